From an optimization exercise on the open Yosys and OpenROAD flow, aimed at small area, a short achievable clock period and few clock cycles; shortcuts taken in it are not production practice. In this exercise RTL edits were held to simulation tests only and were not proved equivalent to the original. Order is by start time. A run may have started before the one above it ended, and the first run may already hold edits. Not every run is shown, and edits may drop behaviour that the tests do not exercise. Power is estimated from default activity; no workload was simulated.

**run.sh**
```bash
#!/bin/bash
# synth_recipe.tcl (not shown) runs the flow's synth.tcl, then flattens the netlist and writes it again
# the make line also repeats each setting of config.mk as NAME=value (left out here)
make -C /OpenROAD-flow-scripts/flow DESIGN_CONFIG=/design/flow/config.mk WORK_HOME=/design/flow/orfs CLKGATE_MAP_FILE= SYNTH_SCRIPT=/design/flow/synth_recipe.tcl finish
```
**config.mk**
```make
export PLATFORM = sky130hd
export DESIGN_NAME = ddr_cipher
export DESIGN_NICKNAME = ddr_cipher
export VERILOG_FILES = /design/flow/design.v
export SDC_FILE = /design/flow/constraint.sdc
export NUM_CORES = 4
export LEC_CHECK = 0
export CAP_MARGIN = 20
export CORE_MARGIN = 2
export CORE_UTILIZATION = 30
export PLACE_DENSITY = 0.4
export SLEW_MARGIN = 20
```
**constraint.sdc**
```tcl
create_clock -name core_clock -period 14.0 [get_ports {clk}]
set_input_delay 2.8000 -clock core_clock [delete_from_list [all_inputs] [get_ports {clk}]]
set_output_delay 2.8000 -clock core_clock [all_outputs]
set_load 0.01 [all_outputs]
```
**design.v**
```verilog
module ddr_cipher (
    input  wire         clk,
    input  wire         rst,           
    input  wire         cmd_valid,
    output wire         cmd_ready,
    input  wire [2:0]   cmd_op,
    input  wire [63:0]  cmd_block,     
    input  wire [127:0] cmd_key,       
    input  wire [4:0]   cmd_key_len,   
    input  wire [3:0]   cmd_rounds,    
    input  wire         cmd_srot,      
    output reg          rsp_valid,
    output reg  [63:0]  rsp_block,
    output reg          rsp_err,
    output wire [63:0]  rsp_nonce
);
    localparam [2:0] OP_KSCHED = 3'd0,
                     OP_NLOAD  = 3'd1,
                     OP_BENC   = 3'd2,
                     OP_BDEC   = 3'd3,
                     OP_MENC   = 3'd4,
                     OP_MDEC   = 3'd5;
    localparam [31:0] KP = 32'hB7E15163;
    localparam [31:0] KQ = 32'h9E3779B9;
    localparam TMAX = 34;    
    localparam [2:0] S_IDLE = 3'd0,
                     S_KS   = 3'd1,    
                     S_ENC  = 3'd2,    
                     S_DEC  = 3'd3;    
    function [31:0] rotl32;
        input [31:0] a;
        input [4:0]  s;
        begin
            rotl32 = (a << s) | (a >> (6'd32 - {1'b0, s}));
        end
    endfunction
    function [31:0] rotr32;
        input [31:0] a;
        input [4:0]  s;
        begin
            rotr32 = (a >> s) | (a << (6'd32 - {1'b0, s}));
        end
    endfunction
    reg [2:0]  state;
    reg [2:0]  op;           
    reg        phase;        
    reg        kvalid;
    reg [4:0]  rnd;          
    reg        srot;
    reg [63:0] nonce;
    reg [32*TMAX-1:0] S;     
    reg [127:0] L;           
    reg [31:0] ka, kb;       
    reg [5:0]  ki;           
    reg [1:0]  kj;           
    reg [1:0]  kc_m1;        
    reg [6:0]  kcnt;         
    reg [31:0] b0, b1;       
    reg [5:0]  step;         
    reg [63:0] hold;         
    wire [5:0] t_len  = {rnd, 1'b0} + 6'd2;       
    wire [5:0] t_last = {rnd, 1'b0} - 6'd1;       
    assign cmd_ready = (state == S_IDLE);
    assign rsp_nonce = nonce;
    wire accept = cmd_valid && cmd_ready;
    wire [31:0] ks_x  = ka + kb;
    wire [31:0] ks_sa = S[32*ki +: 32] + ks_x;
    wire [31:0] ks_a  = rotl32(ks_sa, srot ? 5'd3 : ks_x[4:0]);
    wire [31:0] ks_y  = ks_a + kb;
    wire [31:0] ks_b  = rotl32(L[32*(3-kj) +: 32] + ks_y, ks_y[4:0]);
    wire        odd   = step[0];
    wire [31:0] w_k   = odd ? b1 : b0;
    wire [31:0] w_m   = odd ? b0 : b1;
    wire [5:0]  sk_i  = step + 6'd1;
    wire [5:0]  sf_i  = t_len - 6'd1;
    wire [31:0] sk    = S[32*sk_i +: 32];
    wire [31:0] enc_w = rotl32(w_k ^ w_m, w_m[4:0]) + sk;
    wire [31:0] dec_w = rotr32(w_k - sk, w_m[4:0]) ^ w_m;
    wire [31:0] s_first = S[31:0];
    wire [31:0] s_final = S[32*sf_i +: 32];
    reg [127:0] key_masked;
    integer n;
    always @(*) begin
        for (n = 0; n < 16; n = n + 1)
            key_masked[127 - 8*n -: 8] = (n < cmd_key_len) ? cmd_key[127 - 8*n -: 8] : 8'h00;
    end
    integer q;
    always @(posedge clk) begin
        if (rst) begin
            state     <= S_IDLE;
            op        <= 3'd0;
            phase     <= 1'b0;
            kvalid    <= 1'b0;
            rnd       <= 5'd1;
            srot      <= 1'b0;
            nonce     <= 64'd0;
            rsp_valid <= 1'b0;
            rsp_block <= 64'd0;
            rsp_err   <= 1'b0;
        end else begin
            rsp_valid <= 1'b0;
            case (state)
            S_IDLE: if (accept) begin
                op    <= cmd_op;
                phase <= 1'b0;
                case (cmd_op)
                OP_KSCHED: begin
                    kvalid <= 1'b0;
                    rnd    <= {1'b0, cmd_rounds} + 5'd1;
                    srot   <= cmd_srot;
                    for (q = 0; q < TMAX; q = q + 1)
                        S[32*q +: 32] <= KP + KQ * q;
                    L     <= key_masked;
                    kc_m1 <= (cmd_key_len == 5'd0) ? 2'd0 : cmd_key_len[4:2] - {2'b0, (cmd_key_len[1:0] == 2'd0)};
                    ka    <= 32'd0;
                    kb    <= 32'd0;
                    ki    <= 6'd0;
                    kj    <= 2'd0;
                    kcnt  <= 7'd6 * ({2'b0, cmd_rounds} + 7'd2);    
                    state <= S_KS;
                end
                OP_NLOAD: begin
                    nonce     <= cmd_block;
                    rsp_valid <= 1'b1;
                    rsp_err   <= 1'b0;
                    rsp_block <= cmd_block;
                end
                OP_BENC, OP_BDEC, OP_MENC, OP_MDEC: begin
                    if (!kvalid) begin
                        rsp_valid <= 1'b1;
                        rsp_err   <= 1'b1;
                        rsp_block <= cmd_block;
                    end else if (cmd_op == OP_BDEC || cmd_op == OP_MDEC) begin
                        b0    <= cmd_block[63:32];
                        b1    <= cmd_block[31:0] - s_final;
                        step  <= t_last;
                        state <= S_DEC;
                    end else if (cmd_op == OP_MENC) begin
                        hold  <= cmd_block;
                        b0    <= nonce[63:32] + s_first;
                        b1    <= nonce[31:0];
                        step  <= 6'd0;
                        state <= S_ENC;
                    end else begin
                        b0    <= cmd_block[63:32] + s_first;
                        b1    <= cmd_block[31:0];
                        step  <= 6'd0;
                        state <= S_ENC;
                    end
                end
                default: begin
                    rsp_valid <= 1'b1;
                    rsp_err   <= 1'b1;
                    rsp_block <= cmd_block;
                end
                endcase
            end
            S_KS: begin
                S[32*ki +: 32]     <= ks_a;
                L[32*(3-kj) +: 32] <= ks_b;
                ka    <= ks_a;
                kb    <= ks_b;
                ki    <= (ki == t_len - 6'd1) ? 6'd0 : ki + 6'd1;
                kj    <= (kj == kc_m1) ? 2'd0 : kj + 2'd1;
                kcnt  <= kcnt - 7'd1;
                if (kcnt == 7'd1) begin
                    kvalid    <= 1'b1;
                    rsp_valid <= 1'b1;
                    rsp_err   <= 1'b0;
                    state     <= S_IDLE;
                end
            end
            S_ENC: begin
                if (odd) b1 <= enc_w; else b0 <= enc_w;
                step <= step + 6'd1;
                if (step == t_last) begin
                    if (op == OP_MENC && !phase) begin
                        b0    <= (hold[63:32] ^ b0) + s_first;
                        b1    <= hold[31:0] ^ (enc_w + s_final);
                        step  <= 6'd0;
                        phase <= 1'b1;
                    end else if (op == OP_MDEC) begin
                        rsp_valid <= 1'b1;
                        rsp_err   <= 1'b0;
                        rsp_block <= hold ^ {b0, enc_w + s_final};
                        nonce     <= nonce + 64'd1;
                        state     <= S_IDLE;
                    end else begin
                        rsp_valid <= 1'b1;
                        rsp_err   <= 1'b0;
                        rsp_block <= {b0, enc_w + s_final};
                        if (op == OP_MENC) nonce <= nonce + 64'd1;
                        state     <= S_IDLE;
                    end
                end
            end
            S_DEC: begin
                if (odd) b1 <= dec_w; else b0 <= dec_w;
                step <= step - 6'd1;
                if (step == 6'd0) begin
                    if (op == OP_MDEC) begin
                        hold  <= {dec_w - s_first, b1};
                        b0    <= nonce[63:32] + s_first;
                        b1    <= nonce[31:0];
                        step  <= 6'd0;
                        state <= S_ENC;
                    end else begin
                        rsp_valid <= 1'b1;
                        rsp_err   <= 1'b0;
                        rsp_block <= {dec_w - s_first, b1};
                        state     <= S_IDLE;
                    end
                end
            end
            default: state <= S_IDLE;
            endcase
        end
    end
endmodule
```
==> results of run 1 <==
flip-flops by register name, indices dropped and copies added, names as in the netlist, 2 cells and up:
| signal | count |
|---|---|
| L | 128 |
| rnd | 5 |
| kcnt | 7 |
| kb | 32 |
| kc_m1 | 2 |
| step | 6 |
| hold | 64 |
| nonce | 64 |
| b0 | 32 |
| S | 1088 |
| rsp_block | 64 |
| b1 | 32 |
| op | 3 |
| state | 2 |
| kj | 2 |
| ka | 32 |
| ki | 6 |
cell usage after synthesis, types with 25 or more instances:
master	number
sky130_fd_sc_hd__xor2_1	227
sky130_fd_sc_hd__mux4_2	815
sky130_fd_sc_hd__nand4_1	45
sky130_fd_sc_hd__o21ai_1	34
sky130_fd_sc_hd__o31ai_1	64
sky130_fd_sc_hd__a22oi_1	172
sky130_fd_sc_hd__nor3_1	205
sky130_fd_sc_hd__a221o_1	25
sky130_fd_sc_hd__edfxtp_1	1431
sky130_fd_sc_hd__o21bai_1	51
sky130_fd_sc_hd__nand2b_1	67
sky130_fd_sc_hd__o21ai_0	1269
sky130_fd_sc_hd__a21boi_0	43
sky130_fd_sc_hd__a21o_1	217
sky130_fd_sc_hd__nand3_1	188
sky130_fd_sc_hd__or3_1	43
sky130_fd_sc_hd__inv_1	284
sky130_fd_sc_hd__xnor2_1	392
sky130_fd_sc_hd__a221oi_1	40
sky130_fd_sc_hd__a211oi_1	306
sky130_fd_sc_hd__a21oi_1	1105
sky130_fd_sc_hd__nor2_1	1373
sky130_fd_sc_hd__nor4_1	29
sky130_fd_sc_hd__a22o_1	41
sky130_fd_sc_hd__and3_1	69
sky130_fd_sc_hd__a222oi_1	26
sky130_fd_sc_hd__and2_1	73
sky130_fd_sc_hd__mux2_2	125
sky130_fd_sc_hd__o21a_1	134
sky130_fd_sc_hd__a31oi_1	128
sky130_fd_sc_hd__buf_1	173
sky130_fd_sc_hd__o211ai_1	378
sky130_fd_sc_hd__o22ai_1	140
sky130_fd_sc_hd__a2111oi_0	29
sky130_fd_sc_hd__o221ai_1	58
sky130_fd_sc_hd__o311ai_0	32
sky130_fd_sc_hd__clkbuf_1	984
sky130_fd_sc_hd__nor2b_1	70
sky130_fd_sc_hd__mux2i_1	351
sky130_fd_sc_hd__a311oi_1	80
sky130_fd_sc_hd__or2_2	28
sky130_fd_sc_hd__dfxtp_1	143
sky130_fd_sc_hd__o22a_1	29
sky130_fd_sc_hd__nand2_1	1421
sky130_fd_sc_hd__ha_1	399
metrics by stage:
stage                     setup WS (ns)  utilization [%]  hold WS (ns)  cell area (sq um)
after floorplan                  -9.091                -        0.4318             130200
after global placement           0.3486            33.15        0.4375             143000
after detailed placement         0.4093            33.16        0.4450             143100
after CTS                        0.3620            34.82        0.4541             150200
after global routing            0.01843            34.85        0.4797             150400
final                            0.6794            34.86        0.4539             150400
kinds of logic (layout without fill, tap and decap cells):
| kind of cell | after synthesis | after routing | synth area share [%] |
|---|---|---|---|
| other | 0 | 23 | 0 |
| adder cells (fa/ha/maj) | 411 | 411 | 4.021 |
| multiplexers | 1291 | 1291 | 17.89 |
| buffers and inverters | 1494 | 1768 | 4.362 |
| AO/OA/AOI/OAI | 4601 | 4601 | 22.38 |
| XOR/XNOR | 619 | 619 | 4.166 |
| AND/OR/NAND/NOR | 3670 | 3670 | 11.96 |
| flip-flops | 1574 | 1574 | 35.22 |
timing repair:
action	CTS	global route
gates resized for setup	0	7
endpoints found under the setup margin	0	155
setup buffers	0	2
worst max-delay path by stage:
stage	startpoint	endpoint	slack, ns	cells past startpoint
2_1_floorplan	cmd_op[2]	L[0]	-9.09	5
3_3_place_gp	kb[1]	L[119]	0.35	59
3_5_place_dp	kb[2]	L[119]	0.41	54
4_1_cts	kb[1]	L[55]	0.36	55
5_1_grt	kb[0]	L[23]	0.02	60
6_report	step[0]	b1[29]	0.68	39
metal layers:
metal  track usage, %  vias to the layer above  wire length (microns)
met4            13.35                       16                  35140
met3            5.962                     1097                  61580
met1            43.85                    63270                 309800
met2            48.01                     6695                 315500
li1                 -                    52610                      -
met5                0                        -                     85
power groups by stage:
stage | clock network, uW | logic [uW] | registers [uW]
6_report | 5880 | 13400 | 5530
5_1_grt | 6100 | 14100 | 5540
4_1_cts | 5950 | 13200 | 5530
3_5_place_dp | 0 | 13100 | 5630
3_3_place_gp | 0 | 13100 | 5620
2_1_floorplan | 0 | 7250 | 5580
layout make-up:
| cell class | count | share of cell area [%] |
|---|---|---|
| diodes | 23 | 0.03826 |
| clock buffers | 275 | 3.870 |
| clock inverters | 116 | 0.8867 |
| inverters | 305 | 0.7719 |
| multi-input cells | 10590 | 52.94 |
| flip-flops and latches | 1574 | 30.48 |
| well taps | 5710 | 4.750 |
| repair buffers | 1072 | 6.258 |
worst max-delay path, delay by kind of cell (launching register included):
family | cells | cell delay, ns
compound gates | 20 | 5.84
xor+xnor | 4 | 2.01
fa+ha+maj | 3 | 1.08
buf+inv | 5 | 1.40
flops | 1 | 0.50
simple gates | 7 | 2.01
cell usage in the layout (no fill, tap or decap), drive strengths merged, types with 70 or more instances in the layout:
master	instances
edfxtp	1431
nand2	1421
nor2	1373
o21ai	1303
a21oi	1107
mux4	815
buf	735
ha	399
xnor2	392
o211ai	379
mux2i	351
clkdlybuf4s50	336
a211oi	307
inv	305
clkbuf	276
xor2	227
a21o	217
nor3	205
nand3	188
a22oi	173
dfxtp	143
o22ai	140
o21a	134
a31oi	129
mux2	125
clkinv	83
a311oi	80
and2	79
nor2b	70
and3	70
==> summary.md, run 1 <==
| Metric | Value |
|---|---|
| Count of synthesis-stage warnings from yosys | `1` |
| Register area | `45850 sq um` |
| Final total negative setup slack | `0 ns` |
| Number of enable flip-flop cells after synthesis | `1431` |
| Ports | `339` |
| Share of total power in sequential cells | `22.3%` |
| Clock-pin transition on the worst setup and hold timing paths | `0.09 ns` |
| Setup-failing EPs final | `0` |
| Max Transition Viols Final | `0` |
| Worst max-slew margin expressed relative to the limit | `13.90%` |
| Final hold violation count | `0` |
| Startpoint of the worst register-to-register path | `step[0]` |
| Post-detailed-route wirelength per cell | `36.72 microns` |
| Async S/R FF share, synth | `0%` |
| Peak per-stage delay on the critical path | `0.79 ns` |
| Tot Pwr | `24850 uW` |
| Total grt overflow | `0` |
| Top cell by count, worst path | `sky130_fd_sc_hd__o21ai_0` |
| Final clock period utilization by the worst path | `95.15%` |
| Floorplan die width | `662.6 microns` |
| Routability-driven placement congestion ratio | `1.009` |
| Cell depth of the worst min-delay path | `2` |
| IO buf count | `338` |
| R2R Path End | `b1[29]` |
| Crit path max fanout | `52` |
| Vias post-DR | `123700` |
| Proportion of power drawn by combinational gates | `54.1%` |
| Startpoint of the tightest hold check path | `op[2]` |
| Cell internal power dissipation | `13460 uW` |
| Initial DRT Pass Iterations | `7` |
| # hold bufs at CTS | `0` |
| Number of synthesized register bits | `1574` |
| GRT Total Usage | `31.59%` |
| Placed Instances | `19250` |
| Longest Clk Path Bufs | `4` |
| Clock net sink count | `1574` |
| Clock tree root driver cell | `sky130_fd_sc_hd__clkbuf_16` |
| Iter 0 DRT Violations | `16310` |
| Number of vias per cell | `6.289` |
| Number of CTS-inserted buffers | `213` |
| Run status | `no timing/DRC/antenna violations` |
| Leakage power of the design | `0.05173 uW` |
| Starting density of the core | `30.16%` |
| Data required time of the worst path | `14.64 ns` |
| Leading cell types by total area after synthesis | `sky130_fd_sc_hd__edfxtp_1 33%, sky130_fd_sc_hd__mux4_2 14%, sky130_fd_sc_hd__o21ai_0 4.9%` |
| Worst Hold Path EP | `op[2]` |
| Clock skew after layout | `0.08175 ns` |
| Cell Count, Final, Fillers Out | `19670` |
| Clock tree from TritonCTS | `built` |
| Via count of the first global-routing pass | `116500` |
| Global-route wire length before repair | `990200 microns` |
| Slowest cell on the critical path | `sky130_fd_sc_hd__xnor2_2` |
| Max-capacitance violation count | `0` |
| Number of rows in the core area | `241` |
| Crit path capture type | `register` |
| Reg2Reg Setup Slack | `0.68 ns` |
| Pin count of the biggest net entering global routing | `181` |
| Post-route antenna net violation count | `0` |
| Syn Inst Count | `13660` |
| Class of the worst hold path | `register to register` |
| Share of power burned in the clock network | `23.7%` |
| Unique cell type count in the Yosys netlist | `97` |
| Number of antenna violations at the first check in global routing | `51` |
| Switching part of the total | `45.85%` |
| Chip Height | `662.6 microns` |
| Slew at the pin with the worst max-slew slack | `1.282 ns` |
| Critical path type | `register to register` |
| Die ar. | `439000 sq um` |
| Floorplan core area | `431500 sq um` |
| Maximum vdd ir drop | `0.1691 mV` |
| Cell taking the most area after synthesis | `sky130_fd_sc_hd__edfxtp_1` |
| WP data arrival | `13.96 ns` |
| Power per standard cell area | `165.2 nW/um^2` |
| Portion of the post-synthesis area used by sequential elements | `35.22%` |
| Post-route minimum period | `13.32 ns` |
| Post-synthesis net count | `14280` |
| Total Routed Length | `722100 microns` |
| Combined area of the multi-input logic cells | `79640 sq um` |
| DRC violations left | `0` |
| Kind of launch point of the worst setup path | `register` |
| Mean post-synth cell area | `9.526 sq um` |
| R2R cell count | `39` |
| Area share of the leading cell type in the synthesized netlist | `33.02%` |
| RSZ-0062 raised after global routing | `no` |
| NetSw | `11390 uW` |
| Final HPWL from detailed placement | `524800 microns` |
| Synth Flop Type | `sky130_fd_sc_hd__edfxtp_1` |
| Area Overhead vs Synth | `15.60%` |
| Share of cells above drive strength 1 | `16.03%` |
| Maximum frequency from static timing analysis | `75.07 MHz` |
| Number of nets in the layout | `14380` |
| Insertion delay to the later sink of the worst-skew pair | `0.98 ns` |
| Fill cell instance count of the final layout | `43520` |
| Deepest level of the CTS H-tree | `4` |
| Synthesized cell area | `130100 sq um` |
Testbench counts, summed over its fixed seeds: cycles 21,040.
==> run 2: changes to the inputs <==
==> design.v (replaced) <==
module ddr_cipher (
    input  wire         clk,
    input  wire         rst,           
    input  wire         cmd_valid,
    output wire         cmd_ready,
    input  wire [2:0]   cmd_op,
    input  wire [63:0]  cmd_block,     
    input  wire [127:0] cmd_key,       
    input  wire [4:0]   cmd_key_len,   
    input  wire [3:0]   cmd_rounds,    
    input  wire         cmd_srot,      
    output reg          rsp_valid,
    output reg  [63:0]  rsp_block,
    output reg          rsp_err,
    output wire [63:0]  rsp_nonce
);
    localparam [2:0] OP_KSCHED = 3'd0,
                     OP_NLOAD  = 3'd1,
                     OP_BENC   = 3'd2,
                     OP_BDEC   = 3'd3,
                     OP_MENC   = 3'd4,
                     OP_MDEC   = 3'd5;
    localparam [31:0] KP = 32'hB7E15163;
    localparam [31:0] KQ = 32'h9E3779B9;
    localparam [2:0] D_IDLE  = 3'd0,
                     D_KS    = 3'd1,    
                     D_ENC   = 3'd2,    
                     D_DEC   = 3'd3,    
                     D_MWAIT = 3'd4;    
    function [31:0] rotl32;
        input [31:0] a;
        input [4:0]  s;
        reg   [31:0] t;
        begin
            t = s[0] ? {a[30:0], a[31]}    : a;
            t = s[1] ? {t[29:0], t[31:30]} : t;
            t = s[2] ? {t[27:0], t[31:28]} : t;
            t = s[3] ? {t[23:0], t[31:24]} : t;
            t = s[4] ? {t[15:0], t[31:16]} : t;
            rotl32 = t;
        end
    endfunction
    function [31:0] rotr32;
        input [31:0] a;
        input [4:0]  s;
        reg   [31:0] t;
        begin
            t = s[0] ? {a[0],    a[31:1]}  : a;
            t = s[1] ? {t[1:0],  t[31:2]}  : t;
            t = s[2] ? {t[3:0],  t[31:4]}  : t;
            t = s[3] ? {t[7:0],  t[31:8]}  : t;
            t = s[4] ? {t[15:0], t[31:16]} : t;
            rotr32 = t;
        end
    endfunction
    function [63:0] enc_round;
        input [31:0] b0, b1, s1, s2;
        reg   [31:0] x0, x1;
        begin
            x0 = rotl32(b0 ^ b1, b1[4:0]) + s1;
            x1 = rotl32(b1 ^ x0, x0[4:0]) + s2;
            enc_round = {x0, x1};
        end
    endfunction
    function [63:0] dec_round;
        input [31:0] b0, b1, s1, s2;
        reg   [31:0] y0, y1;
        begin
            y1 = rotr32(b1 - s2, b0[4:0]) ^ b0;
            y0 = rotr32(b0 - s1, y1[4:0]) ^ y1;
            dec_round = {y0, y1};
        end
    endfunction
    reg          kvalid;
    reg  [3:0]   rm1;          
    reg          srot;
    reg  [63:0]  nonce;
    reg  [32*34-1:0] S;
    reg  [31:0]  ss;           
    reg  [127:0] L;            
    reg  [31:0]  ka, kb;       
    reg  [31:0]  sn;           
    reg  [5:0]   ki;           
    reg  [5:0]   kin;          
    reg  [5:0]   tm1;          
    reg  [1:0]   kj;           
    reg  [1:0]   kc_m1;        
    reg  [1:0]   kpass;        
    reg  [2:0]   dst;
    reg  [31:0]  b0, b1;
    reg  [3:0]   dj;           
    reg          dmdec;        
    reg          dhave;        
    reg  [63:0]  hold;         
    reg  [31:0]  kb0, kb1;
    reg  [3:0]   kr;
    reg          krun;         
    reg          ksv;          
    reg          pend;         
    reg          pend_err;
    reg  [63:0]  rnonce;
    assign rsp_nonce = rnonce;
    wire [31:0] s_first = S[31:0];
    function [63:0] rowsel;
        input [32*34-1:0] s;
        input [3:0]       j;
        integer q;
        begin
            rowsel = 64'd0;
            for (q = 0; q < 16; q = q + 1)
                rowsel = rowsel | ({64{j == q}} & s[64*q + 32 +: 64]);
        end
    endfunction
    wire [5:0]  kin_m1  = kin - 6'd1;
    wire [3:0]  d_row   = (dst == D_KS) ? kin_m1[4:1] : dj;
    wire [63:0] row_d   = rowsel(S, d_row);
    wire [63:0] row_k   = rowsel(S, kr);
    wire        d_last_e = (dj == rm1);
    wire        d_last_d = (dj == 4'd0);
    wire        k_last   = (kr == rm1);
    wire [31:0] ks_sa = sn + ka + kb;
    wire [4:0]  ks_x  = ka[4:0] + kb[4:0];
    wire [31:0] ks_a  = rotl32(ks_sa, srot ? 5'd3 : ks_x);
    wire [31:0] ks_lj = L[32*(3-kj) +: 32];
    wire [31:0] ks_lb = ks_lj + kb;
    wire [4:0]  ks_y  = ks_a[4:0] + kb[4:0];
    wire [31:0] ks_b  = rotl32(ks_a + ks_lb, ks_y);
    wire        ks_wrap = (ki == tm1);
    wire        ks_end  = ks_wrap && (kpass == 2'd2);
    wire [31:0] s_kin = (kin == 6'd0)  ? s_first :
                        (kin == 6'd33) ? S[32*33 +: 32] :
                        (kin[0] ? row_d[31:0] : row_d[63:32]);
    wire [31:0] d_s2e  = d_last_e ? ss : row_d[63:32];
    wire [63:0] d_enc  = enc_round(b0, b1, row_d[31:0], d_s2e);
    wire [63:0] d_dec  = dec_round(b0, b1, row_d[31:0], row_d[63:32]);
    wire [31:0] k_s2e  = k_last ? ss : row_k[63:32];
    wire [63:0] k_enc  = enc_round(kb0, kb1, row_k[31:0], k_s2e);
    reg [127:0] key_masked;
    integer n;
    always @(*) begin
        for (n = 0; n < 16; n = n + 1)
            key_masked[127 - 8*n -: 8] = (n < cmd_key_len) ? cmd_key[127 - 8*n -: 8] : 8'h00;
    end
    wire fin_e  = (dst == D_ENC) && d_last_e;
    wire fin_d  = (dst == D_DEC) && d_last_d && (!dmdec || dhave || ksv);
    wire busy_fin = fin_e || fin_d;
    assign cmd_ready = !pend && ((dst == D_IDLE) || busy_fin);
    wire accept = cmd_valid && cmd_ready;
    wire cons_mw  = (dst == D_MWAIT) && ksv;
    wire cons_dec = (dst == D_DEC) && dmdec && !dhave && ksv;
    wire cons_run = cons_mw || cons_dec;
    wire [63:0] dec_ks  = dhave ? hold : {kb0, kb1};
    wire [63:0] dec_res = {d_dec[63:32] - s_first, d_dec[31:0]} ^ (dmdec ? dec_ks : 64'd0);
    wire is_blk  = (cmd_op == OP_BENC) || (cmd_op == OP_BDEC) ||
                   (cmd_op == OP_MENC) || (cmd_op == OP_MDEC);
    wire is_imm  = (cmd_op == OP_NLOAD) || (cmd_op[2:1] == 2'b11) || (is_blk && !kvalid);
    wire imm_err = (cmd_op != OP_NLOAD);
    wire [63:0] nonce_inc = nonce + 64'd1;
    integer q;
    always @(posedge clk) begin
        if (krun) begin
            {kb0, kb1} <= k_enc;
            kr <= kr + 4'd1;
            if (k_last) begin
                krun <= 1'b0;
                ksv  <= 1'b1;
            end
        end
        case (dst)
        D_KS: begin
            for (q = 0; q < 34; q = q + 1)
                if (ki == q) S[32*q +: 32] <= ks_a;
            L[32*(3-kj) +: 32] <= ks_b;
            ka  <= ks_a;
            kb  <= ks_b;
            ss  <= ka + ks_a;
            sn  <= (kpass == 2'd0 && !ks_wrap) ? sn + KQ : s_kin;
            ki  <= kin;
            kin <= (kin == tm1) ? 6'd0 : kin + 6'd1;
            kj  <= (kj == kc_m1) ? 2'd0 : kj + 2'd1;
            if (ks_wrap) kpass <= kpass + 2'd1;
            if (ks_end) begin
                kvalid <= 1'b1;
                dst    <= D_IDLE;
                kb0  <= nonce[63:32] + S[31:0];
                kb1  <= nonce[31:0];
                kr   <= 4'd0;
                krun <= 1'b1;
                ksv  <= 1'b0;
            end
        end
        D_MWAIT: if (ksv) begin
            b0  <= (hold[63:32] ^ kb0) + s_first;
            b1  <= hold[31:0] ^ kb1;
            dj  <= 4'd0;
            dst <= D_ENC;
        end
        D_ENC: begin
            {b0, b1} <= d_enc;
            dj <= dj + 4'd1;
            if (d_last_e) dst <= D_IDLE;
        end
        D_DEC: begin
            if (cons_dec) begin
                hold  <= {kb0, kb1};
                dhave <= 1'b1;
            end
            if (!d_last_d || fin_d) begin
                {b0, b1} <= d_dec;
                dj <= dj - 4'd1;
            end
            if (fin_d) dst <= D_IDLE;
        end
        default: dst <= D_IDLE;
        endcase
        if (cons_run) begin
            kb0  <= nonce[63:32] + s_first;
            kb1  <= nonce[31:0];
            kr   <= 4'd0;
            krun <= 1'b1;
            ksv  <= 1'b0;
        end
        rsp_valid <= busy_fin || (dst == D_KS && ks_end) || pend;
        rsp_err   <= pend && pend_err;
        rsp_block <= fin_e ? d_enc : (fin_d ? dec_res : cmd_block);
        rnonce    <= nonce;
        pend      <= 1'b0;
        if (accept) begin
            if (is_imm) begin
                if (busy_fin) begin
                    pend     <= 1'b1;
                    pend_err <= imm_err;
                end else begin
                    rsp_valid <= 1'b1;
                    rsp_err   <= imm_err;
                    if (cmd_op == OP_NLOAD) rnonce <= cmd_block;
                end
            end
            case (cmd_op)
            OP_KSCHED: begin
                kvalid <= 1'b0;
                rm1    <= cmd_rounds;
                srot   <= cmd_srot;
                tm1    <= {1'b0, cmd_rounds, 1'b0} + 6'd3;
                L      <= key_masked;
                kc_m1  <= (cmd_key_len == 5'd0) ? 2'd0 : cmd_key_len[4:2] - {2'b0, (cmd_key_len[1:0] == 2'd0)};
                ka     <= 32'd0;
                kb     <= 32'd0;
                sn     <= KP;
                ki     <= 6'd0;
                kin    <= 6'd1;
                kj     <= 2'd0;
                kpass  <= 2'd0;
                krun   <= 1'b0;
                ksv    <= 1'b0;
                dst    <= D_KS;
            end
            OP_NLOAD: begin
                nonce <= cmd_block;
                kb0   <= cmd_block[63:32] + s_first;
                kb1   <= cmd_block[31:0];
                kr    <= 4'd0;
                krun  <= kvalid;
                ksv   <= 1'b0;
            end
            OP_BENC: if (kvalid) begin
                b0  <= cmd_block[63:32] + s_first;
                b1  <= cmd_block[31:0];
                dj  <= 4'd0;
                dst <= D_ENC;
            end
            OP_BDEC, OP_MDEC: if (kvalid) begin
                b0    <= cmd_block[63:32];
                b1    <= cmd_block[31:0] - ka;
                dj    <= rm1;
                dmdec <= cmd_op[2];
                dhave <= 1'b0;
                dst   <= D_DEC;
                if (cmd_op[2]) begin
                    nonce <= nonce_inc;
                    if (ksv && !cons_run && !(fin_d && dmdec && !dhave)) begin
                        hold  <= {kb0, kb1};
                        dhave <= 1'b1;
                        kb0   <= nonce_inc[63:32] + s_first;
                        kb1   <= nonce_inc[31:0];
                        kr    <= 4'd0;
                        krun  <= 1'b1;
                        ksv   <= 1'b0;
                    end
                end
            end
            OP_MENC: if (kvalid) begin
                hold  <= cmd_block;
                nonce <= nonce_inc;
                dst   <= D_MWAIT;
            end
            default: ;
            endcase
        end
        if (rst) begin
            dst       <= D_IDLE;
            kvalid    <= 1'b0;
            nonce     <= 64'd0;
            krun      <= 1'b0;
            ksv       <= 1'b0;
            pend      <= 1'b0;
            rsp_valid <= 1'b0;
        end
    end
endmodule
==> summary.md, run 2 <==
| Metric | Value |
|---|---|
| Run status | `no timing/DRC/antenna violations (unchanged)` |
| Number of CTS-inserted buffers | `220 (was 213)` |
| Synthesized-area fraction occupied by and/or/nand/nor cells | `13.01% (was 11.96%)` |
| Commonest non-fill, non-tap cells in the layout | `1134 x sky130_fd_sc_hd__edfxtp_1, 1056 x sky130_fd_sc_hd__nor2_1, 999 x sky130_fd_sc_hd__nand2_1 (was 1431 x sky130_fd_sc_hd__edfxtp_1, 1398 x sky130_fd_sc_hd__nand2_1, 1327 x sky130_fd_sc_hd__nor2_1)` |
| Area Overhead vs Synth | `17.62% (was 15.60%)` |
| Arithmetic-cell share of the synthesized area counting full adders, half adders and majority gates | `6.134% (was 4.021%)` |
| Unique cell type count in the Yosys netlist | `126 (was 97)` |
| Maximum frequency from static timing analysis | `74.72 MHz (was 75.07 MHz)` |
| # hold bufs at CTS | `0 (unchanged)` |
| Routability-driven placement congestion ratio | `1.028 (was 1.009)` |
| Number of synthesized register bits | `1776 (was 1574)` |
| Insertion delay to the later sink of the worst-skew pair | `1.05 ns (was 0.98 ns)` |
| Max-capacitance violation count | `0 (unchanged)` |
| Longest Clk Path Bufs | `4 (unchanged)` |
| Largest reg by FF count | `S (unchanged)` |
| Leading post-synthesis cells by instance count | `1134 x sky130_fd_sc_hd__edfxtp_1, 1110 x sky130_fd_sc_hd__nor2_1, 1008 x sky130_fd_sc_hd__nand2_1 (was 1431 x sky130_fd_sc_hd__edfxtp_1, 1421 x sky130_fd_sc_hd__nand2_1, 1373 x sky130_fd_sc_hd__nor2_1)` |
| WP data arrival | `14.28 ns (was 13.96 ns)` |
| Slowest cell on the critical path | `sky130_fd_sc_hd__or3b_4 (was sky130_fd_sc_hd__xnor2_2)` |
| Most frequent standard cell in the layout excluding fill and tap cells | `sky130_fd_sc_hd__edfxtp_1 (unchanged)` |
| Clock tree from TritonCTS | `built (unchanged)` |
| Peak per-stage delay on the critical path | `0.53 ns (was 0.79 ns)` |
| Floorplan core area | `410200 sq um (was 431500 sq um)` |
| GRT Total Usage | `35.39% (was 31.59%)` |
| Critical path type | `register to register (unchanged)` |
| Clock-pin transition on the worst setup and hold timing paths | `0.07 ns (was 0.09 ns)` |
| Final hold violation count | `0 (unchanged)` |
| Final total negative setup slack | `0 ns (unchanged)` |
| Deepest level of the CTS H-tree | `4 (unchanged)` |
| Clock skew after layout | `0.1434 ns (was 0.08175 ns)` |
| Dominant cell by count in the synthesized netlist | `sky130_fd_sc_hd__edfxtp_1 (unchanged)` |
| Top cell by count, worst path | `sky130_fd_sc_hd__a21o_1 (was sky130_fd_sc_hd__o21ai_0)` |
| Max Transition Viols Final | `0 (unchanged)` |
| IO buf count | `338 (unchanged)` |
| Max FFs per register | `1088 (unchanged)` |
| Number of rows in the core area | `235 (was 241)` |
| Share of cells above drive strength 1 | `13.38% (was 16.03%)` |
| Total grt overflow | `0 (unchanged)` |
| DRC violations left | `0 (unchanged)` |
| Number of antenna violations at the first check in global routing | `90 (was 51)` |
| Portion of the post-synthesis area used by sequential elements | `37.93% (was 35.22%)` |
| Post-synthesis net count | `14050 (was 14280)` |
| Mean post-synth cell area | `9.309 sq um (was 9.526 sq um)` |
| Vias post-DR | `121200 (was 123700)` |
| Ports | `339 (unchanged)` |
| Number of nets in the layout | `14480 (was 14380)` |
| Setup-failing EPs final | `0 (unchanged)` |
| Final clock period utilization by the worst path | `95.59% (was 95.15%)` |
| Crit path max fanout | `14 (was 52)` |
| Compound-gate portion of the synthesized area | `23.28% (was 22.38%)` |
| Iter 0 DRT Violations | `16910 (was 16310)` |
| Clock tree root driver cell | `sky130_fd_sc_hd__clkbuf_16 (unchanged)` |
| Chip Height | `646.0 microns (was 662.6 microns)` |
| Global-route wire length before repair | `1020000 microns (was 990200 microns)` |
| Data required time of the worst path | `14.89 ns (was 14.64 ns)` |
| Cell taking the most area after synthesis | `sky130_fd_sc_hd__edfxtp_1 (unchanged)` |
| Pin count of the biggest net entering global routing | `119 (was 181)` |
| Class of the worst hold path | `register to register (unchanged)` |
| Number of enable flip-flop cells after synthesis | `1134 (was 1431)` |
| Top flop regs | `S: 1088 flops, L: 128 flops (unchanged)` |
| Post-route minimum period | `13.38 ns (was 13.32 ns)` |
| Xor and xnor fraction of the mapped netlist area | `6.112% (was 4.166%)` |
| Synthesized cell area | `123700 sq um (was 130100 sq um)` |
| Slew at the pin with the worst max-slew slack | `1.326 ns (was 1.282 ns)` |
| Area share of the leading cell type in the synthesized netlist | `27.54% (was 33.02%)` |
| Die ar. | `417300 sq um (was 439000 sq um)` |
| Mux contribution to synthesized area | `8.958% (was 17.89%)` |
| Worst max-slew margin expressed relative to the limit | `10.94% (was 13.90%)` |
| Number of vias per cell | `6.249 (was 6.289)` |
| Synth Flop Type | `sky130_fd_sc_hd__edfxtp_1 (unchanged)` |
| Starting density of the core | `30.15% (was 30.16%)` |
| Final HPWL from detailed placement | `586600 microns (was 524800 microns)` |
| Via count of the first global-routing pass | `113200 (was 116500)` |
| Floorplan die width | `646.0 microns (was 662.6 microns)` |
| Clock net sink count | `1776 (was 1574)` |
| Post-route antenna net violation count | `0 (unchanged)` |
| Crit path capture type | `register (unchanged)` |
| Kind of launch point of the worst setup path | `register (unchanged)` |
| Initial DRT Pass Iterations | `10 (was 7)` |
| Async S/R FF share, synth | `0% (unchanged)` |
| Post-detailed-route wirelength per cell | `39.64 microns (was 36.72 microns)` |
| Total Routed Length | `768600 microns (was 722100 microns)` |
| RSZ-0062 raised after global routing | `no (unchanged)` |
| Largest family of logic cells by synthesized area | `compound AO/OA/AOI/OAI gates (unchanged)` |
| Leading cell types by total area after synthesis | `sky130_fd_sc_hd__edfxtp_1 28%, sky130_fd_sc_hd__dfxtp_1 10%, sky130_fd_sc_hd__ha_1 4.8% (was sky130_fd_sc_hd__edfxtp_1 33%, sky130_fd_sc_hd__mux4_2 14%, sky130_fd_sc_hd__o21ai_0 4.9%)` |
| Count of synthesis-stage warnings from yosys | `1 (unchanged)` |
| Syn Inst Count | `13280 (was 13660)` |
[run 2: changes by cell type in the layout (fill, tap and decap cells not counted), sizes merged, moves of 150 or more]
| cell | delta |
|---|---|
| a22o | +226 |
| o21ai | -574 |
| edfxtp | -297 |
| inv | +213 |
| mux2i | +225 |
| a211oi | -150 |
| dfxtp | +499 |
| a221oi | +298 |
| nand2 | -412 |
| nand3 | +297 |
| mux4 | -694 |
| a22oi | +275 |
| nor2 | -261 |
[run 2: cells by family after synthesis]
kind of cell / after synthesis
buffers and inverters: 1467
AO/OA/AOI/OAI: 4181
XOR/XNOR: 849
multiplexers: 926
adder cells (fa/ha/maj): 560
flip-flops: 1776
AND/OR/NAND/NOR: 3524
[run 2: cell type report]
type	count	area (sq um)
Timing Repair Buffer	1159	9767
Inverter	514	1948
Antenna cell	42	105.1
Multi-Input combinational cell	10040	72320
Tap cell	5451	6820
Fill cell	41440	264700
Sequential cell	1776	46920
Clock inverter	137	1649
Clock buffer	271	5922
[run 2: path summary, 6_finish.rpt]
| kind | endpoint | startpoint | cells past startpoint | slack [ns] |
|---|---|---|---|---|
| max reg2reg | rsp_block[60] | dst[0] | 58 | 0.62 |
| min | L[2] | L[2] | 2 | 0.49 |
| min reg2reg | L[2] | L[2] | 2 | 0.49 |
| max | rsp_block[60] | dst[0] | 58 | 0.62 |
[run 2: worst max-delay path, delay by kind of cell, from the launching register on]
family	cells	cell delay (ns)
flip-flops	1	0.40
buffers and inverters	9	1.60
AO/OA/AOI/OAI	31	6.56
XOR/XNOR	2	0.27
adder cells (fa/ha/maj)	3	0.88
AND/OR/NAND/NOR	13	3.55
[run 2: metrics by stage]
stage                     cell area (sq um)  cells  hold slack [ns]  utilization, %  setup slack, ns
after floorplan                      123700  13280           0.4491               -           0.9342
after global placement               137200  18910           0.4690           33.45          0.09264
after detailed placement             137300  18910           0.4750           33.47           0.2916
after CTS                            144900  19320           0.4889           35.32           0.2203
after global routing                 145400  19370           0.5068           35.44          0.02502
final                                145400  19390           0.4859           35.46           0.6169
[run 2: layer usage]
metal  track usage (%)  wire length (microns)  vias to the layer above
met2             54.15                 332600                     7395
li1                  -                      -                    51150
met5                 0                    230                        -
met1             46.52                 314700                    61120
met3             7.137                  69990                     1466
met4             19.77                  51080                       34
[run 2: what timing repair did]
item	4_1_cts	5_1_grt
setup buffers	0	22
gates resized for setup	0	42
endpoints found under the setup margin	0	25
Testbench counts for the RTL of run 2, summed over its fixed seeds: cycles 7,248.
Power of run 2 is left out: the tool's default activity adds up to more than one toggle a clock period on the data nets, which glitch-free logic cannot reach.
==> run 3: changes to the inputs <==
--- a/design.v
+++ b/design.v
@@ -54,10 +54,37 @@
         end
     endfunction
+    function [31:0] add32;
+        input [31:0] a, b;
+        input        cin;
+        reg   [31:0] p, g, G, P;
+        integer lv, i, j;
+        begin
+            p = a ^ b;
+            g = a & b;
+            G = g;
+            P = p;
+            G[0] = g[0] | (p[0] & cin);
+            for (lv = 0; lv < 5; lv = lv + 1)
+                for (i = 0; i < 32; i = i + 1)
+                    if ((i >> lv) & 1) begin
+                        j = ((i >> (lv + 1)) << (lv + 1)) + (1 << lv) - 1;
+                        G[i] = G[i] | (P[i] & G[j]);
+                        P[i] = P[i] & P[j];
+                    end
+            add32 = p ^ {G[30:0], cin};
+        end
+    endfunction
+    function [31:0] sub32;
+        input [31:0] a, b;
+        begin
+            sub32 = add32(a, ~b, 1'b1);
+        end
+    endfunction
     function [63:0] enc_round;
         input [31:0] b0, b1, s1, s2;
         reg   [31:0] x0, x1;
         begin
-            x0 = rotl32(b0 ^ b1, b1[4:0]) + s1;
-            x1 = rotl32(b1 ^ x0, x0[4:0]) + s2;
+            x0 = add32(rotl32(b0 ^ b1, b1[4:0]), s1, 1'b0);
+            x1 = add32(rotl32(b1 ^ x0, x0[4:0]), s2, 1'b0);
             enc_round = {x0, x1};
         end
@@ -67,6 +94,6 @@
         reg   [31:0] y0, y1;
         begin
-            y1 = rotr32(b1 - s2, b0[4:0]) ^ b0;
-            y0 = rotr32(b0 - s1, y1[4:0]) ^ y1;
+            y1 = rotr32(sub32(b1, s2), b0[4:0]) ^ b0;
+            y0 = rotr32(sub32(b0, s1), y1[4:0]) ^ y1;
             dec_round = {y0, y1};
         end
@@ -93,6 +120,8 @@
     reg          dhave;        
     reg  [63:0]  hold;         
+    reg  [63:0]  prow;         
     reg  [31:0]  kb0, kb1;
     reg  [3:0]   kr;
+    reg  [15:0]  koh;          
     reg          krun;         
     reg          ksv;          
@@ -104,34 +133,37 @@
     function [63:0] rowsel;
         input [32*34-1:0] s;
-        input [3:0]       j;
+        input [15:0]      oh;
         integer q;
         begin
             rowsel = 64'd0;
             for (q = 0; q < 16; q = q + 1)
-                rowsel = rowsel | ({64{j == q}} & s[64*q + 32 +: 64]);
+                rowsel = rowsel | ({64{oh[q]}} & s[64*q + 32 +: 64]);
+        end
+    endfunction
+    function [15:0] onehot16;
+        input [3:0] i;
+        integer q;
+        begin
+            for (q = 0; q < 16; q = q + 1)
+                onehot16[q] = (i == q);
         end
     endfunction
-    wire [5:0]  kin_m1  = kin - 6'd1;
-    wire [3:0]  d_row   = (dst == D_KS) ? kin_m1[4:1] : dj;
-    wire [63:0] row_d   = rowsel(S, d_row);
-    wire [63:0] row_k   = rowsel(S, kr);
     wire        d_last_e = (dj == rm1);
     wire        d_last_d = (dj == 4'd0);
     wire        k_last   = (kr == rm1);
-    wire [31:0] ks_sa = sn + ka + kb;
+    wire [31:0] ks_cs_s = sn ^ ka ^ kb;
+    wire [31:0] ks_cs_c = (sn & ka) | (sn & kb) | (ka & kb);
+    wire [31:0] ks_sa = add32(ks_cs_s, {ks_cs_c[30:0], 1'b0}, 1'b0);
     wire [4:0]  ks_x  = ka[4:0] + kb[4:0];
     wire [31:0] ks_a  = rotl32(ks_sa, srot ? 5'd3 : ks_x);
     wire [31:0] ks_lj = L[32*(3-kj) +: 32];
-    wire [31:0] ks_lb = ks_lj + kb;
+    wire [31:0] ks_lb = add32(ks_lj, kb, 1'b0);
     wire [4:0]  ks_y  = ks_a[4:0] + kb[4:0];
-    wire [31:0] ks_b  = rotl32(ks_a + ks_lb, ks_y);
+    wire [31:0] ks_b  = rotl32(add32(ks_a, ks_lb, 1'b0), ks_y);
     wire        ks_wrap = (ki == tm1);
     wire        ks_end  = ks_wrap && (kpass == 2'd2);
-    wire [31:0] s_kin = (kin == 6'd0)  ? s_first :
-                        (kin == 6'd33) ? S[32*33 +: 32] :
-                        (kin[0] ? row_d[31:0] : row_d[63:32]);
-    wire [31:0] d_s2e  = d_last_e ? ss : row_d[63:32];
-    wire [63:0] d_enc  = enc_round(b0, b1, row_d[31:0], d_s2e);
-    wire [63:0] d_dec  = dec_round(b0, b1, row_d[31:0], row_d[63:32]);
+    wire [63:0] d_enc  = enc_round(b0, b1, prow[31:0], prow[63:32]);
+    wire [63:0] d_dec  = dec_round(b0, b1, prow[31:0], prow[63:32]);
+    wire [63:0] row_k  = rowsel(S, koh);
     wire [31:0] k_s2e  = k_last ? ss : row_k[63:32];
     wire [63:0] k_enc  = enc_round(kb0, kb1, row_k[31:0], k_s2e);
@@ -151,15 +183,48 @@
     wire cons_run = cons_mw || cons_dec;
     wire [63:0] dec_ks  = dhave ? hold : {kb0, kb1};
-    wire [63:0] dec_res = {d_dec[63:32] - s_first, d_dec[31:0]} ^ (dmdec ? dec_ks : 64'd0);
+    wire [63:0] dec_res = {sub32(d_dec[63:32], s_first), d_dec[31:0]} ^ (dmdec ? dec_ks : 64'd0);
     wire is_blk  = (cmd_op == OP_BENC) || (cmd_op == OP_BDEC) ||
                    (cmd_op == OP_MENC) || (cmd_op == OP_MDEC);
     wire is_imm  = (cmd_op == OP_NLOAD) || (cmd_op[2:1] == 2'b11) || (is_blk && !kvalid);
     wire imm_err = (cmd_op != OP_NLOAD);
-    wire [63:0] nonce_inc = nonce + 64'd1;
+    reg  [63:0] nonce_inc;
+    integer m;
+    always @(*) begin
+        for (m = 0; m < 64; m = m + 1)
+            nonce_inc[m] = nonce[m] ^ (&(nonce | ~((64'd1 << m) - 64'd1)));
+    end
+    wire        cmd_dec = (cmd_op == OP_BDEC) || (cmd_op == OP_MDEC);
+    wire        d_stall = (dst == D_DEC) && d_last_d && !fin_d;
+    wire [5:0]  kin_m1  = kin - 6'd1;
+    reg  [3:0]  dpi;
+    reg         dpi_enc;
+    always @(*) begin
+        dpi_enc = 1'b0;
+        if (dst == D_KS) begin
+            dpi = kin_m1[4:1];
+        end else if (accept) begin
+            dpi     = cmd_dec ? rm1 : 4'd0;
+            dpi_enc = (cmd_op == OP_BENC);
+        end else if (dst == D_ENC) begin
+            dpi     = dj + 4'd1;
+            dpi_enc = 1'b1;
+        end else if (dst == D_DEC) begin
+            dpi = d_stall ? dj : dj - 4'd1;
+        end else begin
+            dpi     = 4'd0;
+            dpi_enc = 1'b1;
+        end
+    end
+    wire [63:0] row_d = rowsel(S, onehot16(dpi));
+    wire [31:0] s_kin = (kin == 6'd0)  ? s_first :
+                        (kin == 6'd33) ? S[32*33 +: 32] :
+                        (kin[0] ? row_d[31:0] : row_d[63:32]);
     integer q;
     always @(posedge clk) begin
+        prow <= {(dpi_enc && dpi == rm1) ? ss : row_d[63:32], row_d[31:0]};
         if (krun) begin
             {kb0, kb1} <= k_enc;
-            kr <= kr + 4'd1;
+            kr  <= kr + 4'd1;
+            koh <= {koh[14:0], 1'b0};
             if (k_last) begin
                 krun <= 1'b0;
@@ -174,5 +239,5 @@
             ka  <= ks_a;
             kb  <= ks_b;
-            ss  <= ka + ks_a;
+            ss  <= add32(ka, ks_a, 1'b0);
             sn  <= (kpass == 2'd0 && !ks_wrap) ? sn + KQ : s_kin;
             ki  <= kin;
@@ -183,7 +248,8 @@
                 kvalid <= 1'b1;
                 dst    <= D_IDLE;
-                kb0  <= nonce[63:32] + S[31:0];
+                kb0  <= add32(nonce[63:32], s_first, 1'b0);
                 kb1  <= nonce[31:0];
                 kr   <= 4'd0;
+                koh  <= 16'd1;
                 krun <= 1'b1;
                 ksv  <= 1'b0;
@@ -191,5 +257,5 @@
         end
         D_MWAIT: if (ksv) begin
-            b0  <= (hold[63:32] ^ kb0) + s_first;
+            b0  <= add32(hold[63:32] ^ kb0, s_first, 1'b0);
             b1  <= hold[31:0] ^ kb1;
             dj  <= 4'd0;
@@ -215,7 +281,8 @@
         endcase
         if (cons_run) begin
-            kb0  <= nonce[63:32] + s_first;
+            kb0  <= add32(nonce[63:32], s_first, 1'b0);
             kb1  <= nonce[31:0];
             kr   <= 4'd0;
+            koh  <= 16'd1;
             krun <= 1'b1;
             ksv  <= 1'b0;
@@ -258,12 +325,13 @@
             OP_NLOAD: begin
                 nonce <= cmd_block;
-                kb0   <= cmd_block[63:32] + s_first;
+                kb0   <= add32(cmd_block[63:32], s_first, 1'b0);
                 kb1   <= cmd_block[31:0];
                 kr    <= 4'd0;
+                koh   <= 16'd1;
                 krun  <= kvalid;
                 ksv   <= 1'b0;
             end
             OP_BENC: if (kvalid) begin
-                b0  <= cmd_block[63:32] + s_first;
+                b0  <= add32(cmd_block[63:32], s_first, 1'b0);
                 b1  <= cmd_block[31:0];
                 dj  <= 4'd0;
@@ -272,5 +340,5 @@
             OP_BDEC, OP_MDEC: if (kvalid) begin
                 b0    <= cmd_block[63:32];
-                b1    <= cmd_block[31:0] - ka;
+                b1    <= sub32(cmd_block[31:0], ka);
                 dj    <= rm1;
                 dmdec <= cmd_op[2];
@@ -282,7 +350,8 @@
                         hold  <= {kb0, kb1};
                         dhave <= 1'b1;
-                        kb0   <= nonce_inc[63:32] + s_first;
+                        kb0   <= add32(nonce_inc[63:32], s_first, 1'b0);
                         kb1   <= nonce_inc[31:0];
                         kr    <= 4'd0;
+                        koh   <= 16'd1;
                         krun  <= 1'b1;
                         ksv   <= 1'b0;
--- a/config.mk
+++ b/config.mk
@@ -8,5 +8,6 @@
 export CAP_MARGIN = 20
 export CORE_MARGIN = 2
-export CORE_UTILIZATION = 30
-export PLACE_DENSITY = 0.4
+export CORE_UTILIZATION = 45
+export PLACE_DENSITY = 0.55
+export SETUP_SLACK_MARGIN = 4
 export SLEW_MARGIN = 20
==> summary.md, run 3 <==
| Metric | Value |
|---|---|
| Unique cell type count in the Yosys netlist | `113 (was 126)` |
| Synth Flop Type | `sky130_fd_sc_hd__edfxtp_1 (unchanged)` |
| Xor and xnor fraction of the mapped netlist area | `5.586% (was 6.112%)` |
| Max Transition Viols Final | `0 (unchanged)` |
| Longest Clk Path Bufs | `4 (unchanged)` |
| Floorplan core area | `267900 sq um (was 410200 sq um)` |
| Crit path capture type | `register (unchanged)` |
| Total Routed Length | `673000 microns (was 768600 microns)` |
| Sum of met2 wire segment lengths after detailed routing | `278800 microns (was 332600 microns)` |
| Run status | `no timing/DRC/antenna violations (unchanged)` |
| WP data arrival | `10.83 ns (was 14.28 ns)` |
| Fill cell instance count of the final layout | `23770 (was 41440)` |
| Vias post-DR | `119100 (was 121200)` |
| Number of enable flip-flop cells after synthesis | `1134 (unchanged)` |
| Class of the worst hold path | `register to register (unchanged)` |
| Insertion delay to the later sink of the worst-skew pair | `1.00 ns (was 1.05 ns)` |
| Max FFs per register | `1088 (unchanged)` |
| Ports | `339 (unchanged)` |
| Placed Instances | `16160 (was 18910)` |
| Number of CTS-inserted buffers | `207 (was 220)` |
| Top cell by count, worst path | `sky130_fd_sc_hd__xnor2_1 (was sky130_fd_sc_hd__a21o_1)` |
| Final clock period utilization by the worst path | `71.83% (was 95.59%)` |
| Slew at the pin with the worst max-slew slack | `1.364 ns (was 1.326 ns)` |
| Deepest level of the CTS H-tree | `4 (unchanged)` |
| Met3 wire length | `86430 microns (was 69990 microns)` |
| Largest reg by FF count | `S (unchanged)` |
| Final HPWL from detailed placement | `480900 microns (was 586600 microns)` |
| Cell taking the most area after synthesis | `sky130_fd_sc_hd__edfxtp_1 (unchanged)` |
| Area Overhead vs Synth | `16.96% (was 17.62%)` |
| Number of nets in the layout | `13870 (was 14480)` |
| Starting density of the core | `45.25% (was 30.15%)` |
| IO buf count | `338 (unchanged)` |
| Mux contribution to synthesized area | `7.359% (was 8.958%)` |
| Initial DRT Pass Iterations | `9 (was 10)` |
| Floorplan die width | `523.1 microns (was 646.0 microns)` |
| Post-route minimum period | `10.06 ns (was 13.38 ns)` |
| Number of synthesized register bits | `1856 (was 1776)` |
| Worst setup margin | `3.944 ns (was 0.6169 ns)` |
| Syn Inst Count | `12780 (was 13280)` |
| Synthesized-area fraction occupied by and/or/nand/nor cells | `13.01% (about the same)` |
| Clock-pin transition on the worst setup and hold timing paths | `0.06 ns (was 0.07 ns)` |
| Commonest non-fill, non-tap cells in the layout | `1134 x sky130_fd_sc_hd__edfxtp_1, 1118 x sky130_fd_sc_hd__nand2_1, 1003 x sky130_fd_sc_hd__nor2_1 (was 1134 x sky130_fd_sc_hd__edfxtp_1, 1056 x sky130_fd_sc_hd__nor2_1, 999 x sky130_fd_sc_hd__nand2_1)` |
| Clock tree root driver cell | `sky130_fd_sc_hd__clkbuf_16 (unchanged)` |
| Final hold violation count | `0 (unchanged)` |
| Clock skew after layout | `0.1196 ns (was 0.1434 ns)` |
| Compound-gate portion of the synthesized area | `22.84% (was 23.28%)` |
| Leading cell types by total area after synthesis | `sky130_fd_sc_hd__edfxtp_1 28%, sky130_fd_sc_hd__dfxtp_1 12%, sky130_fd_sc_hd__ha_1 5.3% (was sky130_fd_sc_hd__edfxtp_1 28%, sky130_fd_sc_hd__dfxtp_1 10%, sky130_fd_sc_hd__ha_1 4.8%)` |
| Final total negative setup slack | `0 ns (unchanged)` |
| Routability-driven placement congestion ratio | `1.126 (was 1.028)` |
| Setup-failing EPs final | `0 (unchanged)` |
| Maximum frequency from static timing analysis | `99.45 MHz (was 74.72 MHz)` |
| Portion of the post-synthesis area used by sequential elements | `40.01% (was 37.93%)` |
| Via count of the first global-routing pass | `109200 (was 113200)` |
| WP buf/inv | `1 (was 9)` |
| Worst hold margin | `0.4854 ns (was 0.4859 ns)` |
| Worst max-slew margin expressed relative to the limit | `9.100% (was 10.94%)` |
| Global-route wire length before repair | `898800 microns (was 1020000 microns)` |
| Post-detailed-route wirelength per cell | `40.03 microns (was 39.64 microns)` |
| Arithmetic-cell share of the synthesized area counting full adders, half adders and majority gates | `7.143% (was 6.134%)` |
| Number of rows in the core area | `190 (was 235)` |
| Critical path type | `register to register (unchanged)` |
| Peak per-stage delay on the critical path | `0.92 ns (was 0.53 ns)` |
| Total grt overflow | `0 (unchanged)` |
| Die ar. | `273600 sq um (was 417300 sq um)` |
| M1 wire length | `235400 microns (was 314700 microns)` |
| Pin count of the biggest net entering global routing | `96 (was 119)` |
| Leading post-synthesis cells by instance count | `1134 x sky130_fd_sc_hd__edfxtp_1, 1124 x sky130_fd_sc_hd__nand2_1, 1070 x sky130_fd_sc_hd__nor2_1 (was 1134 x sky130_fd_sc_hd__edfxtp_1, 1110 x sky130_fd_sc_hd__nor2_1, 1008 x sky130_fd_sc_hd__nand2_1)` |
| Synthesized cell area | `121200 sq um (was 123700 sq um)` |
| Cell Count, Final, Fillers Out | `16810 (was 19390)` |
| Mean post-synth cell area | `9.486 sq um (was 9.309 sq um)` |
| RSZ-0062 raised after global routing | `yes (was no)` |
| Data required time of the worst path | `14.77 ns (was 14.89 ns)` |
| Most frequent standard cell in the layout excluding fill and tap cells | `sky130_fd_sc_hd__edfxtp_1 (unchanged)` |
| Count of synthesis-stage warnings from yosys | `1 (unchanged)` |
| Top flop regs | `S: 1088 flops, L: 128 flops (unchanged)` |
| Clock net sink count | `1856 (was 1776)` |
| Chip Height | `523.1 microns (was 646.0 microns)` |
| Slowest cell on the critical path | `sky130_fd_sc_hd__xnor2_1 (was sky130_fd_sc_hd__or3b_4)` |
| DRC violations left | `0 (unchanged)` |
| Setup slack after placement | `1.952 ns (was 0.2916 ns)` |
| Max-capacitance violation count | `0 (unchanged)` |
| Async S/R FF share, synth | `0% (unchanged)` |
| Number of antenna violations at the first check in global routing | `83 (was 90)` |
| Number of vias per cell | `7.085 (was 6.249)` |
| Dominant cell by count in the synthesized netlist | `sky130_fd_sc_hd__edfxtp_1 (unchanged)` |
| Max Used Layer | `met5 (unchanged)` |
| Post-synthesis net count | `13610 (was 14050)` |
| Largest family of logic cells by synthesized area | `compound AO/OA/AOI/OAI gates (unchanged)` |
| Clock tree from TritonCTS | `built (unchanged)` |
| Worst path top cell family by delay | `compound AO/OA/AOI/OAI gates (unchanged)` |
| Kind of launch point of the worst setup path | `register (unchanged)` |
| Iter 0 DRT Violations | `18600 (was 16910)` |
| # hold bufs at CTS | `0 (unchanged)` |
| Post-route antenna net violation count | `0 (unchanged)` |
| Share of cells above drive strength 1 | `13.88% (was 13.38%)` |
| GRT Total Usage | `47.24% (was 35.39%)` |
| Crit path max fanout | `31 (was 14)` |
| Area share of the leading cell type in the synthesized netlist | `28.09% (was 27.54%)` |
[run 3: cell count changes after synthesis, moves of 48 or more]
cell and change:
sky130_fd_sc_hd__nor3_1 -63, sky130_fd_sc_hd__xnor2_1 -119, sky130_fd_sc_hd__a22o_1 +81, sky130_fd_sc_hd__o21ai_0 -70, sky130_fd_sc_hd__a21oi_1 -79, sky130_fd_sc_hd__a21o_1 +59
sky130_fd_sc_hd__nand2_1 +116, sky130_fd_sc_hd__mux2i_1 -61, sky130_fd_sc_hd__mux2_2 -80, sky130_fd_sc_hd__a222oi_1 -48, sky130_fd_sc_hd__dfxtp_1 +80, sky130_fd_sc_hd__a22oi_1 +70
sky130_fd_sc_hd__a211oi_1 -50, sky130_fd_sc_hd__inv_1 -156
[run 3: logic make-up after synthesis]
family | Yosys count
simple gates | 3487
fa+ha+maj | 625
buf+inv | 1288
xor+xnor | 753
flops | 1856
compound gates | 4014
mux | 758
[run 3: layout make-up]
cell class | instances | area [sq um] | share of cell area, %
Inverter | 361 | 1403 | 0.9891
Tap cell | 3552 | 4444 | 3.134
Antenna cell | 50 | 125.1 | 0.08823
Sequential cell | 1856 | 48770 | 34.39
Timing Repair Buffer | 968 | 9055 | 6.385
Timing Repair inverter | 1 | 7.507 | 0.005294
Multi-Input combinational cell | 9639 | 70810 | 49.93
Clock inverter | 106 | 1414 | 0.9970
Clock buffer | 279 | 5784 | 4.079
[run 3: per-layer routing]
layer	GRT usage [%]	vias to the layer above
li1	-	48870
met1	56.88	57890
met2	68.67	9608
met3	14.59	2697
met4	40.34	58
met5	0	-
[run 3: per-stage QoR]
stage                     util, %  area [sq um]
final                       52.93        141800
after global routing        52.89        141700
after CTS                   51.81        138800
after detailed placement    48.49        129900
after global placement      48.45        129800
after floorplan                 -        121300
[run 3: repair_timing]
item                                    CTS  global route
resized for setup                       275           317
setup buffers                            63           124
endpoints found under the setup margin  258           223
pin swaps                                50           121
gates cloned                             10             7
endpoints found under the hold margin     0             0
[run 3: path summary, 6_finish.rpt]
| path | startpoint | slack, ns | depth (start not counted) | end |
|---|---|---|---|---|
| setup / recovery | koh[7] | 3.94 | 35 | kb1[31] |
| hold / removal | L[62] | 0.49 | 2 | L[62] |
| setup reg to reg | koh[7] | 3.94 | 35 | kb1[31] |
| hold reg to reg | L[62] | 0.49 | 2 | L[62] |
[run 3: worst register-to-register path, delay by kind of cell, from the launching register on]
kind                     cells  cell delay, ns
adder cells (fa/ha/maj)      3            1.39
flip-flops                   1            0.41
AO/OA/AOI/OAI               17            3.22
XOR/XNOR                     4            1.91
multiplexers                 2            0.80
AND/OR/NAND/NOR              8            1.75
buffers and inverters        1            0.35
Testbench counts for the RTL of run 3, summed over its fixed seeds: cycles 7,248.
Power of run 3 is left out for the same reason.
==> run 4: changes to the inputs <==
==> design.v (replaced) <==
module ddr_cipher (
    input  wire         clk,
    input  wire         rst,           
    input  wire         cmd_valid,
    output wire         cmd_ready,
    input  wire [2:0]   cmd_op,
    input  wire [63:0]  cmd_block,     
    input  wire [127:0] cmd_key,       
    input  wire [4:0]   cmd_key_len,   
    input  wire [3:0]   cmd_rounds,    
    input  wire         cmd_srot,      
    output reg          rsp_valid,
    output reg  [63:0]  rsp_block,
    output reg          rsp_err,
    output wire [63:0]  rsp_nonce
);
    localparam [2:0] OP_KSCHED = 3'd0,
                     OP_NLOAD  = 3'd1,
                     OP_BENC   = 3'd2,
                     OP_BDEC   = 3'd3,
                     OP_MENC   = 3'd4,
                     OP_MDEC   = 3'd5;
    localparam [31:0] KP = 32'hB7E15163;
    localparam [31:0] KQ = 32'h9E3779B9;
    localparam [2:0] D_IDLE  = 3'd0,
                     D_KS    = 3'd1,    
                     D_ENC   = 3'd2,    
                     D_DEC   = 3'd3,    
                     D_MWAIT = 3'd4;    
    function [31:0] rotl32;
        input [31:0] a;
        input [4:0]  s;
        reg   [31:0] t;
        begin
            t = s[0] ? {a[30:0], a[31]}    : a;
            t = s[1] ? {t[29:0], t[31:30]} : t;
            t = s[2] ? {t[27:0], t[31:28]} : t;
            t = s[3] ? {t[23:0], t[31:24]} : t;
            t = s[4] ? {t[15:0], t[31:16]} : t;
            rotl32 = t;
        end
    endfunction
    function [31:0] rotr32;
        input [31:0] a;
        input [4:0]  s;
        reg   [31:0] t;
        begin
            t = s[0] ? {a[0],    a[31:1]}  : a;
            t = s[1] ? {t[1:0],  t[31:2]}  : t;
            t = s[2] ? {t[3:0],  t[31:4]}  : t;
            t = s[3] ? {t[7:0],  t[31:8]}  : t;
            t = s[4] ? {t[15:0], t[31:16]} : t;
            rotr32 = t;
        end
    endfunction
    reg          kvalid;
    reg  [3:0]   rm1;          
    reg          srot;
    reg  [63:0]  nonce;
    reg  [32*34-1:0] S;
    reg  [31:0]  ss;           
    reg  [31:0]  ka;           
    reg  [5:0]   ki;           
    reg  [5:0]   kin;          
    reg  [5:0]   tm1;          
    reg  [1:0]   kj;           
    reg  [1:0]   kc_m1;        
    reg  [1:0]   kpass;        
    reg  [2:0]   dst;
    reg  [31:0]  b0, b1;
    reg  [3:0]   dj;           
    reg          dmdec;        
    reg          dmenc;        
    reg          dhave;        
    reg  [63:0]  hold;         
    reg  [63:0]  prow;         
    reg  [31:0]  kb0, kb1;
    reg  [3:0]   kr;
    reg  [15:0]  koh;          
    reg          krun;         
    reg          ksv;          
    wire [127:0] L  = {hold, kb0, kb1};    
    wire [31:0]  kb = prow[63:32];
    wire [31:0]  sn = prow[31:0];
    reg          pend;         
    reg          pend_err;
    reg          pend_nl;      
    assign rsp_nonce = nonce;
    wire [31:0] s_first = S[31:0];
    function [63:0] rowsel;
        input [32*34-1:0] s;
        input [15:0]      oh;
        integer q;
        begin
            rowsel = 64'd0;
            for (q = 0; q < 16; q = q + 1)
                rowsel = rowsel | ({64{oh[q]}} & s[64*q + 32 +: 64]);
        end
    endfunction
    function [15:0] onehot16;
        input [3:0] i;
        integer q;
        begin
            for (q = 0; q < 16; q = q + 1)
                onehot16[q] = (i == q);
        end
    endfunction
    wire        d_last_e = (dj == rm1);
    wire        d_last_d = (dj == 4'd0);
    wire        k_last   = (kr == rm1);
    wire [31:0] ks_lj = L[32*(3-kj) +: 32];
    wire [31:0] ks_a, ks_b;
    ddr_ks_step u_ks (.sn(sn), .ka(ka), .kb(kb), .lj(ks_lj), .srot(srot), .a(ks_a), .b(ks_b));
    wire [31:0] ss_sum;
    ddr_add32 u_ss (.a(ka), .b(ks_a), .s(ss_sum));
    wire        ks_wrap = (ki == tm1);
    wire        ks_end  = ks_wrap && (kpass == 2'd2);
    wire [63:0] d_enc, d_dec;
    ddr_enc_round u_d_enc (.b0(b0), .b1(b1), .s1(prow[31:0]), .s2(prow[63:32]), .y(d_enc));
    wire [31:0] dec_u1n;
    ddr_dec_round u_d_dec (.b0(b0), .u1(b1), .s1(prow[31:0]), .s2n(row_d[63:32]), .y(d_dec), .u1n(dec_u1n));
    wire [63:0] row_k  = rowsel(S, koh);
    wire [31:0] k_s2e  = k_last ? ss : row_k[63:32];
    wire [63:0] k_enc;
    ddr_enc_round u_k_enc (.b0(kb0), .b1(kb1), .s1(row_k[31:0]), .s2(k_s2e), .y(k_enc));
    reg [127:0] key_masked;
    integer n;
    always @(*) begin
        for (n = 0; n < 16; n = n + 1)
            key_masked[127 - 8*n -: 8] = (n < cmd_key_len) ? cmd_key[127 - 8*n -: 8] : 8'h00;
    end
    wire fin_e  = (dst == D_ENC) && d_last_e;
    wire fin_d  = (dst == D_DEC) && d_last_d && (!dmdec || dhave || ksv);
    wire busy_fin = fin_e || fin_d;
    assign cmd_ready = !pend && ((dst == D_IDLE) || busy_fin);
    wire accept = cmd_valid && cmd_ready;
    wire cons_mw  = (dst == D_MWAIT) && ksv;
    wire cons_dec = (dst == D_DEC) && dmdec && !dhave && ksv;
    wire cons_run = cons_mw || cons_dec;
    wire [63:0] dec_ks  = dhave ? hold : {kb0, kb1};
    wire [31:0] dec_w0;
    ddr_sub32 u_dec_w0 (.a(d_dec[63:32]), .b(s_first), .s(dec_w0));
    wire [63:0] dec_res = {dec_w0, d_dec[31:0]} ^ (dmdec ? dec_ks : 64'd0);
    wire is_blk  = (cmd_op == OP_BENC) || (cmd_op == OP_BDEC) ||
                   (cmd_op == OP_MENC) || (cmd_op == OP_MDEC);
    wire is_imm  = (cmd_op == OP_NLOAD) || (cmd_op[2:1] == 2'b11) || (is_blk && !kvalid);
    wire imm_err = (cmd_op != OP_NLOAD);
    wire cmd_m   = (cmd_op == OP_MENC) || (cmd_op == OP_MDEC);
    reg  [63:0] nonce_inc;
    integer m;
    always @(*) begin
        for (m = 0; m < 64; m = m + 1)
            nonce_inc[m] = nonce[m] ^ (&(nonce | ~((64'd1 << m) - 64'd1)));
    end
    wire        cmd_dec = (cmd_op == OP_BDEC) || (cmd_op == OP_MDEC);
    wire        d_stall = (dst == D_DEC) && d_last_d && !fin_d;
    wire [5:0]  kin_m1  = kin - 6'd1;
    reg  [3:0]  dpi;
    always @(*) begin
        if (dst == D_KS)
            dpi = kin_m1[4:1];
        else if (dst == D_ENC)
            dpi = d_last_e ? rm1 : dj + 4'd1;
        else if (dst == D_DEC)
            dpi = d_stall ? dj : (d_last_d ? rm1 : dj - 4'd1);
        else
            dpi = rm1;
    end
    wire [63:0] row_d = rowsel(S, onehot16(dpi));
    wire [31:0] s_kin = (kin == 6'd0)  ? s_first :
                        (kin == 6'd33) ? S[32*33 +: 32] :
                        (kin[0] ? row_d[31:0] : row_d[63:32]);
    wire acc_nl   = accept && (cmd_op == OP_NLOAD);
    wire acc_cons = accept && kvalid && cmd_m && ksv && !cons_run;
    wire [31:0] pre_x = (dst == D_MWAIT) ? (hold[63:32] ^ kb0) :
                        (cmd_block[63:32] ^ ((cmd_op == OP_MENC) ? kb0 : 32'd0));
    wire [31:0] pre_b0;
    ddr_add32 u_pre (.a(pre_x), .b(s_first), .s(pre_b0));
    wire [31:0] acc_u1;
    ddr_sub32 u_acc_u1 (.a(cmd_block[31:0]), .b(ss), .s(acc_u1));
    wire kload = (dst == D_KS && ks_end) || cons_run || acc_nl || acc_cons;
    wire [63:0] kl_v = acc_nl ? cmd_block : ((dst == D_KS) ? nonce : nonce_inc);
    wire [31:0] kl_b0;
    ddr_add32 u_kl (.a(kl_v[63:32]), .b(s_first), .s(kl_b0));
    integer q;
    always @(posedge clk) begin
        if (accept ? !cmd_dec : (dst == D_MWAIT))
            prow <= {(rm1 == 4'd0) ? ss : S[32*2 +: 32], S[32*1 +: 32]};
        else
            prow <= {(dst == D_ENC && dpi == rm1) ? ss : row_d[63:32], row_d[31:0]};
        if (krun) begin
            {kb0, kb1} <= k_enc;
            kr  <= kr + 4'd1;
            koh <= {koh[14:0], 1'b0};
            if (k_last) begin
                krun <= 1'b0;
                ksv  <= 1'b1;
            end
        end
        case (dst)
        D_KS: begin
            for (q = 0; q < 34; q = q + 1)
                if (ki == q) S[32*q +: 32] <= ks_a;
            case (kj)
            2'd0: hold[63:32] <= ks_b;
            2'd1: hold[31:0]  <= ks_b;
            2'd2: kb0         <= ks_b;
            default: kb1      <= ks_b;
            endcase
            ka   <= ks_a;
            ss   <= ss_sum;
            prow <= {ks_b, (kpass == 2'd0 && !ks_wrap) ? sn + KQ : s_kin};
            ki  <= kin;
            kin <= (kin == tm1) ? 6'd0 : kin + 6'd1;
            kj  <= (kj == kc_m1) ? 2'd0 : kj + 2'd1;
            if (ks_wrap) kpass <= kpass + 2'd1;
            if (ks_end) begin
                kvalid <= 1'b1;
                dst    <= D_IDLE;
            end
        end
        D_MWAIT: if (ksv) begin
            b0  <= pre_b0;
            b1  <= hold[31:0] ^ kb1;
            dj  <= 4'd0;
            dst <= D_ENC;
        end
        D_ENC: begin
            {b0, b1} <= d_enc;
            dj <= dj + 4'd1;
            if (d_last_e) dst <= D_IDLE;
        end
        D_DEC: begin
            if (cons_dec) begin
                hold  <= {kb0, kb1};
                dhave <= 1'b1;
            end
            if (!d_last_d || fin_d) begin
                {b0, b1} <= {d_dec[63:32], dec_u1n};
                dj <= dj - 4'd1;
            end
            if (fin_d) dst <= D_IDLE;
        end
        default: dst <= D_IDLE;
        endcase
        if (kload) begin
            kb0  <= kl_b0;
            kb1  <= kl_v[31:0];
            kr   <= 4'd0;
            koh  <= 16'd1;
            krun <= !acc_nl || kvalid;
            ksv  <= 1'b0;
        end
        rsp_valid <= busy_fin || (dst == D_KS && ks_end) || pend;
        rsp_err   <= pend && pend_err;
        rsp_block <= fin_e ? d_enc : (fin_d ? dec_res : cmd_block);
        pend      <= 1'b0;
        if ((fin_e && dmenc) || (fin_d && dmdec)) nonce <= nonce_inc;
        if (pend && pend_nl) nonce <= hold;
        if (accept) begin
            if (is_imm) begin
                if (busy_fin) begin
                    pend     <= 1'b1;
                    pend_err <= imm_err;
                    pend_nl  <= (cmd_op == OP_NLOAD);
                    hold     <= cmd_block;
                end else begin
                    rsp_valid <= 1'b1;
                    rsp_err   <= imm_err;
                    if (cmd_op == OP_NLOAD) nonce <= cmd_block;
                end
            end
            case (cmd_op)
            OP_KSCHED: begin
                kvalid <= 1'b0;
                rm1    <= cmd_rounds;
                srot   <= cmd_srot;
                tm1    <= {1'b0, cmd_rounds, 1'b0} + 6'd3;
                {hold, kb0, kb1} <= key_masked;
                kc_m1  <= (cmd_key_len == 5'd0) ? 2'd0 : cmd_key_len[4:2] - {2'b0, (cmd_key_len[1:0] == 2'd0)};
                ka     <= 32'd0;
                prow   <= {32'd0, KP};
                ki     <= 6'd0;
                kin    <= 6'd1;
                kj     <= 2'd0;
                kpass  <= 2'd0;
                krun   <= 1'b0;
                ksv    <= 1'b0;
                dst    <= D_KS;
            end
            OP_BENC: if (kvalid) begin
                b0  <= pre_b0;
                b1  <= cmd_block[31:0];
                dj  <= 4'd0;
                dmenc <= 1'b0;
                dst <= D_ENC;
            end
            OP_BDEC, OP_MDEC: if (kvalid) begin
                b0    <= cmd_block[63:32];
                b1    <= acc_u1;
                dj    <= rm1;
                dmdec <= cmd_op[2];
                dhave <= 1'b0;
                dst   <= D_DEC;
                if (cmd_op[2]) begin
                    if (acc_cons) begin
                        hold  <= {kb0, kb1};
                        dhave <= 1'b1;
                    end
                end
            end
            OP_MENC: if (kvalid) begin
                dmenc <= 1'b1;
                if (acc_cons) begin
                    b0    <= pre_b0;
                    b1    <= cmd_block[31:0] ^ kb1;
                    dj    <= 4'd0;
                    dst   <= D_ENC;
                end else begin
                    hold  <= cmd_block;
                    dst   <= D_MWAIT;
                end
            end
            default: ;
            endcase
        end
        if (rst) begin
            dst       <= D_IDLE;
            kvalid    <= 1'b0;
            nonce     <= 64'd0;
            krun      <= 1'b0;
            ksv       <= 1'b0;
            pend      <= 1'b0;
            rsp_valid <= 1'b0;
        end
    end
endmodule
module ddr_add32 (
    input  wire [31:0] a,
    input  wire [31:0] b,
    output wire [31:0] s
);
    assign s = a + b;
endmodule
module ddr_sub32 (
    input  wire [31:0] a,
    input  wire [31:0] b,
    output wire [31:0] s
);
    assign s = a - b;
endmodule
module ddr_enc_round (
    input  wire [31:0] b0,
    input  wire [31:0] b1,
    input  wire [31:0] s1,
    input  wire [31:0] s2,
    output wire [63:0] y
);
    function [31:0] rotl32;
        input [31:0] a;
        input [4:0]  s;
        reg   [31:0] t;
        begin
            t = s[0] ? {a[30:0], a[31]}    : a;
            t = s[1] ? {t[29:0], t[31:30]} : t;
            t = s[2] ? {t[27:0], t[31:28]} : t;
            t = s[3] ? {t[23:0], t[31:24]} : t;
            t = s[4] ? {t[15:0], t[31:16]} : t;
            rotl32 = t;
        end
    endfunction
    wire [31:0] x0, x1;
    ddr_add32 u_a0 (.a(rotl32(b0 ^ b1, b1[4:0])), .b(s1), .s(x0));
    ddr_add32 u_a1 (.a(rotl32(b1 ^ x0, x0[4:0])), .b(s2), .s(x1));
    assign y = {x0, x1};
endmodule
module ddr_dec_round (
    input  wire [31:0] b0,
    input  wire [31:0] u1,
    input  wire [31:0] s1,
    input  wire [31:0] s2n,
    output wire [63:0] y,
    output wire [31:0] u1n
);
    function [31:0] rotr32;
        input [31:0] a;
        input [4:0]  s;
        reg   [31:0] t;
        begin
            t = s[0] ? {a[0],    a[31:1]}  : a;
            t = s[1] ? {t[1:0],  t[31:2]}  : t;
            t = s[2] ? {t[3:0],  t[31:4]}  : t;
            t = s[3] ? {t[7:0],  t[31:8]}  : t;
            t = s[4] ? {t[15:0], t[31:16]} : t;
            rotr32 = t;
        end
    endfunction
    wire [31:0] u0, y0, y1;
    ddr_sub32 u_s0 (.a(b0), .b(s1), .s(u0));
    assign y1 = rotr32(u1, b0[4:0]) ^ b0;
    assign y0 = rotr32(u0, y1[4:0]) ^ y1;
    ddr_sub32 u_s1n (.a(y1), .b(s2n), .s(u1n));
    assign y  = {y0, y1};
endmodule
module ddr_ks_step (
    input  wire [31:0] sn,
    input  wire [31:0] ka,
    input  wire [31:0] kb,
    input  wire [31:0] lj,
    input  wire        srot,
    output wire [31:0] a,
    output wire [31:0] b
);
    function [31:0] rotl32;
        input [31:0] a;
        input [4:0]  s;
        reg   [31:0] t;
        begin
            t = s[0] ? {a[30:0], a[31]}    : a;
            t = s[1] ? {t[29:0], t[31:30]} : t;
            t = s[2] ? {t[27:0], t[31:28]} : t;
            t = s[3] ? {t[23:0], t[31:24]} : t;
            t = s[4] ? {t[15:0], t[31:16]} : t;
            rotl32 = t;
        end
    endfunction
    wire [31:0] cs_s = sn ^ ka ^ kb;
    wire [31:0] cs_c = (sn & ka) | (sn & kb) | (ka & kb);
    wire [31:0] sa, lb, bs;
    ddr_add32 u_sa (.a(cs_s), .b({cs_c[30:0], 1'b0}), .s(sa));
    wire [4:0]  x = ka[4:0] + kb[4:0];
    assign a = rotl32(sa, srot ? 5'd3 : x);
    ddr_add32 u_lb (.a(lj), .b(kb), .s(lb));
    ddr_add32 u_bs (.a(a), .b(lb), .s(bs));
    wire [4:0]  y = a[4:0] + kb[4:0];
    assign b = rotl32(bs, y);
endmodule
--- a/config.mk
+++ b/config.mk
@@ -10,4 +10,5 @@
 export CORE_UTILIZATION = 45
 export PLACE_DENSITY = 0.55
-export SETUP_SLACK_MARGIN = 4
+export SETUP_SLACK_MARGIN = 5
 export SLEW_MARGIN = 20
+export SYNTH_HIERARCHICAL = 1
==> summary.md, run 4 <==
| Metric | Value |
|---|---|
| Run status | `no timing/DRC/antenna violations (unchanged)` |
| Via count of the first global-routing pass | `120800 (was 109200)` |
| Maximum frequency from static timing analysis | `109.7 MHz (was 99.45 MHz)` |
| Class of the worst hold path | `register to register (unchanged)` |
| Total grt overflow | `0 (unchanged)` |
| Slew at the pin with the worst max-slew slack | `1.378 ns (was 1.364 ns)` |
| Setup slack after placement | `3.720 ns (was 1.952 ns)` |
| Worst max-slew margin expressed relative to the limit | `7.444% (was 9.100%)` |
| Iter 0 DRT Violations | `28140 (was 18600)` |
| Portion of the post-synthesis area used by sequential elements | `34.72% (was 40.01%)` |
| IO buf count | `338 (unchanged)` |
| RSZ-0062 raised after global routing | `yes (unchanged)` |
| Mean post-synth cell area | `9.160 sq um (was 9.486 sq um)` |
| Number of rows in the core area | `193 (was 190)` |
| GRT met1 Usage | `61.01% (was 56.88%)` |
| # hold bufs at CTS | `0 (unchanged)` |
| Longest Clk Path Bufs | `4 (unchanged)` |
| Unique cell type count in the Yosys netlist | `128 (was 113)` |
| Async S/R FF share, synth | `0% (unchanged)` |
| WP buf/inv | `1 (unchanged)` |
| Deepest level of the CTS H-tree | `4 (unchanged)` |
| Post-route minimum period | `9.120 ns (was 10.06 ns)` |
| Clock tree root driver cell | `sky130_fd_sc_hd__clkbuf_16 (unchanged)` |
| Vias post-DR | `137900 (was 119100)` |
| Slowest cell on the critical path | `sky130_fd_sc_hd__nand4_1 (was sky130_fd_sc_hd__xnor2_1)` |
| Number of synthesized register bits | `1602 (was 1856)` |
| Largest reg by FF count | `S (unchanged)` |
| GRT Max-Usage Layer | `met2 (unchanged)` |
| Number of nets in the layout | `14430 (was 13870)` |
| Met2 Resource Use GR | `73.35% (was 68.67%)` |
| Global-route wire length before repair | `1071000 microns (was 898800 microns)` |
| Post-route antenna net violation count | `0 (unchanged)` |
| Syn Inst Count | `13660 (was 12780)` |
| Synthesized cell area | `125100 sq um (was 121200 sq um)` |
| Data required time of the worst path | `14.73 ns (was 14.77 ns)` |
| Post-detailed-route wirelength per cell | `45.84 microns (was 40.03 microns)` |
| Leading cell types by total area after synthesis | `sky130_fd_sc_hd__edfxtp_1 27%, sky130_fd_sc_hd__dfxtp_1 7.5%, sky130_fd_sc_hd__ha_1 4.7% (was sky130_fd_sc_hd__edfxtp_1 28%, sky130_fd_sc_hd__dfxtp_1 12%, sky130_fd_sc_hd__ha_1 5.3%)` |
| DRC violations left | `0 (unchanged)` |
| Final hold violation count | `0 (unchanged)` |
| Area Overhead vs Synth | `14.66% (was 16.96%)` |
| Setup-failing EPs final | `0 (unchanged)` |
| Dominant cell by count in the synthesized netlist | `sky130_fd_sc_hd__nand2_1 (was sky130_fd_sc_hd__edfxtp_1)` |
| Share of cells above drive strength 1 | `14.52% (was 13.88%)` |
| Number of CTS-inserted buffers | `187 (was 207)` |
| Leading post-synthesis cells by instance count | `1293 x sky130_fd_sc_hd__nand2_1, 1136 x sky130_fd_sc_hd__edfxtp_1, 1076 x sky130_fd_sc_hd__a21oi_1 (was 1134 x sky130_fd_sc_hd__edfxtp_1, 1124 x sky130_fd_sc_hd__nand2_1, 1070 x sky130_fd_sc_hd__nor2_1)` |
| Floorplan core area | `276500 sq um (was 267900 sq um)` |
| Number of antenna violations at the first check in global routing | `164 (was 83)` |
| Crit path capture type | `register (unchanged)` |
| Critical path startpoint | `koh[12] (was koh[7])` |
| Peak per-stage delay on the critical path | `0.73 ns (was 0.92 ns)` |
| Pin count of the biggest net entering global routing | `92 (was 96)` |
| Area share of the leading cell type in the synthesized netlist | `27.26% (was 28.09%)` |
| Startpoint of the worst register-to-register path | `koh[12] (was koh[7])` |
| Final HPWL from detailed placement | `587500 microns (was 480900 microns)` |
| Critical path type | `register to register (unchanged)` |
| Insertion delay to the later sink of the worst-skew pair | `1.01 ns (was 1.00 ns)` |
| Kind of launch point of the worst setup path | `register (unchanged)` |
| Clock skew after layout | `0.1189 ns (was 0.1196 ns)` |
| Max FFs per register | `1088 (unchanged)` |
| Most frequent standard cell in the layout excluding fill and tap cells | `sky130_fd_sc_hd__nand2_1 (was sky130_fd_sc_hd__edfxtp_1)` |
| Post-synthesis net count | `14380 (was 13610)` |
| Clock-pin transition on the worst setup and hold timing paths | `0.06 ns (about the same)` |
| Number of vias per cell | `7.786 (was 7.085)` |
| Floorplan die width | `531.3 microns (was 523.1 microns)` |
| Max-capacitance violation count | `0 (unchanged)` |
| Final total negative setup slack | `0 ns (unchanged)` |
| Die ar. | `282300 sq um (was 273600 sq um)` |
| Total Routed Length | `811800 microns (was 673000 microns)` |
| Startpoint of the tightest hold check path | `ka[31] (was L[62])` |
| Max Transition Viols Final | `0 (unchanged)` |
| Synth Flop Type | `sky130_fd_sc_hd__edfxtp_1 (unchanged)` |
| Routability-driven placement congestion ratio | `1.136 (was 1.126)` |
| GRT Total Usage | `54.87% (was 47.24%)` |
| Top cell by count, worst path | `sky130_fd_sc_hd__a21oi_1 (was sky130_fd_sc_hd__xnor2_1)` |
| Number of enable flip-flop cells after synthesis | `1136 (was 1134)` |
| Ports | `339 (unchanged)` |
| Worst path top cell family by delay | `compound AO/OA/AOI/OAI gates (unchanged)` |
| Count of synthesis-stage warnings from yosys | `10 (was 1)` |
| Commonest non-fill, non-tap cells in the layout | `1277 x sky130_fd_sc_hd__nand2_1, 1136 x sky130_fd_sc_hd__edfxtp_1, 1042 x sky130_fd_sc_hd__a21oi_1 (was 1134 x sky130_fd_sc_hd__edfxtp_1, 1118 x sky130_fd_sc_hd__nand2_1, 1003 x sky130_fd_sc_hd__nor2_1)` |
| Worst setup margin | `4.880 ns (was 3.944 ns)` |
| Grt met3 use | `29.74% (was 14.59%)` |
| Chip Height | `531.3 microns (was 523.1 microns)` |
| Clock net sink count | `1602 (was 1856)` |
| Cell taking the most area after synthesis | `sky130_fd_sc_hd__edfxtp_1 (unchanged)` |
| WP data arrival | `9.85 ns (was 10.83 ns)` |
| Crit path max fanout | `23 (was 31)` |
| Starting density of the core | `45.26% (was 45.25%)` |
| Final clock period utilization by the worst path | `65.14% (was 71.83%)` |
| Initial DRT Pass Iterations | `13 (was 9)` |
| Clock tree from TritonCTS | `built (unchanged)` |
[run 4: cell types whose count changed in the layout (fill, tap and decap cells not counted), sizes merged, moves of 148 or more]
cell,change
nand2,+169
a211oi,+148
dfxtp,-256
o22ai,+181
a21oi,+178
[run 4: layer usage]
metal  up-vias  wire (microns)
met5         -             813
met4        68          101300
met3      4428          138700
met2     14360          310000
met1     65930          261100
li1      53100               -
[run 4: per-module statistics from Yosys (local to each module, per instance)]
module / copies in the design / flops+latches / cell area, sq um / cells inside
ddr_sub32: 4 / 0 / 1815 / 265
ddr_dec_round: 1 / 0 / 5369 / 671
ddr_cipher: 1 / 1602 / 82050 / 7881
ddr_enc_round: 2 / 0 / 4219 / 621
ddr_ks_step: 1 / 0 / 4577 / 397
ddr_add32: 10 / 0 / 1744 / 241
[run 4: logic make-up after synthesis]
kind of cell               share of synthesized area (%)
buffers and inverters                              4.594
xor gates and xnor gates                           6.394
muxes                                              7.997
other                                           0.002997
adders and majority gates                          5.411
AOI/OAI and AO/OA                                  27.91
DFF                                                34.72
and+or+nand+nor                                    12.98
[run 4: final cells by class]
cell class                 instances  area [sq um]
multi-input combinational      10680         78750
sequential                      1602         43600
antenna                          137         342.8
timing repair buffer             971          8496
clock inverter                   130          1732
inverter                         266          1011
tap                             3705          4636
fill                           25260        133000
clock buffer                     217          4915
[run 4: worst paths after layout]
kind,depth (start not counted),slack [ns],endpoint
max reg2reg,30,4.88,kb1[31]
max,30,4.88,kb1[31]
min reg2reg,2,0.51,ka[31]
min,2,0.51,ka[31]
[run 4: worst min-delay path, stage by stage, from the launching register on]
cell,delay [ns]
sky130_fd_sc_hd__dfxtp_1,0.34
sky130_fd_sc_hd__nand2_1,0.07
sky130_fd_sc_hd__a21oi_1,0.06
[run 4: what timing repair did]
item / 4_1_cts / 5_1_grt
pin swaps: 3 / 37
gates resized for setup: 112 / 301
setup buffers: 2 / 37
setup endpoints to repair: 189 / 221
gates cloned: 0 / 6
[run 4: per-stage QoR]
step	util, %	hold WS, ns	instance area, sq um	instances
floorplan	-	0.4162	125100	13660
CTS	51.05	0.5153	141100	17510
finish	51.89	0.5133	143500	17710
detailed placement	48.43	0.5079	133900	17170
global route	51.78	0.5407	143200	17590
global placement	48.37	0.4901	133700	17160
Testbench counts for the RTL of run 4, summed over its fixed seeds: cycles 7,209.
Power of run 4 is left out for the same reason.

re-timing with driven ports:
How much do the figures lean on ideal ports? The routed layouts below were timed once more, with nothing changed but the port constraints. Step 1, drivers: a clkbuf_16 drives clk and a buf_2 each remaining input, both assumed. Step 2 also shifts input and output timing later by t, the mid clock arrival at the registers, as if the neighbouring blocks saw the same clock. a / b / c = ideal / step 1 / step 2; a / b = the first two.
| run | t, ns | slack for setup (ns) | cell pins on the clock port's net |
|---|---|---|---|
| run 1 | 1.056 | 0.679 / 0.679 / 0.679 | 1 |
| run 2 | 1.109 | 0.617 / 0.617 / 0.617 | 1 |
| run 3 | 1.030 | 3.944 / 3.944 / 3.944 | 1 |
| run 4 | 1.060 | 4.880 / 4.880 / 4.604 | 1 |
After both steps setup and hold are still met in every run listed. The setup slack of run 4, which loses most, moves by 0.000 ns with the drivers and by -0.276 ns with both steps.
